This is an optimization exercise on Yosys and OpenROAD, whose aim is a short achievable clock period and few clock cycles, not a production implementation. Only simulation tests tie the RTL to the original design; equivalence was not proved. The runs stand in the order in which they began. Some may have run side by side, so a run need not build on the results above it, and the first need not be the original design. Some runs may be left out. An edit can pass the tests and still lose a function that they never use. Power figures rest on the tool's default switching activity, not on a simulated workload.

<file path="run.sh">
#!/bin/bash
# synth_recipe.tcl (not shown) runs the flow's synth.tcl, then flattens the netlist and writes it again
# the make line also repeats each setting of config.mk as NAME=value (left out here)
make -C /OpenROAD-flow-scripts/flow DESIGN_CONFIG=/design/flow/config.mk WORK_HOME=/design/flow/orfs CLKGATE_MAP_FILE= SYNTH_SCRIPT=/design/flow/synth_recipe.tcl finish
</file>
<file path="config.mk">
export PLATFORM = sky130hd
export DESIGN_NAME = cpu8_core
export DESIGN_NICKNAME = cpu8_core
export VERILOG_FILES = /design/flow/design.v
export SDC_FILE = /design/flow/constraint.sdc
export NUM_CORES = 4
export LEC_CHECK = 0
export CAP_MARGIN = 20
export CORE_MARGIN = 2
export CORE_UTILIZATION = 40
export PLACE_DENSITY = 0.6
export SLEW_MARGIN = 20
</file>
<file path="constraint.sdc">
create_clock -name core_clock -period 10.0 [get_ports {clk}]
set_input_delay 2.0000 -clock core_clock [delete_from_list [all_inputs] [get_ports {clk}]]
set_output_delay 2.0000 -clock core_clock [all_outputs]
set_load 0.01 [all_outputs]
</file>
<file path="design.v">
module cpu8_core (
    input  wire       clk,
    input  wire       rst,           
    input  wire       host_we,
    input  wire       host_sel,      
    input  wire [7:0] host_addr,
    input  wire [7:0] host_wdata,
    output wire [7:0] host_rdata,    
    input  wire       start,
    input  wire [5:0] prog_len,      
    output wire       in_req,
    input  wire       in_valid,
    input  wire       in_eof,
    input  wire [7:0] in_data,
    output wire [1:0] status,        
    output wire [2:0] err_kind,
    output wire [7:0] err_pc,
    output wire       err_op_valid,
    output wire [7:0] err_opcode,
    output wire [7:0] err_detail,
    output wire [7:0] pc_o,
    output wire [7:0] reg_a,
    output wire [7:0] reg_b,
    output wire [7:0] reg_c,
    output wire [7:0] reg_d,
    output wire [7:0] reg_e,
    output wire       flag_c,
    output wire       flag_z,
    output wire       flag_v,
    output wire       flag_n,
    output wire       ev_valid,
    output wire [7:0] ev_iaddr,
    output wire [7:0] ev_opcode
);
    localparam IMAGE_MAX    = 50;
    localparam MEM_SIZE     = 100;
    localparam SCRATCH_ADDR = 10;
    localparam S_IDLE   = 3'd0;
    localparam S_FETCH  = 3'd1;
    localparam S_DECODE = 3'd2;
    localparam S_OPER2  = 3'd3;
    localparam S_EXEC   = 3'd4;
    localparam S_HALTED = 3'd5;
    localparam S_FAULTED= 3'd6;
    localparam E_NONE   = 3'd0;
    localparam E_DECODE = 3'd1;
    localparam E_BOUNDS = 3'd2;
    localparam E_INPUT  = 3'd4;
    localparam OP_ADD   = 8'h00;
    localparam OP_SUB   = 8'h01;
    localparam OP_ADDC  = 8'h02;
    localparam OP_INC   = 8'h03;
    localparam OP_LOAD  = 8'h04;
    localparam OP_READ  = 8'h05;
    localparam OP_STORE = 8'h06;
    localparam OP_SHL   = 8'h07;
    localparam OP_SHR   = 8'h08;
    localparam OP_AND   = 8'h09;
    localparam OP_OR    = 8'h0A;
    localparam OP_XOR   = 8'h0B;
    localparam OP_CPL   = 8'h0C;
    localparam OP_BZ    = 8'h0D;
    localparam OP_BC    = 8'h0E;
    localparam OP_HALT  = 8'h10;
    reg [2:0] st;
    reg [7:0] pc;
    reg [5:0] plen;
    reg [7:0] ir, op1, op2;
    reg [7:0] x [0:4];
    reg       fc, fz, fv, fn;
    reg [7:0] mem  [0:MEM_SIZE-1];
    reg [7:0] prog [0:IMAGE_MAX-1];
    reg [2:0] ekind;
    reg [7:0] epc, eop, edet;
    reg       eopv;
    reg       evv;
    reg [7:0] ev_pc;
    function [11:0] add8;            
        input [7:0] a, b;
        reg   [7:0] m;
        reg   [1:0] s;
        reg   [7:0] r;
        reg         c1;
        begin
            m  = {1'b0, a[6:0]} + {1'b0, b[6:0]};
            c1 = m[7];
            s  = {1'b0, a[7]} + {1'b0, b[7]} + {1'b0, c1};
            r  = {s[0], m[6:0]};
            add8 = {r, s[1], (r == 8'd0), s[1] ^ c1, r[7]};
        end
    endfunction
    function legal_op;
        input [7:0] op;
        legal_op = (op <= 8'h0E) || (op == OP_HALT);
    endfunction
    function is_len3;
        input [7:0] op;
        is_len3 = (op == OP_ADD) || (op == OP_SUB) || (op == OP_ADDC) ||
                  (op == OP_LOAD) || (op == OP_STORE) ||
                  (op == OP_AND) || (op == OP_OR) || (op == OP_XOR);
    endfunction
    function is_rr;
        input [7:0] op;
        is_rr = (op == OP_ADD) || (op == OP_SUB) || (op == OP_ADDC) ||
                (op == OP_AND) || (op == OP_OR) || (op == OP_XOR);
    endfunction
    function sel_ok;
        input [7:0] s;
        sel_ok = (s >= 8'hF0) && (s <= 8'hF4);
    endfunction
    reg  [7:0] prog_addr;
    always @(*) begin
        case (st)
            S_DECODE: prog_addr = pc + 8'd1;
            S_OPER2:  prog_addr = pc + 8'd2;
            default:  prog_addr = pc;
        endcase
    end
    wire [7:0] prog_byte = (prog_addr < IMAGE_MAX) ? prog[prog_addr] : 8'h00;
    wire [2:0] rd_i = op1[2:0];
    wire [2:0] rs_i = op2[2:0];
    wire [7:0] va   = x[rd_i];
    wire [7:0] vb   = x[rs_i];
    wire [7:0] vmem = (op2 < MEM_SIZE) ? mem[op2] : 8'h00;
    wire [7:0]  sub_b = ~vb + 8'd1;
    wire [11:0] sum   = add8(va, (ir == OP_SUB) ? sub_b : vb);
    wire [7:0]  sum_r = sum[11:4];
    reg  [7:0] result;
    always @(*) begin
        case (ir)
            OP_ADD:   result = sum_r;
            OP_SUB:   result = sum_r;
            OP_ADDC:  result = sum_r + {7'd0, fc};
            OP_INC:   result = va + 8'd1;
            OP_LOAD:  result = vmem;
            OP_READ:  result = in_data;
            OP_SHL:   result = {va[6:0], 1'b0};
            OP_SHR:   result = {1'b0, va[7:1]};
            OP_AND:   result = va & vb;
            OP_OR:    result = va | vb;
            OP_XOR:   result = va ^ vb;
            OP_CPL:   result = ~va;
            default:  result = va;
        endcase
    end
    wire is_branch  = (ir == OP_BZ) || (ir == OP_BC);
    wire is_arith   = (ir == OP_ADD) || (ir == OP_SUB) || (ir == OP_ADDC);
    wire writes_reg = !is_branch && (ir != OP_STORE);
    wire taken      = ((ir == OP_BZ) && fz) || ((ir == OP_BC) && fc);
    wire [7:0] len  = is_len3(ir) ? 8'd3 : 8'd2;
    wire bad_sel1   = !is_branch && !sel_ok(op1);
    wire bad_sel2   = is_rr(ir) && !sel_ok(op2);
    wire bad_addr   = ((ir == OP_LOAD) || (ir == OP_STORE)) && (op2 >= MEM_SIZE);
    wire exec_ok    = !bad_sel1 && !bad_sel2 && !bad_addr;
    wire wait_in    = (ir == OP_READ) && !in_valid && !in_eof;
    assign in_req = (st == S_EXEC) && exec_ok && (ir == OP_READ);
    integer i;
    always @(posedge clk) begin
        if (rst) begin
            st    <= S_IDLE;
            pc    <= 8'd0;
            plen  <= 6'd0;
            fc    <= 1'b0;
            fz    <= 1'b0;
            fv    <= 1'b0;
            fn    <= 1'b0;
            ekind <= E_NONE;
            epc   <= 8'd0;
            eop   <= 8'd0;
            eopv  <= 1'b0;
            edet  <= 8'd0;
            evv   <= 1'b0;
            ev_pc <= 8'd0;
            for (i = 0; i < 5; i = i + 1)
                x[i] <= 8'd0;
            for (i = 0; i < MEM_SIZE; i = i + 1)
                mem[i] <= 8'd0;
        end else begin
            evv <= 1'b0;
            case (st)
                S_IDLE: begin
                    if (host_we) begin
                        if (host_sel && host_addr < IMAGE_MAX)
                            prog[host_addr] <= host_wdata;
                        if (!host_sel && host_addr < MEM_SIZE)
                            mem[host_addr] <= host_wdata;
                    end
                    if (start) begin
                        plen <= prog_len;
                        st   <= S_FETCH;
                    end
                end
                S_FETCH: begin
                    if (pc >= {2'b00, plen}) begin
                        st    <= S_FAULTED;
                        ekind <= E_BOUNDS;
                        epc   <= pc;
                        eopv  <= 1'b0;
                        eop   <= 8'd0;
                        edet  <= pc;
                    end else begin
                        ir <= prog_byte;
                        st <= S_DECODE;
                    end
                end
                S_DECODE: begin
                    if (!legal_op(ir)) begin
                        st    <= S_FAULTED;
                        ekind <= E_DECODE;
                        epc   <= pc;
                        eopv  <= 1'b1;
                        eop   <= ir;
                        edet  <= ir;
                    end else if (ir == OP_HALT) begin
                        st    <= S_HALTED;
                        evv   <= 1'b1;
                        ev_pc <= pc;
                    end else if (pc + 8'd1 >= {2'b00, plen}) begin
                        st    <= S_FAULTED;
                        ekind <= E_BOUNDS;
                        epc   <= pc;
                        eopv  <= 1'b1;
                        eop   <= ir;
                        edet  <= pc + 8'd1;
                    end else begin
                        op1 <= prog_byte;
                        st  <= is_len3(ir) ? S_OPER2 : S_EXEC;
                    end
                end
                S_OPER2: begin
                    if (pc + 8'd2 >= {2'b00, plen}) begin
                        st    <= S_FAULTED;
                        ekind <= E_BOUNDS;
                        epc   <= pc;
                        eopv  <= 1'b1;
                        eop   <= ir;
                        edet  <= pc + 8'd2;
                    end else begin
                        op2 <= prog_byte;
                        st  <= S_EXEC;
                    end
                end
                S_EXEC: begin
                    if (bad_sel1 || bad_sel2) begin
                        st    <= S_FAULTED;
                        ekind <= E_DECODE;
                        epc   <= pc;
                        eopv  <= 1'b1;
                        eop   <= ir;
                        edet  <= bad_sel1 ? op1 : op2;
                    end else if (bad_addr) begin
                        st    <= S_FAULTED;
                        ekind <= E_BOUNDS;
                        epc   <= pc;
                        eopv  <= 1'b1;
                        eop   <= ir;
                        edet  <= op2;
                    end else if ((ir == OP_READ) && !in_valid && in_eof) begin
                        st    <= S_FAULTED;
                        ekind <= E_INPUT;
                        epc   <= pc;
                        eopv  <= 1'b1;
                        eop   <= ir;
                        edet  <= 8'd0;
                    end else if (!wait_in) begin
                        if (writes_reg)
                            x[rd_i] <= result;
                        if (ir == OP_STORE)
                            mem[op2] <= va;
                        if (is_arith) begin
                            mem[SCRATCH_ADDR] <= sum_r;
                            fc <= sum[3];
                            fz <= sum[2];
                            fv <= sum[1];
                            fn <= sum[0];
                        end
                        pc    <= taken ? op1 : pc + len;
                        evv   <= 1'b1;
                        ev_pc <= pc;
                        st    <= S_FETCH;
                    end
                end
                default: ;   
            endcase
        end
    end
    assign host_rdata   = (host_addr < MEM_SIZE) ? mem[host_addr] : 8'h00;
    assign status       = (st == S_IDLE)    ? 2'd0 :
                          (st == S_HALTED)  ? 2'd2 :
                          (st == S_FAULTED) ? 2'd3 : 2'd1;
    assign err_kind     = ekind;
    assign err_pc       = epc;
    assign err_op_valid = eopv;
    assign err_opcode   = eop;
    assign err_detail   = edet;
    assign pc_o   = pc;
    assign reg_a  = x[0];
    assign reg_b  = x[1];
    assign reg_c  = x[2];
    assign reg_d  = x[3];
    assign reg_e  = x[4];
    assign flag_c = fc;
    assign flag_z = fz;
    assign flag_v = fv;
    assign flag_n = fn;
    assign ev_valid  = evv;
    assign ev_iaddr  = ev_pc;
    assign ev_opcode = ir;
endmodule
</file>
==> results of run 1 <==
[sequential cells by signal, indices dropped and copies added, names as in the netlist, 3 cells and up, named ones only]
register  flops
op1           8
mem        1024
ir            8
edet          8
ev_pc         8
eop           8
epc           8
x            64
plen          6
pc            8
op2           8
st            3
ekind         3
prog        400
[cell families after synthesis]
family          Yosys count  synth area share
compound gates         1033            0.0933
flops                  1580             0.599
mux                     746             0.166
simple gates           1812             0.101
buf+inv                 524            0.0289
xor+xnor                 31           0.00348
fa+ha+maj                50           0.00821
other cells               1         0.0000480
[power by group]
group,switching (µW),internal (µW)
clock,2710,3620
sequential,199,7510
combinational,1710,1000
[cell type report]
type	count	share of cell area
Inverter	69	0.00292
Antenna cell	7	0.000198
Clock inverter	90	0.0116
Timing Repair Buffer	294	0.0301
Clock buffer	210	0.0505
Tap cell	2542	0.0359
Sequential cell	1580	0.528
Multi-Input combinational cell	3920	0.341
[metal layers]
metal	GRT usage	part of all wire
met4	0.134	0.054
met5	0	0.00024
met3	0.0628	0.12
met2	0.408	0.45
met1	0.371	0.38
[Yosys cell counts (16+ instances only)]
cell,instances,area (µm²)
a211oi_1,23,173
a21oi_1,186,931
a221oi_1,116,1020
a22o_1,82,718
a22oi_1,205,1540
a311oi_1,19,166
a31oi_1,56,350
and2_1,16,100
and3_1,19,119
buf_1,55,206
buf_2,172,861
clkbuf_1,214,803
dfxtp_1,68,1360
edfxtp_1,1512,45400
ha_1,48,601
inv_1,66,248
mux2_2,45,507
mux2i_1,265,2650
mux4_2,434,9770
nand2_1,287,1080
nand2b_1,139,870
nand3_1,109,546
nand4_1,41,257
nor2_1,1068,4010
nor2b_1,22,138
nor3_1,38,190
o211ai_1,24,180
o21ai_0,118,591
o21ai_1,26,130
o22ai_1,33,206
o31ai_1,16,120
xnor2_1,21,184
[worst paths after layout]
check | start | to | slack [ns] | depth (start not counted)
worst max-delay path | host_addr[1] | host_rdata[6] | 1.35 | 10
worst min register to register | eop[2] | eop[2] | 0.48 | 2
worst min-delay path | eop[2] | eop[2] | 0.48 | 2
worst max register to register | flip-flop | x[5][7] | 3.61 | 17
[metrics by stage]
step           hold WS [ns]  std cells  worst slack [ns]  total power [µW]
3_3_place_gp          0.464       8404              1.49             10500
2_1_floorplan         0.489       6024              3.56              9490
6_report              0.478       8712              1.35             16800
4_1_cts               0.479       8705              1.55             16800
3_5_place_dp          0.470       8405              1.57             10500
5_1_grt               0.494       8710              1.31             17200
[worst reg2reg max path, delay by kind of cell, from the launching register on]
| kind | cells | cell delay, ns |
|---|---|---|
| compound gates | 9 | 2.35 |
| mux | 2 | 1.20 |
| fa+ha+maj | 3 | 1.11 |
| flops | 1 | 0.59 |
| buf+inv | 1 | 0.50 |
| simple gates | 2 | 0.37 |
[cells in the final DEF (no fill, tap or decap), types with 18 or more instances in the layout]
master and count:
inv_1 66, nand2b_1 139, clkbuf_1 35, nand2_1 286, o21ai_1 27, clkbuf_16 172
nor2_1 1062, a211oi_1 23, dfxtp_1 63, clkinv_1 33, xnor2_1 18, nor3_1 35
mux2_2 45, nand3_1 109, o22ai_1 33, a21oi_1 174, nand4_1 41, buf_4 140
and3_1 18, conb_1 248, clkdlybuf4s50_1 129, mux2i_1 265, a221oi_1 116, mux4_2 434
a31oi_1 56, nor2b_1 18, ha_1 48, edfxtp_1 1512, a311oi_1 18, o211ai_1 24
a22oi_1 205, a22o_1 82, clkinv_2 23, o21ai_0 117
==> summary.txt, run 1 <==
routability congestion estimate roughly 1; cell count after synthesis 5777; Final Core Density 0.456; delay-heaviest family, CP buffers and inverters; power per cell area 189 nW/µm²; GR Overflow Total 0; Hold Violations, Final 0; vias in the first global route 53040; Critical Path AT ~6.7 ns; # clock sinks about 1600; critical-path maximum fanout between 50 and 60; final setup violation count 0; fill count 17202; GRT Util Overall 0.272; Reg clk slew, reported paths roughly 0.06 ns; Die H between 400 and 500 µm; Max Slew Vio Count 0; Post-synth ARST share 0; register area 46800 µm²; CTS Root Buffer Type clkbuf_16; vias post-DR 55607; # IOs 145; Die Area 199000 µm²; drt drc 0; Post-DP HPWL 185 mm; fin crit share 0.865; std cell rows between 150 and 200; drt pass-1 iters 9; clock skew 0.0370 ns; # hold bufs at CTS 0; Post-DRT Antenna Nets 0; Area Growth Syn to Fin 13.6%; TritonCTS clock tree done; Critical Path Source Type primary input; crit path kind in2out; core area 194000 µm²; Final TNS setup 0 ns; DR iter-0 viols 8722; share of layout cells above drive strength 1 0.156; Post-synth EDFFs around 1500; Starting Density 0.402; Slew HR 0.111; CP endpoint kind primary output; Max Root-Sink Buffers 3; RSZ-0062 raised after global routing false; Final Net Count roughly 6100; Worst IR Drop VDD around 0.18 mV; wire per inst 31.5 µm; H-tree Lvls 4; CP max-delay cell o21ai_0; outcome no timing/DRC/antenna violations; initial antenna violation count 16; Largest stage delay, worst path 0.88 ns; DP Area 83100 µm²; PortBufs around 140; first-pass GRT wire length 391 mm; area of the multi-input gates roughly 30000 µm²; total of max-cap violations 0; worst-path cell chain buf_6, and3_4, buf_4, a221oi_1, and3_1, o21ai_0, nor4_1, o21bai_1, and4b_1, clkdlybuf4s50_1; largest net degree at the start of global routing 127; post-synth cell types 93; Fmax 116 MHz; synthesized area per cell 13.5 µm²; yosys warns 1; P_leak approximately 0.03 µW; routed wire length 274 mm; ys flop type edfxtp_1; post-CTS setup buffer count 0; worst-skew pair later-pin latency 0.85 ns; vias per inst between 6 and 7; register bit total from synthesis 1580; CTS buffer count 167; worst-margin pin slew between 1 and 1.5 ns; critical path buffer and inverter count 3; post-layout min period 8.65 ns; WP data required 8.00 ns; CTS resizes 0; post-synthesis sequential area ratio 0.599; Die Width roughly 450 µm; synthesized area slightly below 80000 µm²; post-route cell area approximately 89000 µm²; Hold Path Class reg2reg
Testbench counts, summed over its fixed seeds: cycles 42,421.
==> run 2, diff against run 1 <==
==> design.v (replaced) <==
module cpu8_dec (
    input  wire [7:0]  b0,
    input  wire [7:0]  b1,
    input  wire [7:0]  b2,
    input  wire        v0,
    input  wire        v1,
    input  wire        v2,
    output reg         fault,
    output reg  [2:0]  fkind,
    output reg         fopv,
    output reg  [2:0]  fsel,      
    output wire        halt,      
    output wire        len3,
    output wire [14:0] ty,        
    output wire [4:0]  rsel1,     
    output wire [4:0]  rsel2      
);
    localparam E_DECODE = 3'd1;
    localparam E_BOUNDS = 3'd2;
    wire legal  = (b0 <= 8'h0E) || (b0 == 8'h10);
    wire is_h   = (b0 == 8'h10);
    wire is_l3  = (b0 == 8'h00) || (b0 == 8'h01) || (b0 == 8'h02) ||
                  (b0 == 8'h04) || (b0 == 8'h06) ||
                  (b0 == 8'h09) || (b0 == 8'h0A) || (b0 == 8'h0B);
    wire is_rr  = (b0 == 8'h00) || (b0 == 8'h01) || (b0 == 8'h02) ||
                  (b0 == 8'h09) || (b0 == 8'h0A) || (b0 == 8'h0B);
    wire is_br  = (b0 == 8'h0D) || (b0 == 8'h0E);
    wire is_ls  = (b0 == 8'h04) || (b0 == 8'h06);
    wire s1ok   = (b1 >= 8'hF0) && (b1 <= 8'hF4);
    wire s2ok   = (b2 >= 8'hF0) && (b2 <= 8'hF4);
    always @(*) begin
        fault = 1'b1;
        fopv  = 1'b1;
        fkind = E_BOUNDS;
        fsel  = 3'd3;
        if (!v0) begin
            fopv = 1'b0;
            fsel = 3'd0;
        end else if (!legal) begin
            fkind = E_DECODE;
        end else if (is_h) begin
            fault = 1'b0;
        end else if (!v1) begin
            fsel = 3'd1;
        end else if (is_l3 && !v2) begin
            fsel = 3'd2;
        end else if (!is_br && !s1ok) begin
            fkind = E_DECODE;
            fsel  = 3'd4;
        end else if (is_rr && !s2ok) begin
            fkind = E_DECODE;
            fsel  = 3'd5;
        end else if (is_ls && (b2 > 8'd99)) begin
            fsel  = 3'd5;
        end else begin
            fault = 1'b0;
        end
    end
    assign halt = v0 && is_h;
    assign len3 = is_l3;
    genvar i;
    generate
        for (i = 0; i < 15; i = i + 1) begin : g_ty
            assign ty[i] = (b0 == i);
        end
        for (i = 0; i < 5; i = i + 1) begin : g_sel
            assign rsel1[i] = (b1[2:0] == i);
            assign rsel2[i] = (b2[2:0] == i);
        end
    endgenerate
endmodule
module cpu8_core (
    input  wire       clk,
    input  wire       rst,           
    input  wire       host_we,
    input  wire       host_sel,      
    input  wire [7:0] host_addr,
    input  wire [7:0] host_wdata,
    output wire [7:0] host_rdata,    
    input  wire       start,
    input  wire [5:0] prog_len,      
    output wire       in_req,
    input  wire       in_valid,
    input  wire       in_eof,
    input  wire [7:0] in_data,
    output wire [1:0] status,        
    output wire [2:0] err_kind,
    output wire [7:0] err_pc,
    output wire       err_op_valid,
    output wire [7:0] err_opcode,
    output wire [7:0] err_detail,
    output wire [7:0] pc_o,
    output wire [7:0] reg_a,
    output wire [7:0] reg_b,
    output wire [7:0] reg_c,
    output wire [7:0] reg_d,
    output wire [7:0] reg_e,
    output wire       flag_c,
    output wire       flag_z,
    output wire       flag_v,
    output wire       flag_n,
    output wire       ev_valid,
    output wire [7:0] ev_iaddr,
    output wire [7:0] ev_opcode
);
    localparam IMAGE_MAX    = 50;
    localparam MEM_SIZE     = 100;
    localparam SCRATCH_ADDR = 10;
    localparam S_IDLE   = 2'd0;
    localparam S_RUN    = 2'd1;
    localparam S_HALTED = 2'd2;
    localparam S_FAULTED= 2'd3;
    localparam E_INPUT  = 3'd4;
    localparam T_ADD = 0, T_SUB = 1, T_ADDC = 2, T_INC = 3, T_LOAD = 4,
               T_READ = 5, T_STORE = 6, T_SHL = 7, T_SHR = 8, T_AND = 9,
               T_OR = 10, T_XOR = 11, T_CPL = 12, T_BZ = 13, T_BC = 14;
    reg [1:0] st;
    reg [63:0] inb;           
    reg [7:0] pc;             
    reg [7:0] pcs;            
    reg [7:0] x [0:4];
    reg       fc, fz, fv, fn;
    reg [7:0] mem  [0:MEM_SIZE-1];
    reg [7:0] prog [0:IMAGE_MAX-1];
    reg [2:0] ekind;
    reg [7:0] epc, eop, edet;
    reg       eopv;
    reg       evv;
    reg [7:0] ev_pc, ev_op;
    reg        i_fault;
    reg [2:0]  i_fkind;
    reg        i_fopv;
    reg [2:0]  i_fsel;
    reg        i_halt;
    reg [14:0] i_ty;
    reg [4:0]  i_rs1, i_rs2;
    reg [7:0]  i_op, i_b1, i_b2;
    reg        i_ok3;         
    wire idle = (st == S_IDLE);
    wire run  = (st == S_RUN);
    reg [7:0] h0, h1, h2;
    always @(*) begin
        h0 = prog[0];
        h1 = prog[1];
        h2 = prog[2];
        if (host_we && host_sel && host_addr == 8'd0) h0 = host_wdata;
        if (host_we && host_sel && host_addr == 8'd1) h1 = host_wdata;
        if (host_we && host_sel && host_addr == 8'd2) h2 = host_wdata;
    end
    wire        z_fault, z_fopv, z_halt, z_len3;
    wire [2:0]  z_fkind, z_fsel;
    wire [14:0] z_ty;
    wire [4:0]  z_rs1, z_rs2;
    cpu8_dec u_dec0 (
        .b0(h0), .b1(h1), .b2(h2),
        .v0(!start || prog_len > 6'd0), .v1(!start || prog_len > 6'd1),
        .v2(!start || prog_len > 6'd2),
        .fault(z_fault), .fkind(z_fkind), .fopv(z_fopv), .fsel(z_fsel),
        .halt(z_halt), .len3(z_len3), .ty(z_ty), .rsel1(z_rs1), .rsel2(z_rs2)
    );
    wire l_ge3  = (prog_len[5:2] != 4'd0) || (prog_len[1:0] == 2'd3);
    wire go0    = idle && start && i_ok3 && l_ge3;
    wire taken = run && ((i_ty[T_BZ] && fz) || (i_ty[T_BC] && fc));
    wire [7:0] n_a = taken ? i_b1 : pcs;
    reg [7:0] b0, b1, b2;
    reg       v0, v1, v2;
    integer k;
    always @(*) begin
        b0 = 8'h00; b1 = 8'h00; b2 = 8'h00;
        v0 = 1'b0;  v1 = 1'b0;  v2 = 1'b0;
        for (k = 0; k < 64; k = k + 1) begin
            if (n_a[5:0] == k) begin
                if (k < IMAGE_MAX)     b0 = prog[k];
                if (k + 1 < IMAGE_MAX) b1 = prog[k+1];
                if (k + 2 < IMAGE_MAX) b2 = prog[k+2];
                if (k < IMAGE_MAX)     v0 = inb[k];
                if (k + 1 < IMAGE_MAX) v1 = inb[k+1];
                if (k + 2 < IMAGE_MAX) v2 = inb[k+2];
            end
        end
        if (n_a[7:6] != 2'b00) begin
            v0 = 1'b0; v1 = 1'b0; v2 = 1'b0;
        end
        if (idle) begin                      
            v0 = pcs[0] ? (prog_len > 6'd3) : (prog_len > 6'd2);
            v1 = pcs[0] ? (prog_len > 6'd4) : (prog_len > 6'd3);
            v2 = pcs[0] ? (prog_len > 6'd5) : (prog_len > 6'd4);
        end
    end
    wire        n_fault, n_fopv, n_halt, n_len3;
    wire [2:0]  n_fkind, n_fsel;
    wire [14:0] n_ty;
    wire [4:0]  n_rs1, n_rs2;
    cpu8_dec u_dec (
        .b0(b0), .b1(b1), .b2(b2), .v0(v0), .v1(v1), .v2(v2),
        .fault(n_fault), .fkind(n_fkind), .fopv(n_fopv), .fsel(n_fsel),
        .halt(n_halt), .len3(n_len3), .ty(n_ty), .rsel1(n_rs1), .rsel2(n_rs2)
    );
    wire [7:0] n_a2 = n_a + 8'd2;
    wire [7:0] n_a3 = n_a + 8'd3;
    reg [7:0] va, vb;
    always @(*) begin
        va = 8'h00;
        vb = 8'h00;
        for (k = 0; k < 5; k = k + 1) begin
            va = va | ({8{i_rs1[k]}} & x[k]);
            vb = vb | ({8{i_rs2[k]}} & x[k]);
        end
    end
    wire [7:0] vmem = (i_b2 < MEM_SIZE) ? mem[i_b2] : 8'h00;
    wire       sub   = i_ty[T_SUB];
    wire       vb_z  = (vb == 8'h00);
    wire [8:0] s9    = {1'b0, va} + {1'b0, vb ^ {8{sub}}} + {8'd0, sub};
    wire [7:0] sum_r = s9[7:0];
    wire       nb7   = sub ? (!vb_z && (!vb[7] || (vb[6:0] == 7'd0))) : vb[7];
    wire       sum_c = s9[8] && !(sub && vb_z);
    wire       sum_z = (sum_r == 8'h00);
    wire       sum_v = (va[7] == nb7) && (sum_r[7] != va[7]);
    wire       sum_n = sum_r[7];
    wire [7:0] sumc_r = va + vb + {7'd0, fc};
    reg [7:0] result;
    always @(*) begin
        result = ({8{i_ty[T_ADD] | i_ty[T_SUB]}} & sum_r)
               | ({8{i_ty[T_ADDC]}}  & sumc_r)
               | ({8{i_ty[T_INC]}}   & (va + 8'd1))
               | ({8{i_ty[T_LOAD]}}  & vmem)
               | ({8{i_ty[T_READ]}}  & in_data)
               | ({8{i_ty[T_SHL]}}   & {va[6:0], 1'b0})
               | ({8{i_ty[T_SHR]}}   & {1'b0, va[7:1]})
               | ({8{i_ty[T_AND]}}   & (va & vb))
               | ({8{i_ty[T_OR]}}    & (va | vb))
               | ({8{i_ty[T_XOR]}}   & (va ^ vb))
               | ({8{i_ty[T_CPL]}}   & ~va);
    end
    wire is_arith  = i_ty[T_ADD] | i_ty[T_SUB] | i_ty[T_ADDC];
    wire wr_reg_nr = is_arith | i_ty[T_INC] | i_ty[T_LOAD] |
                     i_ty[T_SHL] | i_ty[T_SHR] | i_ty[T_AND] | i_ty[T_OR] |
                     i_ty[T_XOR] | i_ty[T_CPL];
    wire rd_ok    = run && !i_fault && i_ty[T_READ];
    wire in_fault = rd_ok && !in_valid && in_eof;
    wire adv_nr   = (run && !i_fault && !i_halt) || go0;
    wire adv      = adv_nr && (!i_ty[T_READ] || in_valid);
    assign in_req = rd_ok;
    reg [7:0] d_det;
    always @(*) begin
        case (i_fsel)
            3'd0:    d_det = pc;
            3'd1:    d_det = pc + 8'd1;
            3'd2:    d_det = pc + 8'd2;
            3'd3:    d_det = i_op;
            3'd4:    d_det = i_b1;
            default: d_det = i_b2;
        endcase
    end
    integer i;
    always @(posedge clk) begin
        if (rst) begin
            st    <= S_IDLE;
            pc    <= 8'd0;
            pcs   <= 8'd0;
            i_ok3 <= 1'b0;
            fc    <= 1'b0;
            fz    <= 1'b0;
            fv    <= 1'b0;
            fn    <= 1'b0;
            ekind <= 3'd0;
            epc   <= 8'd0;
            eop   <= 8'd0;
            eopv  <= 1'b0;
            edet  <= 8'd0;
            evv   <= 1'b0;
            ev_pc <= 8'd0;
            ev_op <= 8'd0;
            for (i = 0; i < 5; i = i + 1)
                x[i] <= 8'd0;
            for (i = 0; i < MEM_SIZE; i = i + 1)
                mem[i] <= 8'd0;
        end else begin
            evv <= 1'b0;
            if (idle && host_we) begin
                if (host_sel && host_addr < IMAGE_MAX)
                    prog[host_addr] <= host_wdata;
                if (!host_sel && host_addr < MEM_SIZE)
                    mem[host_addr] <= host_wdata;
            end
            if (idle && start) begin
                for (i = 0; i < 64; i = i + 1)
                    inb[i] <= (i < prog_len);
                st <= S_RUN;
            end
            if (adv) begin
                i_fault <= n_fault;
                i_fkind <= n_fkind;
                i_fopv  <= n_fopv;
                i_fsel  <= n_fsel;
                i_halt  <= n_halt;
                i_ty    <= n_ty;
                i_rs1   <= n_rs1;
                i_rs2   <= n_rs2;
                i_op    <= b0;
                i_b1    <= b1;
                i_b2    <= b2;
                pc      <= n_a;
                pcs     <= n_len3 ? n_a3 : n_a2;
            end else if (idle) begin
                i_fault <= z_fault;
                i_fkind <= z_fkind;
                i_fopv  <= z_fopv;
                i_fsel  <= z_fsel;
                i_halt  <= z_halt;
                i_ty    <= z_ty;
                i_rs1   <= z_rs1;
                i_rs2   <= z_rs2;
                i_op    <= h0;
                i_b1    <= h1;
                i_b2    <= h2;
                i_ok3   <= !z_fault && !z_halt && !z_ty[T_READ];
                pc      <= 8'd0;
                pcs     <= z_len3 ? 8'd3 : 8'd2;
            end
            if (run) begin
                if (i_fault) begin
                    st    <= S_FAULTED;
                    ekind <= i_fkind;
                    epc   <= pc;
                    eopv  <= i_fopv;
                    eop   <= i_fopv ? i_op : 8'd0;
                    edet  <= d_det;
                end else if (i_halt) begin
                    st    <= S_HALTED;
                    evv   <= 1'b1;
                    ev_pc <= pc;
                    ev_op <= i_op;
                end else if (in_fault) begin
                    st    <= S_FAULTED;
                    ekind <= E_INPUT;
                    epc   <= pc;
                    eopv  <= 1'b1;
                    eop   <= i_op;
                    edet  <= 8'd0;
                end
            end
            if (adv_nr) begin
                for (i = 0; i < 5; i = i + 1)
                    if (i_rs1[i] && (wr_reg_nr || (i_ty[T_READ] && in_valid)))
                        x[i] <= result;
                if (i_ty[T_STORE])
                    mem[i_b2] <= va;
                if (is_arith) begin
                    mem[SCRATCH_ADDR] <= sum_r;
                    fc <= sum_c;
                    fz <= sum_z;
                    fv <= sum_v;
                    fn <= sum_n;
                end
            end
            if (adv) begin
                evv   <= 1'b1;
                ev_pc <= pc;
                ev_op <= i_op;
            end
        end
    end
    wire [3:0] hp1n, hp2n;
    wire [7:0] hp3n;
    wire [99:0] hs;
    wire [7:0] ht [0:49];
    wire [7:0] hu [0:12];
    wire [7:0] hw [0:3];
    cpu8_hpre u_hpre (.a(host_addr), .p1n(hp1n), .p2n(hp2n), .p3n(hp3n));
    genvar gh;
    generate
        for (gh = 0; gh < MEM_SIZE; gh = gh + 1) begin : g_hs
            cpu8_hsel u_s (.a(hp1n[gh % 4]), .b(hp2n[(gh / 4) % 4]), .c(hp3n[gh / 16]),
                           .y(hs[gh]));
        end
        for (gh = 0; gh < 50; gh = gh + 1) begin : g_ht
            cpu8_hl1 u_t (.s0(hs[2*gh]), .s1(hs[2*gh+1]), .d0(mem[2*gh]), .d1(mem[2*gh+1]),
                          .y(ht[gh]));
        end
        for (gh = 0; gh < 12; gh = gh + 1) begin : g_hu
            cpu8_hl2 u_u (.a(ht[4*gh]), .b(ht[4*gh+1]), .c(ht[4*gh+2]), .d(ht[4*gh+3]),
                          .y(hu[gh]));
        end
        for (gh = 0; gh < 3; gh = gh + 1) begin : g_hw
            cpu8_hl3 u_w (.a(hu[4*gh]), .b(hu[4*gh+1]), .c(hu[4*gh+2]), .d(hu[4*gh+3]),
                          .y(hw[gh]));
        end
    endgenerate
    cpu8_hl2b u_u12 (.a(ht[48]), .b(ht[49]), .y(hu[12]));
    cpu8_hinv u_w3  (.a(hu[12]), .y(hw[3]));
    cpu8_hl2  u_out (.a(hw[0]), .b(hw[1]), .c(hw[2]), .d(hw[3]), .y(host_rdata));
    assign status       = st;
    assign err_kind     = ekind;
    assign err_pc       = epc;
    assign err_op_valid = eopv;
    assign err_opcode   = eop;
    assign err_detail   = edet;
    assign pc_o   = pc;
    assign reg_a  = x[0];
    assign reg_b  = x[1];
    assign reg_c  = x[2];
    assign reg_d  = x[3];
    assign reg_e  = x[4];
    assign flag_c = fc;
    assign flag_z = fz;
    assign flag_v = fv;
    assign flag_n = fn;
    assign ev_valid  = evv;
    assign ev_iaddr  = ev_pc;
    assign ev_opcode = ev_op;
endmodule
module cpu8_hpre (
    input  wire [7:0] a,
    output wire [3:0] p1n,
    output wire [3:0] p2n,
    output wire [7:0] p3n
);
    genvar i;
    generate
        for (i = 0; i < 4; i = i + 1) begin : g_p12
            assign p1n[i] = !(a[1:0] == i);
            assign p2n[i] = !(a[3:2] == i);
        end
        for (i = 0; i < 8; i = i + 1) begin : g_p3
            assign p3n[i] = !(a[7:4] == i);
        end
    endgenerate
endmodule
module cpu8_hsel (input wire a, input wire b, input wire c, output wire y);
    assign y = !(a || b || c);
endmodule
module cpu8_hl1 (
    input  wire       s0,
    input  wire       s1,
    input  wire [7:0] d0,
    input  wire [7:0] d1,
    output wire [7:0] y
);
    assign y = ~(({8{s0}} & d0) | ({8{s1}} & d1));
endmodule
module cpu8_hl2 (
    input  wire [7:0] a, b, c, d,
    output wire [7:0] y
);
    assign y = ~(a & b & c & d);
endmodule
module cpu8_hl2b (
    input  wire [7:0] a, b,
    output wire [7:0] y
);
    assign y = ~(a & b);
endmodule
module cpu8_hl3 (
    input  wire [7:0] a, b, c, d,
    output wire [7:0] y
);
    assign y = ~(a | b | c | d);
endmodule
module cpu8_hinv (
    input  wire [7:0] a,
    output wire [7:0] y
);
    assign y = ~a;
endmodule
--- a/config.mk
+++ b/config.mk
@@ -11,2 +11,5 @@
 export PLACE_DENSITY = 0.6
+export SETUP_SLACK_MARGIN = 4
 export SLEW_MARGIN = 20
+export SYNTH_HIERARCHICAL = 1
+export TNS_END_PERCENT = 10
==> run 2 against run 1 <==
  * Still clean
  * Power is essentially flat
  * Sequential cell count grew 67
  * Worst hold slack lost 0.024 ns
  * Die area grew 27%
  * Cell area grew 28%
  * Area after synthesis grew 27%
  * Clock skew grew 0.012 ns
  * Cell count grew 41%
  * Wire length grew 82%
  * Register-to-register slack gained 0.43 ns
  * First-iteration DRC count grew 81%
  * Worst setup slack gained 2.2 ns
  * Largest cell class unchanged
  * Largest power group unchanged
  * Highest routed layer unchanged
==> summary.txt, run 2 <==
outcome no timing/DRC/antenna violations; vias per inst 7.20 (+13%); clock share of power 0.415 (+0.037); post-route cell area 113000 µm² (+28%); Int Power 12100 µW (about the same); wire per inst 40.6 µm (+29%); critical path buffer and inverter count 6 (+3); worst-margin pin slew 1.32 ns (-0.0124 ns); Sw Pwr 4630 µW (+0.17%); clock skew 0.0492 ns (+0.0123 ns); H-tree Lvls 4 (unchanged); routed wire length 499 mm (+82%); DP Area 103000 µm² (+24%); std cell rows 182 (+12%); Seq pwr share 0.471 (+0.011); delay-heaviest family, CP simple AND/OR/NAND/NOR gates; initial antenna violation count 42 (+26); Max Root-Sink Buffers 3 (unchanged); worst-path cell chain buf_12, buf_8, nand4bb_4, buf_12, buf_12, buf_4, nor3_4, a22oi_2, nand4_1, nor4_4, nand4_1, buf_2; max reg flops 1024 (unchanged); GRT Util Overall 0.383 (+0.111); Post-DP HPWL 349 mm (+89%); routability congestion estimate 1.04 (+7.4%); fill count 22392 (+30%); Die H 502 µm (+13%); synthesized area 99300 µm² (+27%); crit-path most repeated cell buf_12; Largest stage delay, worst path 0.52 ns (-0.36 ns); drt drc 0 (unchanged); Final Net Count 8897 (+45%); Hold Violations, Final 0 (unchanged); total of max-cap violations 0 (unchanged); core area 246000 µm² (+27%); Final Total Pwr 16800 µW (about the same); final setup violation count 0 (unchanged); post-layout min period 6.49 ns (-2.17 ns); Slew HR 0.114 (+0.00296); Critical Path AT 4.49 ns (-2.16 ns); Die Area 252000 µm² (+27%); commonest non-fill, non-tap cell in the layout edfxtp_1; WHS 0.454 ns (-0.0238 ns); RSZ-0062 raised after global routing true; # clock sinks 1647 (+4.2%); DR iter-0 viols 15792 (+81%); Largest Register mem; share of layout cells above drive strength 1 0.225 (+0.0684); Comb power frac 0.114 (-0.048); Fmax 154 MHz (+33%); power per cell area 148 nW/µm² (-22%); largest registers mem: 1024 flops, prog: 400 flops, inb: 50 flops; GR Overflow Total 0 (unchanged); Reg clk slew, reported paths 0.06 ns (about the same); CP endpoint kind primary output; drt pass-1 iters 10 (+1); worst-skew pair later-pin latency 0.88 ns (+0.03 ns); cell count after synthesis 8924 (+54%); yosys warns 10 (+9); # IOs 145 (unchanged); TritonCTS clock tree done; vias post-DR 88575 (+59%); P_leak 0.0375 µW (+23%); PortBufs 144 (unchanged); Switching Fraction 0.276 (about the same); register area 48300 µm² (+3.3%); vias in the first global route 81698 (+54%); Die Width 502 µm (+13%); Max Slew Vio Count 0 (unchanged); crit path kind in2out; Final TNS setup 0 ns (unchanged); Post-DRT Antenna Nets 0 (unchanged); Starting Density 0.403 (+0.00155); Area Growth Syn to Fin 14.1%; Hold Path Class reg2reg; area of the multi-input gates 48300 µm² (+60%); synthesized area per cell 11.1 µm² (-18%); Critical Path Source Type primary input; first-pass GRT wire length 677 mm (+73%); largest net degree at the start of global routing 98 (-23%); Worst IR Drop VDD 0.177 mV (-2.4%); WP data required 8.00 ns (about the same); CTS Root Buffer Type clkbuf_16; most frequent cells in the layout 1532 x edfxtp_1, 1021 x nand2_1, 628 x nor2_1, 576 x o21ai_0, 422 x a21oi_1; CP max-delay cell nor4_4; fin crit share 0.649 (-0.217); critical-path maximum fanout 8 (-85%); CTS buffer count 183 (+9.6%); R2R Setup Slk 4.04 ns (+0.43 ns)
run 2: worst reg2reg max path, cell delays in order (launching register included):
cell,delay [ns]
dfxtp_1,0.32
buf_4,0.34
nand2b_2,0.51
buf_4,0.32
nand2_1,0.31
a31oi_1,0.71
o31ai_1,0.23
nor3_1,0.40
o2111ai_1,0.29
a31oi_4,0.39
nand2_2,0.20
nand2_2,0.21
o21ai_0,0.18
nor2_2,0.28
a31oi_1,0.18
or3_1,0.45
nor3_1,0.23
xnor2_1,0.14
nand2_1,0.07
a21oi_1,0.16
run 2: layout make-up:
cell class / instances / area share
timing repair buffer: 621 / 0.0548
clock buffer: 223 / 0.0427
inverter: 80 / 0.00275
multi-input combinational: 6296 / 0.426
tap: 3312 / 0.0366
sequential: 1647 / 0.426
clock inverter: 116 / 0.0108
antenna: 12 / 0.000265
run 2: worst paths after layout:
| kind | start | end | cells after the start |
|---|---|---|---|
| setup / recovery | host_addr[5] | host_rdata[1] | 12 |
| hold / removal | epc[6] | epc[6] | 2 |
| setup reg to reg | pcs[0] | pcs[7] | 19 |
| hold reg to reg | epc[6] | epc[6] | 2 |
run 2: power by group through the flow:
stage	combinational [µW]	clock [µW]	sequential (µW)
floorplan	974	0	7890
global placement	1720	0	8050
detailed placement	1730	0	8040
CTS	1810	6980	7900
global route	1920	7230	7900
finish	1910	6960	7900
run 2: timing repair:
item                                    in CTS  in global routing
resized for setup                          338                103
cloned                                       4                  5
setup buffers                              198                 17
hold buffers                                 0                  0
endpoints found under the setup margin     785               1087
pin swaps                                  136                 19
run 2: metrics by stage:
| step | cells | worst slack (ns) | utilization |
|---|---|---|---|
| final | 12307 | 3.51 | 0.460 |
| after global routing | 12297 | 3.55 | 0.460 |
| after CTS | 12270 | 3.60 | 0.457 |
| after detailed placement | 11729 | 1.45 | 0.418 |
| after global placement | 11726 | 1.50 | 0.418 |
| after floorplan | 8924 | 4.13 | - |
run 2: metal layers:
metal / track usage / up-vias / share of wire
li1: - / 35454 / -
met1: 0.508 / 44341 / 0.38
met2: 0.562 / 7265 / 0.43
met3: 0.108 / 1485 / 0.13
met4: 0.214 / 30 / 0.070
met5: 0 / - / 0.00039
Testbench counts for the RTL of run 2, summed over its fixed seeds: cycles 11,748.
==> run 3, diff against run 2 <==
--- a/config.mk
+++ b/config.mk
@@ -9,4 +9,4 @@
 export CORE_MARGIN = 2
-export CORE_UTILIZATION = 40
-export PLACE_DENSITY = 0.6
+export CORE_UTILIZATION = 55
+export PLACE_DENSITY = 0.7
 export SETUP_SLACK_MARGIN = 4
==> run 3 against run 2 <==
  * Sequential cell count unchanged
  * Fmax is 3.3% lower
  * Worst setup slack worse by 0.22 ns
  * Synthesized cell count unchanged
  * Clock skew shrank 0.012 ns
  * Highest routed layer unchanged
  * Wire length is 5.8% lower
  * Still clean
==> summary.txt, run 3 <==
outcome no timing/DRC/antenna violations; Hold Path Class reg2reg; worst-path cell chain buf_12, or4b_4, buf_12, nor3_4, buf_6, buf_4, a22oi_2, nand4_1, nor4_4, nand4_1, buf_2; # hold bufs at CTS 0 (unchanged); post-layout min period 6.71 ns (+0.224 ns); std cell rows 155 (-15%); crit path kind in2out; GRT Util Overall 0.496 (+0.113); core area 179000 µm² (-27%); Post-DRT Antenna Nets 0 (unchanged); RSZ-0062 raised after global routing true; Critical Path Source Type primary input; FF-to-FF Start st[0]; Seq pwr share 0.482 (+0.011); routed wire length 470 mm (-5.8%); Reg clk slew, reported paths 0.06 ns (about the same); vias per inst 7.99 (+11%); worst-skew pair later-pin latency 0.89 ns (about the same); drt drc 0 (unchanged); CP startpoint host_addr[6]; Comb power frac 0.116 (+0.002); WP data required 8.00 ns (about the same); TritonCTS clock tree done; met2 Use GR 0.711 (+0.150); largest net degree at the start of global routing 121 (+23%); Slew HR 0.103 (-0.0109); routability congestion estimate 1.09 (+4.7%); Die Width 429 µm (-15%); PortBufs 144 (unchanged); cell count after synthesis 8924 (unchanged); max reg flops 1024 (unchanged); Final Net Count 8852 (-0.51%); met3 usage 0.186 (+0.0780); # IOs 145 (unchanged); first-pass GRT wire length 646 mm (-4.7%); drt pass-1 iters 12 (+2); Fmax 149 MHz (-3.3%); synthesized area per cell 11.1 µm² (unchanged); gr busiest metal met2; share of layout cells above drive strength 1 0.214 (-0.0103); Die H 429 µm (-15%); Hold Violations, Final 0 (unchanged); Max Slew Vio Count 0 (unchanged); largest registers mem: 1024 flops, prog: 400 flops, inb: 50 flops; critical-path maximum fanout 5 (-3); wire per inst 41.6 µm (+2.6%); CP endpoint kind primary output; P_leak 0.0370 µW (-1.3%); Starting Density 0.555 (+0.152); vias in the first global route 82273 (+0.70%); power per cell area 147 nW/µm² (-0.33%); Switching Fraction 0.275 (-0.00141); commonest non-fill, non-tap cell in the layout edfxtp_1; H-tree Lvls 4 (unchanged); DR iter-0 viols 18724 (+19%); met1 Track Usage GR 0.617 (+0.108); Largest stage delay, worst path 0.66 ns (+0.14 ns); Sw Pwr 4500 µW (-2.7%); Area Growth Syn to Fin 12.0%; Max Root-Sink Buffers 3 (unchanged); clock skew 0.0375 ns (-0.0117 ns); synthesized area 99300 µm² (unchanged); # clock sinks 1647 (unchanged); Critical Path AT 4.71 ns (+0.22 ns); critical path buffer and inverter count 5 (-1); CTS Root Buffer Type clkbuf_16; total of max-cap violations 0 (unchanged); Final Core Density 0.621 (+0.161); CP max-delay cell nor4_4; final setup violation count 0 (unchanged); worst-margin pin slew 1.33 ns (+0.00690 ns); Int Power 11900 µW (-2.0%); Final TNS setup 0 ns (unchanged); initial antenna violation count 21 (-50%); clock share of power 0.402 (-0.013); delay-heaviest family, CP simple AND/OR/NAND/NOR gates; Post-DP HPWL 324 mm (-7.0%); Worst IR Drop VDD 0.157 mV (-11%); GR Overflow Total 0 (unchanged); Die Area 184000 µm² (-27%); vias post-DR 90293 (+1.9%); Largest Register mem; HP Start ev_op[7]; CTS buffer count 176 (-3.8%); fin crit share 0.671 (+0.0224); yosys warns 10 (unchanged); most frequent cells in the layout 1532 x edfxtp_1, 1025 x nand2_1, 637 x nor2_1, 588 x o21ai_0, 429 x a21oi_1
## run 3: changes by cell type in the layout (fill, tap and decap cells not counted), moves of 7 or more
cell,previous run,this run
a21oi_1,422,429
buf_12,77,64
buf_4,369,325
buf_6,31,47
clkbuf_16,185,177
clkinv_1,29,42
clkinv_2,41,30
diode_2,12,22
nor2_1,628,637
nor2_2,30,15
o21ai_0,576,588
o21ai_1,35,24
## run 3: stage by stage
stage	worst slack [ns]	area (µm²)	hold slack, ns	instances	power, µW
2_1_floorplan	4.13	99300	0.443	8924	8860
3_3_place_gp	1.30	102000	0.438	10766	9700
3_5_place_dp	1.26	102000	0.447	10767	9720
4_1_cts	3.44	110000	0.458	11207	16200
5_1_grt	3.36	111000	0.473	11280	16600
6_report	3.29	111000	0.458	11302	16400
## run 3: area by class of cell
type	count	area, µm²
Antenna cell	22	55.1
Clock buffer	210	4570
Clock inverter	109	1050
Fill cell	14017	67800
Inverter	80	312
Multi-Input combinational cell	6295	48100
Sequential cell	1647	48300
Tap cell	2355	2950
Timing Repair Buffer	584	5820
## run 3: metal layers
layer,routed length [µm],vias to the layer above
li1,-,35357
met1,154000,43540
met2,196000,9190
met3,76000,2184
met4,44000,22
met5,295,-
## run 3: worst paths after layout
| path | cells past startpoint | slack, ns | end |
|---|---|---|---|
| max | 11 | 3.29 | host_rdata[1] |
| min | 2 | 0.46 | ev_op[7] |
| max reg2reg | 17 | 3.39 | i_fkind[1] |
| min reg2reg | 2 | 0.46 | ev_op[7] |
## run 3: worst min-delay path: cells and delay by family (launching register included)
kind | cells | cell delay (ns)
AOI/OAI and AO/OA | 1 | 0.05
DFF | 1 | 0.31
and+or+nand+nor | 1 | 0.05
## run 3: power by group through the flow
| stage | Clock (µW) | Combinational [µW] | Sequential, µW |
|---|---|---|---|
| final | 6600 | 1900 | 7900 |
| after global routing | 6810 | 1890 | 7900 |
| after CTS | 6540 | 1760 | 7890 |
| after detailed placement | 0 | 1690 | 8030 |
| after global placement | 0 | 1670 | 8040 |
| after floorplan | 0 | 974 | 7890 |
## run 3: what timing repair did
item / CTS / global route
endpoints found under the hold margin: 0 / 0
setup buffers: 112 / 62
pin swaps: 94 / 72
gates resized for setup: 305 / 106
cloned: 9 / 2
setup endpoints to repair: 524 / 989
==> run 4, diff against run 3 <==
--- a/design.v
+++ b/design.v
@@ -140,11 +140,6 @@
     wire run  = (st == S_RUN);
-    reg [7:0] h0, h1, h2;
-    always @(*) begin
-        h0 = prog[0];
-        h1 = prog[1];
-        h2 = prog[2];
-        if (host_we && host_sel && host_addr == 8'd0) h0 = host_wdata;
-        if (host_we && host_sel && host_addr == 8'd1) h1 = host_wdata;
-        if (host_we && host_sel && host_addr == 8'd2) h2 = host_wdata;
-    end
+    wire [7:0] h0 = prog[0];
+    wire [7:0] h1 = prog[1];
+    wire [7:0] h2 = prog[2];
+    reg        w012;
     wire        z_fault, z_fopv, z_halt, z_len3;
@@ -161,3 +156,3 @@
     wire l_ge3  = (prog_len[5:2] != 4'd0) || (prog_len[1:0] == 2'd3);
-    wire go0    = idle && start && i_ok3 && l_ge3;
+    wire go0    = idle && start && i_ok3 && !w012 && l_ge3;
     wire taken = run && ((i_ty[T_BZ] && fz) || (i_ty[T_BC] && fc));
@@ -240,3 +235,4 @@
     wire in_fault = rd_ok && !in_valid && in_eof;
-    wire adv_nr   = (run && !i_fault && !i_halt) || go0;
+    wire adv_run  = run && !i_fault && !i_halt;            
+    wire adv_nr   = adv_run || go0;
     wire adv      = adv_nr && (!i_ty[T_READ] || in_valid);
@@ -261,2 +257,3 @@
             i_ok3 <= 1'b0;
+            w012  <= 1'b1;
             fc    <= 1'b0;
@@ -316,3 +313,5 @@
                 i_b2    <= h2;
-                i_ok3   <= !z_fault && !z_halt && !z_ty[T_READ];
+                w012    <= host_we && host_sel && (host_addr < 8'd3);
+                i_ok3   <= !z_fault && !z_halt && !z_ty[T_READ] && !z_ty[T_STORE] &&
+                           !z_ty[T_ADD] && !z_ty[T_SUB] && !z_ty[T_ADDC];
                 pc      <= 8'd0;
@@ -346,2 +345,4 @@
                         x[i] <= result;
+            end
+            if (adv_run) begin
                 if (i_ty[T_STORE])
@@ -421,3 +422,3 @@
         for (i = 0; i < 4; i = i + 1) begin : g_p12
-            assign p1n[i] = !(a[1:0] == i);
+            assign p1n[i] = !((a[1:0] == i) && !a[7]);
             assign p2n[i] = !(a[3:2] == i);
@@ -425,3 +426,3 @@
         for (i = 0; i < 8; i = i + 1) begin : g_p3
-            assign p3n[i] = !(a[7:4] == i);
+            assign p3n[i] = !(a[6:4] == i);
         end
--- a/config.mk
+++ b/config.mk
@@ -9,4 +9,4 @@
 export CORE_MARGIN = 2
-export CORE_UTILIZATION = 55
-export PLACE_DENSITY = 0.7
+export CORE_UTILIZATION = 40
+export PLACE_DENSITY = 0.6
 export SETUP_SLACK_MARGIN = 4
@@ -14,2 +14,2 @@
 export SYNTH_HIERARCHICAL = 1
-export TNS_END_PERCENT = 10
+export TNS_END_PERCENT = 100
==> run 4 against run 3 <==
  * Critical path depth increased by 1
  * Area after synthesis fell by 8.6%
  * Largest cell class unchanged
  * Die area is 25% higher
  * Highest routed layer unchanged
  * Fmax rose by 4.2%
  * Cell count decreased by 4.8%
  * Clock skew is 0.0011 ns lower
  * Critical endpoint is now host_rdata[6]
==> summary.txt, run 4 <==
outcome no timing/DRC/antenna violations; Die Width 480 µm (+12%); P_leak 0.0365 µW (-1.4%); worst-skew pair later-pin latency 0.86 ns (-0.03 ns); crit path kind in2out; synthesized area 90800 µm² (-8.6%); total of max-cap violations 0 (unchanged); # IOs 145 (unchanged); Die H 480 µm (+12%); GRT Util Overall 0.334 (-0.163); post-layout min period 6.44 ns (-0.269 ns); final setup violation count 0 (unchanged); Die Area 231000 µm² (+25%); TritonCTS clock tree done; Int Power 12400 µW (+3.9%); Max Root-Sink Buffers 3 (unchanged); vias in the first global route 68220 (-17%); routability congestion estimate 1.05 (-3.9%); CP endpoint kind primary output; core area 225000 µm² (+26%); drt pass-1 iters 10 (-2); Comb power frac 0.106 (-0.010); vias post-DR 73933 (-18%); Worst IR Drop VDD 0.139 mV (-12%); critical-path maximum fanout 8 (+3); largest registers mem: 1024 flops, prog: 400 flops, inb: 50 flops; Max Slew Vio Count 0 (unchanged); wire per inst 36.7 µm (-12%); CTS buffer count 184 (+4.5%); cell count after synthesis 7513 (-16%); RSZ-0062 raised after global routing true; CTS Root Buffer Type clkbuf_16; routed wire length 395 mm (-16%); yosys warns 10 (unchanged); GR Overflow Total 0 (unchanged); power per cell area 160 nW/µm² (+8.7%); largest net degree at the start of global routing 102 (-16%); Fmax 155 MHz (+4.2%); Final TNS setup 0 ns (unchanged); Switching Fraction 0.261 (-0.0138); first-pass GRT wire length 549 mm (-15%); Critical Path AT 4.44 ns (-0.27 ns); vias per inst 6.87 (-14%); DR iter-0 viols 12759 (-32%); max reg flops 1024 (unchanged); Hold Violations, Final 0 (unchanged); WP data required 8.00 ns (about the same); # clock sinks 1648 (+0.061%); initial antenna violation count 30 (+43%); Seq pwr share 0.473 (-0.009); worst-margin pin slew 1.34 ns (+0.0120 ns); Final Net Count 7671 (-13%); Largest Register mem; PortBufs 144 (unchanged); share of layout cells above drive strength 1 0.230 (+0.0154); commonest non-fill, non-tap cell in the layout edfxtp_1; clock skew 0.0364 ns (-0.00106 ns); WHS 0.452 ns (-0.00573 ns); H-tree Lvls 4 (unchanged); Reg clk slew, reported paths 0.06 ns (about the same); Hold Path Class reg2reg; Slew HR 0.0992 (-0.00408); fin crit share 0.644 (-0.0269); Post-DP HPWL 284 mm (-12%); Post-DRT Antenna Nets 0 (unchanged); Area Growth Syn to Fin 14.9%; most frequent cells in the layout 1532 x edfxtp_1, 1205 x nor2_1, 526 x nand2_1, 351 x a22oi_2, 336 x mux4_2; Critical Path Source Type primary input; std cell rows 174 (+12%); drt drc 0 (unchanged); # hold bufs at CTS 0 (unchanged); synthesized area per cell 12.1 µm² (+8.5%); clock share of power 0.420 (+0.018); Starting Density 0.403 (-0.152); Sw Pwr 4360 µW (-3.1%)
## run 4: layout make-up
| class | count | area [µm²] |
|---|---|---|
| multi-input cells | 5155 | 40500 |
| clock inverters | 106 | 1200 |
| diodes | 17 | 42.5 |
| fillers | 20118 | 121000 |
| clock buffers | 232 | 5020 |
| inverters | 92 | 345 |
| flip-flops and latches | 1648 | 48400 |
| repair buffers | 522 | 5050 |
| well taps | 2992 | 3740 |
## run 4: what timing repair did
action,CTS,global route
pin swaps,105,38
cloned,12,0
setup buffers,139,26
resized for setup,362,47
endpoints found under the setup margin,137,25
## run 4: final timing paths
path                      from       endpoint  slack (ns)  depth (start not counted)
setup reg to reg       i_b1[1]     i_fkind[1]        3.78                         15
setup / recovery  host_addr[1]  host_rdata[6]        3.56                         12
hold / removal         edet[5]        edet[5]        0.45                          2
hold reg to reg        edet[5]        edet[5]        0.45                          2
## run 4: power by group through the flow
| stage | clock (µW) | sequential [µW] | combinational [µW] |
|---|---|---|---|
| CTS | 7070 | 7910 | 1720 |
| detailed placement | 0 | 8050 | 1610 |
| finish | 7030 | 7920 | 1780 |
| global route | 7350 | 7920 | 1800 |
| floorplan | 0 | 7900 | 945 |
| global placement | 0 | 8060 | 1610 |
## run 4: stage by stage
stage / util / cell area (µm²) / worst slack, ns / power [µW] / instances
6_report: 0.463 / 104000 / 3.56 / 16700 / 10764
5_1_grt: 0.463 / 104000 / 3.54 / 17100 / 10750
4_1_cts: 0.461 / 104000 / 3.61 / 16700 / 10719
3_5_place_dp: 0.420 / 94600 / 1.58 / 9660 / 10230
3_3_place_gp: 0.420 / 94600 / 1.44 / 9660 / 10230
2_1_floorplan: - / 90800 / 4.15 / 8850 / 7513
## run 4: worst max-delay path: stages
cell and delay (ns):
buf_12 0.11, or3b_4 0.30, buf_12 0.14, buf_12 0.17
buf_12 0.12, nor3_4 0.04, buf_4 0.17, a22oi_4 0.19
nand4_1 0.16, nor4_4 0.43, nand4_1 0.32, buf_2 0.25
## run 4: per-layer routing
layer / global-route usage / routed length (µm) / share of wire / up-vias
met4: 0.145 / 20200 / 0.051 / 22
met5: 0 / 306 / 0.00077 / -
met3: 0.104 / 51700 / 0.13 / 989
li1: - / - / - / 29906
met2: 0.482 / 168000 / 0.43 / 5655
met1: 0.461 / 155000 / 0.39 / 37361
Testbench counts for the RTL of run 4, summed over its fixed seeds: cycles 11,748.
==> run 5, diff against run 4 <==
--- a/design.v
+++ b/design.v
@@ -419,2 +419,4 @@
 );
+    wire [7:0] an;
+    cpu8_hinv1 u_inv [7:0] (.a(a), .y(an));
     genvar i;
@@ -422,7 +424,9 @@
         for (i = 0; i < 4; i = i + 1) begin : g_p12
-            assign p1n[i] = !((a[1:0] == i) && !a[7]);
-            assign p2n[i] = !(a[3:2] == i);
+            cpu8_nand3 u_p1 (.a(i[0] ? a[0] : an[0]), .b(i[1] ? a[1] : an[1]), .c(an[7]),
+                             .y(p1n[i]));
+            cpu8_nand2 u_p2 (.a(i[0] ? a[2] : an[2]), .b(i[1] ? a[3] : an[3]), .y(p2n[i]));
         end
         for (i = 0; i < 8; i = i + 1) begin : g_p3
-            assign p3n[i] = !(a[6:4] == i);
+            cpu8_nand3 u_p3 (.a(i[0] ? a[4] : an[4]), .b(i[1] ? a[5] : an[5]),
+                             .c(i[2] ? a[6] : an[6]), .y(p3n[i]));
         end
@@ -430,2 +434,11 @@
 endmodule
+module cpu8_hinv1 (input wire a, output wire y);
+    assign y = !a;
+endmodule
+module cpu8_nand2 (input wire a, input wire b, output wire y);
+    assign y = !(a && b);
+endmodule
+module cpu8_nand3 (input wire a, input wire b, input wire c, output wire y);
+    assign y = !(a && b && c);
+endmodule
 module cpu8_hsel (input wire a, input wire b, input wire c, output wire y);
==> run 5 against run 4 <==
  * Register-to-register slack better by 0.08 ns
  * Non-clock buffer count decreased by 15
  * Power down 1.2%
==> summary.txt, run 5 <==
Starting Density 0.402 (-0.00161); P_leak 0.0355 µW (-2.8%); Final Net Count 7552 (-1.6%); synthesized area 90100 µm² (-0.78%); CP startpoint host_addr[6]; CP max-delay cell nor4_4; FF-to-FF Start i_b1[4]; GR Overflow Total 0 (unchanged); Hold Path Class reg2reg; Final Total Pwr 16500 µW (-1.2%); WP data required 8.00 ns (about the same); Area Growth Syn to Fin 14.3%; core area 224000 µm² (-0.39%); fin crit share 0.659 (+0.0149); Worst IR Drop VDD 0.132 mV (-4.6%); fill count 20085 (-0.16%); TritonCTS clock tree done; H-tree Lvls 4 (unchanged); HP Start eop[0]; CP endpoint kind primary output; delay-heaviest family, CP simple AND/OR/NAND/NOR gates; Final TNS setup 0 ns (unchanged); GRT Util Overall 0.336 (+0.00194); vias in the first global route 66775 (-2.1%); Die Area 229000 µm² (-0.78%); Fmax 152 MHz (-2.3%); Die Width 478 µm (-0.39%); worst-skew pair later-pin latency 0.88 ns (+0.02 ns); CTS buffer count 179 (-2.7%); routed wire length 395 mm (about the same); most frequent cells in the layout 1532 x edfxtp_1, 1174 x nor2_1, 513 x nand2_1, 351 x a22oi_2, 336 x mux4_2; crit path kind in2out; yosys warns 10 (unchanged); post-layout min period 6.59 ns (+0.149 ns); Setup WS pre-CTS 1.40 ns (-0.178 ns); critical path buffer and inverter count 4 (-2); largest registers mem: 1024 flops, prog: 400 flops, inb: 50 flops; CTS Root Buffer Type clkbuf_16; Critical Path AT 4.59 ns (+0.15 ns); Hold Violations, Final 0 (unchanged); Max Slew Vio Count 0 (unchanged); Finished Layout Cells 10632 (-1.2%); critical-path maximum fanout 6 (-2); power per cell area 160 nW/µm² (+0.11%); Slew HR 0.111 (+0.0115); max reg flops 1024 (unchanged); Largest stage delay, worst path 0.72 ns (+0.29 ns); worst setup margin 3.41 ns (-0.149 ns); vias per inst 6.83 (-0.50%); cell count after synthesis 7414 (-1.3%); worst-margin pin slew 1.32 ns (-0.0197 ns); total of max-cap violations 0 (unchanged); synthesized area per cell 12.1 µm² (+0.54%); share of layout cells above drive strength 1 0.230 (+0.000365); final setup violation count 0 (unchanged); # hold bufs at CTS 0 (unchanged); WHS 0.456 ns (+0.00354 ns); clock skew 0.0724 ns (+0.0360 ns); initial antenna violation count 19 (-37%); RSZ-0062 raised after global routing true; vias post-DR 72664 (-1.7%); Inst Count DP 10136 (-0.92%); first-pass GRT wire length 546 mm (-0.51%); outcome no timing/DRC/antenna violations; worst-path cell chain buf_12, clkinvlp_4, nand3_4, buf_12, nor3_4, a22oi_2, nand4_1, nor4_4, nand4_1, buf_2; Die H 478 µm (-0.39%); commonest non-fill, non-tap cell in the layout edfxtp_1; Largest Register mem; # clock sinks 1648 (unchanged); Max Root-Sink Buffers 3 (unchanged); std cell rows 174 (unchanged); wire per inst 37.2 µm (+1.3%); Critical Path Source Type primary input; Reg clk slew, reported paths 0.06 ns (about the same); PortBufs 144 (unchanged); drt drc 0 (unchanged); Post-DRT Antenna Nets 0 (unchanged); DR iter-0 viols 13447 (+5.4%); drt pass-1 iters 10 (unchanged); largest net degree at the start of global routing 102 (unchanged); Post-DP HPWL 286 mm (+0.49%); routability congestion estimate 1.06 (+0.66%); # IOs 145 (unchanged)
run 5: path summary, 6_finish.rpt:
kind	to	slack (ns)	cells past startpoint
worst max-delay path	host_rdata[2]	3.41	10
worst min-delay path	eop[0]	0.46	2
worst max register to register	i_fkind[1]	3.86	16
worst min register to register	eop[0]	0.46	2
run 5: through the flow:
stage | area [µm²] | utilization
2_1_floorplan | 90100 | -
3_3_place_gp | 94000 | 0.419
3_5_place_dp | 94000 | 0.419
4_1_cts | 103000 | 0.457
5_1_grt | 103000 | 0.459
6_report | 103000 | 0.459
run 5: worst register-to-register path: stages (launching register included):
cell and delay [ns]:
edfxtp_1 0.67, buf_4 0.37, nand2b_1 0.63, o311a_1 0.25, a32oi_1 0.16, a2111oi_2 0.63
o211ai_1 0.37, a211oi_1 0.49, o21ai_0 0.43, a21o_1 0.38, nand2b_1 0.29, o21a_1 0.18
nor3_1 0.12, o32a_2 0.45, a211o_1 0.30, nand2_1 0.06, nand2_1 0.08
run 5: final cells by class:
type / instances / area, µm² / share of cell area
diodes: 6 / 15.0 / 0.000146
inverters: 85 / 343 / 0.00333
flip-flops and latches: 1648 / 48300 / 0.469
clock inverters: 116 / 1290 / 0.0126
well taps: 2992 / 3740 / 0.0364
clock buffers: 215 / 4670 / 0.0453
repair buffers: 507 / 4820 / 0.0468
multi-input cells: 5063 / 39700 / 0.386
run 5: per-layer routing:
metal	vias up	global-route usage	part of all wire
li1	29459	-	-
met1	37092	0.488	0.41
met2	5339	0.473	0.42
met3	762	0.108	0.14
met4	12	0.105	0.038
met5	-	0	0.00068
run 5: repair_timing:
item | in CTS | in global routing
gates resized for setup | 316 | 43
gates cloned | 7 | 1
endpoints found under the setup margin | 334 | 384
setup buffers | 129 | 22
pin swaps | 103 | 31
run 5: report_power, final:
group / internal (µW) / total (µW) / switching, µW / leakage [µW]
combinational: 610 / 1770 / 1160 / 0.0168
clock: 3840 / 6850 / 3010 / 0.00287
sequential: 7680 / 7910 / 225 / 0.0158
Testbench counts for the RTL of run 5, summed over its fixed seeds: cycles 11,748.
==> run 6, diff against run 5 <==
--- a/design.v
+++ b/design.v
@@ -367,4 +367,4 @@
     wire [99:0] hs;
-    wire [7:0] ht [0:49];
-    wire [7:0] hu [0:12];
+    wire [7:0] ht [0:47];
+    wire [7:0] hu [0:11];
     wire [7:0] hw [0:3];
@@ -377,3 +377,3 @@
         end
-        for (gh = 0; gh < 50; gh = gh + 1) begin : g_ht
+        for (gh = 0; gh < 44; gh = gh + 1) begin : g_ht
             cpu8_hl1 u_t (.s0(hs[2*gh]), .s1(hs[2*gh+1]), .d0(mem[2*gh]), .d1(mem[2*gh+1]),
@@ -381,2 +381,7 @@
         end
+        for (gh = 0; gh < 4; gh = gh + 1) begin : g_ht3
+            cpu8_hl1c u_t (.s0(hs[88+3*gh]), .s1(hs[89+3*gh]), .s2(hs[90+3*gh]),
+                           .d0(mem[88+3*gh]), .d1(mem[89+3*gh]), .d2(mem[90+3*gh]),
+                           .y(ht[44+gh]));
+        end
         for (gh = 0; gh < 12; gh = gh + 1) begin : g_hu
@@ -385,9 +390,6 @@
         end
-        for (gh = 0; gh < 3; gh = gh + 1) begin : g_hw
-            cpu8_hl3 u_w (.a(hu[4*gh]), .b(hu[4*gh+1]), .c(hu[4*gh+2]), .d(hu[4*gh+3]),
-                          .y(hw[gh]));
+        for (gh = 0; gh < 4; gh = gh + 1) begin : g_hw
+            cpu8_hl3c u_w (.a(hu[3*gh]), .b(hu[3*gh+1]), .c(hu[3*gh+2]), .y(hw[gh]));
         end
     endgenerate
-    cpu8_hl2b u_u12 (.a(ht[48]), .b(ht[49]), .y(hu[12]));
-    cpu8_hinv u_w3  (.a(hu[12]), .y(hw[3]));
     cpu8_hl2  u_out (.a(hw[0]), .b(hw[1]), .c(hw[2]), .d(hw[3]), .y(host_rdata));
@@ -419,4 +421,2 @@
 );
-    wire [7:0] an;
-    cpu8_hinv1 u_inv [7:0] (.a(a), .y(an));
     genvar i;
@@ -424,9 +424,7 @@
         for (i = 0; i < 4; i = i + 1) begin : g_p12
-            cpu8_nand3 u_p1 (.a(i[0] ? a[0] : an[0]), .b(i[1] ? a[1] : an[1]), .c(an[7]),
-                             .y(p1n[i]));
-            cpu8_nand2 u_p2 (.a(i[0] ? a[2] : an[2]), .b(i[1] ? a[3] : an[3]), .y(p2n[i]));
+            assign p1n[i] = !((a[1:0] == i) && !a[7]);
+            assign p2n[i] = !(a[3:2] == i);
         end
         for (i = 0; i < 8; i = i + 1) begin : g_p3
-            cpu8_nand3 u_p3 (.a(i[0] ? a[4] : an[4]), .b(i[1] ? a[5] : an[5]),
-                             .c(i[2] ? a[6] : an[6]), .y(p3n[i]));
+            assign p3n[i] = !(a[6:4] == i);
         end
@@ -434,11 +432,2 @@
 endmodule
-module cpu8_hinv1 (input wire a, output wire y);
-    assign y = !a;
-endmodule
-module cpu8_nand2 (input wire a, input wire b, output wire y);
-    assign y = !(a && b);
-endmodule
-module cpu8_nand3 (input wire a, input wire b, input wire c, output wire y);
-    assign y = !(a && b && c);
-endmodule
 module cpu8_hsel (input wire a, input wire b, input wire c, output wire y);
@@ -461,19 +450,18 @@
 endmodule
-module cpu8_hl2b (
-    input  wire [7:0] a, b,
-    output wire [7:0] y
-);
-    assign y = ~(a & b);
-endmodule
-module cpu8_hl3 (
-    input  wire [7:0] a, b, c, d,
+module cpu8_hl1c (
+    input  wire       s0,
+    input  wire       s1,
+    input  wire       s2,
+    input  wire [7:0] d0,
+    input  wire [7:0] d1,
+    input  wire [7:0] d2,
     output wire [7:0] y
 );
-    assign y = ~(a | b | c | d);
+    assign y = ~(({8{s0}} & d0) | ({8{s1}} & d1) | ({8{s2}} & d2));
 endmodule
-module cpu8_hinv (
-    input  wire [7:0] a,
+module cpu8_hl3c (
+    input  wire [7:0] a, b, c,
     output wire [7:0] y
 );
-    assign y = ~a;
+    assign y = ~(a | b | c);
 endmodule
--- a/config.mk
+++ b/config.mk
@@ -7,3 +7,3 @@
 export LEC_CHECK = 0
-export CAP_MARGIN = 20
+export CAP_MARGIN = 35
 export CORE_MARGIN = 2
==> run 6 against run 5 <==
  * Global-route usage rose by 1.1 points
  * Combinational power fell by 5%
  * Die area rose by 0.14%
  * First-iteration DRC count fell by 4.4%
  * Critical path type unchanged
  * Synthesized cell count fell by 0.31%
  * Core utilization rose by 0.49 points
  * Largest cell class unchanged
  * Cell count rose by 0.70%
  * Cell area rose by 1.2%
  * Sequential power barely moved
  * Worst hold slack got worse by 0.0021 ns
  * Clock power rose by 2%
  * Worst setup slack improved by 0.30 ns
==> summary.txt, run 6 <==
CP endpoint kind primary output; # IOs 145 (unchanged); largest net degree at the start of global routing 113 (+11%); Hold Path Class reg2reg; Final Net Count 7602 (+0.66%); final setup violation count 0 (unchanged); core area 224000 µm² (about the same); first-pass GRT wire length 563 mm (+3.0%); Setup WS pre-CTS 1.72 ns (+0.320 ns); vias in the first global route 68110 (+2.0%); clock skew 0.0725 ns (+0.0000737 ns); post-route cell area 104000 µm² (+1.2%); worst-margin pin slew 1.26 ns (-0.0569 ns); FF-to-FF Start i_b1[3]; Critical Path AT 4.29 ns (-0.30 ns); most frequent cells in the layout 1532 x edfxtp_1, 1204 x nor2_1, 472 x nand2_1, 336 x mux4_2, 309 x a22oi_2; drt pass-1 iters 11 (+1); Die Area 229000 µm² (+0.14%); crit path kind in2out; routability congestion estimate 1.03 (-2.6%); Reg clk slew, reported paths 0.06 ns (about the same); # clock sinks 1648 (unchanged); routed wire length 409 mm (+3.4%); Slew HR 0.136 (+0.0254); CTS buffer count 181 (+1.1%); PortBufs 144 (unchanged); H-tree Lvls 4 (unchanged); Worst IR Drop VDD 0.130 mV (-1.4%); Post-DRT Antenna Nets 0 (unchanged); Post-DP HPWL 295 mm (+3.4%); Die H 479 µm (about the same); DRT met1 WL 154 mm (-5.3%); Cells on Worst Hold Path 2 (unchanged); yosys warns 10 (unchanged); Hold Violations, Final 0 (unchanged); worst setup margin 3.71 ns (+0.302 ns); CTS Root Buffer Type clkbuf_16; DP Area 94200 µm² (+0.17%); DR iter-0 viols 12859 (-4.4%); synthesized area 90200 µm² (+0.14%); power per cell area 159 nW/µm² (-1.0%); vias post-DR 73526 (+1.2%); total of max-cap violations 0 (unchanged); HP Start i_ok3; Area Growth Syn to Fin 15.5%; DR WL met2 181 mm (+10%); share of layout cells above drive strength 1 0.236 (+0.00617); Hold EP i_ok3; TritonCTS clock tree done; RSZ-0062 raised after global routing true; Die Width 479 µm (about the same); max reg flops 1024 (unchanged); wire per inst 38.2 µm (+2.7%); worst-skew pair later-pin latency 0.87 ns (about the same); GR Overflow Total 0 (unchanged); top sig layer met5; vias per inst 6.87 (+0.49%); post-layout min period 6.29 ns (-0.302 ns); synthesized area per cell 12.2 µm² (+0.46%); initial antenna violation count 35 (+16); Largest Register mem; cells on worst reg2reg path 16 (unchanged); std cell rows 174 (unchanged); drt drc 0 (unchanged); fill count 20079 (-0.030%); R2R Setup Slk 3.95 ns (+0.09 ns); outcome no timing/DRC/antenna violations; Max Root-Sink Buffers 3 (unchanged); Max Slew Vio Count 0 (unchanged); Fmax 159 MHz (+4.8%); commonest non-fill, non-tap cell in the layout edfxtp_1; # hold bufs at CTS 0 (unchanged); GRT Util Overall 0.347 (+0.0114); Starting Density 0.402 (about the same); WP data required 8.00 ns (about the same); met3 wire len 46.5 mm (-13%); cell count after synthesis 7391 (-0.31%); Critical Path Source Type primary input; Critical R2R Capture i_fkind[1]; largest registers mem: 1024 flops, prog: 400 flops, inb: 50 flops; P_leak 0.0364 µW (+2.5%); Final TNS setup 0 ns (unchanged); fin crit share 0.629 (-0.0302); critical-path maximum fanout 5 (-1)
-- run 6: per-layer routing --
metal / track usage / vias to the layer above
met5: 0 / -
met1: 0.458 / 37156
li1: - / 29594
met2: 0.527 / 5650
met3: 0.0831 / 1106
met4: 0.190 / 20
-- run 6: worst max path at each step --
| stage | startpoint | endpoint | slack (ns) | cells past startpoint |
|---|---|---|---|---|
| after floorplan | host_addr[7] | host_rdata[6] | 4.12 | 6 |
| after global routing | host_addr[0] | host_rdata[3] | 3.68 | 9 |
| final | host_addr[4] | host_rdata[4] | 3.71 | 11 |
| after CTS | host_addr[0] | host_rdata[4] | 3.76 | 9 |
| after global placement | host_addr[4] | host_rdata[1] | 1.77 | 8 |
| after detailed placement | host_addr[5] | host_rdata[6] | 1.72 | 9 |
-- run 6: through the flow --
| stage | total power [µW] | instances | hold WS [ns] | util |
|---|---|---|---|---|
| 6_report | 16500 | 10706 | 0.454 | 0.464 |
| 3_3_place_gp | 9570 | 10100 | 0.439 | 0.418 |
| 2_1_floorplan | 8800 | 7391 | 0.427 | - |
| 5_1_grt | 16900 | 10694 | 0.470 | 0.464 |
| 4_1_cts | 16500 | 10616 | 0.453 | 0.459 |
| 3_5_place_dp | 9580 | 10140 | 0.447 | 0.420 |
-- run 6: what timing repair did --
item	CTS	global route
gates resized for setup	309	60
endpoints found under the setup margin	30	22
setup buffers	124	53
pin swaps	111	73
cloned	10	1
-- run 6: power by group --
part	total (µW)	internal (µW)	switching (µW)	leakage, µW
clock network	6970	3940	3030	0.00296
logic	1690	571	1110	0.0176
registers	7900	7680	217	0.0158
total	16500	12200	4360	0.0364
-- run 6: area by class of cell --
class	instances	area, µm²	area share
Tap cell	2992	3740	0.0359
Sequential cell	1648	48300	0.464
Clock buffer	207	4660	0.0447
Antenna cell	21	52.6	0.000504
Multi-Input combinational cell	5059	39600	0.380
Inverter	78	293	0.00281
Timing Repair Buffer	566	6000	0.0576
Clock inverter	135	1480	0.0142
-- run 6: critical path, stage by stage --
cell and delay, ns:
buf_16 0.13, or3b_4 0.28, buf_12 0.13, buf_4 0.12
nor3_4 0.04, buf_4 0.15, a22oi_2 0.18, nand4_1 0.29
nor3_2 0.46, nand4_1 0.27, buf_2 0.22
Testbench counts for the RTL of run 6, summed over its fixed seeds: cycles 11,748.
==> run 7, diff against run 6 <==
--- a/design.v
+++ b/design.v
@@ -390,3 +390,3 @@
         end
-        for (gh = 0; gh < 4; gh = gh + 1) begin : g_hw
+        for (gh = 0; gh < 2; gh = gh + 1) begin : g_hw
             cpu8_hl3c u_w (.a(hu[3*gh]), .b(hu[3*gh+1]), .c(hu[3*gh+2]), .y(hw[gh]));
@@ -394,2 +394,4 @@
     endgenerate
+    cpu8_hl3d u_w2 (.a(hu[6]), .b(hu[7]), .c(hu[8]), .d(hu[9]), .y(hw[2]));
+    cpu8_hl3b u_w3 (.a(hu[10]), .b(hu[11]), .y(hw[3]));
     cpu8_hl2  u_out (.a(hw[0]), .b(hw[1]), .c(hw[2]), .d(hw[3]), .y(host_rdata));
@@ -467 +469,13 @@
 endmodule
+module cpu8_hl3d (
+    input  wire [7:0] a, b, c, d,
+    output wire [7:0] y
+);
+    assign y = ~(a | b | c | d);
+endmodule
+module cpu8_hl3b (
+    input  wire [7:0] a, b,
+    output wire [7:0] y
+);
+    assign y = ~(a | b);
+endmodule
==> run 7 against run 6 <==
  * Still clean on timing, DRC and antenna
  * Fmax is 1.4% lower
  * Cell area hardly changed
  * Cell count is 0.45% higher
  * Global-route usage is 0.25 points lower
  * Sequential share of layout area hardly changed
  * Combinational power hardly changed
  * Highest routed layer unchanged
==> summary.txt, run 7 <==
# hold bufs at CTS 0 (unchanged); share of layout cells above drive strength 1 0.241 (+0.00509); top sig layer met5; Starting Density 0.402 (about the same); worst-margin pin slew 1.16 ns (-0.101 ns); max reg flops 1024 (unchanged); Die Area 229000 µm² (about the same); Max Slew Vio Count 0 (unchanged); Critical Path AT 4.38 ns (+0.09 ns); first-pass GRT wire length 560 mm (-0.36%); Reg clk slew, reported paths 0.06 ns (about the same); Post-DP HPWL 294 mm (-0.49%); area of the multi-input gates 39600 µm² (about the same); std cell rows 174 (unchanged); PortBufs 144 (unchanged); Slew HR 0.224 (+0.0875); GR Overflow Total 0 (unchanged); DR iter-0 viols 13191 (+2.6%); largest registers mem: 1024 flops, prog: 400 flops, inb: 50 flops; FF-to-FF Start i_b1[0]; WP data required 8.00 ns (about the same); synthesized area 90200 µm² (about the same); power per cell area 157 nW/µm² (-1.1%); fin crit share 0.638 (+0.00924); routed wire length 406 mm (-0.63%); Stages on worst setup path 12 (+1); Die H 479 µm (about the same); drt pass-1 iters 10 (-1); RSZ-0062 raised after global routing true; critical-path maximum fanout 8 (+3); cells on worst reg2reg path 16 (unchanged); Sw Pwr 4330 µW (-0.59%); outcome no timing/DRC/antenna violations; Worst IR Drop VDD 0.169 mV (+30%); Area Growth Syn to Fin 15.5% (about the same); GRT Util Overall 0.345 (-0.00245); CP max-delay cell nor3_4; Largest Register mem; crit path kind in2out; drt drc 0 (unchanged); # clock sinks 1648 (unchanged); DRT met1 WL 149 mm (-2.9%); worst-skew pair later-pin latency 0.88 ns (about the same); DP Area 94200 µm² (about the same); critical path buffer and inverter count 6 (+1); initial antenna violation count 31 (-11%); Max Root-Sink Buffers 3 (unchanged); Final TNS setup 0 ns (unchanged); # IOs 145 (unchanged); Switching Fraction 0.265 (+0.00153); CTS Root Buffer Type clkbuf_16; Die Width 479 µm (about the same); vias in the first global route 68898 (+1.2%); Hold Path Class reg2reg; total of max-cap violations 0 (unchanged); Seq pwr share 0.483 (+0.006); vias post-DR 74103 (+0.78%); CTS buffer count 176 (-2.8%); Largest stage delay, worst path 0.45 ns (about the same); Comb power frac 0.104 (+0.002); R2R Setup Slk 3.91 ns (-0.04 ns); TritonCTS clock tree done; fill count 20126 (+0.23%); crit-path most repeated cell buf_12; Cells on Worst Hold Path 2 (unchanged); CP endpoint kind primary output; Hold Violations, Final 0 (unchanged); Int Power 12000 µW (-1.4%); largest net degree at the start of global routing 119 (+5.3%); post-route cell area 104000 µm² (about the same); cell count after synthesis 7391 (unchanged); delay-heaviest family, CP simple AND/OR/NAND/NOR gates; vias per inst 6.89 (+0.33%); DR WL met2 179 mm (-1.1%); worst-path cell chain buf_12, or3b_4, buf_12, buf_12, nor3_4, buf_12, buf_4, a22oi_2, nand4_1, nor3_4, nand4_1, buf_2; core area 224000 µm² (unchanged); Final Net Count 7663 (+0.80%); Critical R2R Capture i_fkind[1]; final setup violation count 0 (unchanged); register area 48300 µm² (about the same); Post-DRT Antenna Nets 0 (unchanged); Critical Path Source Type primary input; H-tree Lvls 4 (unchanged); Final Total Pwr 16400 µW (-1.2%); clock skew 0.0720 ns (-0.000486 ns); CP startpoint host_addr[1]; met3 wire len 46.2 mm (-0.48%); most frequent cells in the layout 1532 x edfxtp_1, 1204 x nor2_1, 470 x nand2_1, 359 x buf_4, 336 x mux4_2; P_leak 0.0365 µW (+0.26%); synthesized area per cell 12.2 µm² (about the same); Fmax 157 MHz (-1.4%); post-layout min period 6.38 ns (+0.0924 ns); worst setup path endpoint host_rdata[2]; clock share of power 0.414 (-0.007); routability congestion estimate 1.06 (+3.3%); yosys warns 10 (unchanged); wire per inst 37.8 µm (-1.1%); commonest non-fill, non-tap cell in the layout edfxtp_1
-- run 7: final cells by class --
type / instances / area share
well taps: 2992 / 0.0359
clock inverters: 118 / 0.0127
flip-flops and latches: 1648 / 0.464
clock buffers: 207 / 0.0444
inverters: 78 / 0.00281
repair buffers: 632 / 0.0593
diodes: 20 / 0.000481
multi-input cells: 5059 / 0.380
-- run 7: power groups by stage --
stage               clock [µW]  combinational [µW]  sequential (µW)
CTS                       6810                1630             7890
global placement             0                1520             8040
finish                    6770                1690             7900
global route              7070                1710             7900
floorplan                    0                 898             7900
detailed placement           0                1540             8030
-- run 7: layer usage --
metal,track usage,vias up
met4,0.211,14
met1,0.445,37482
li1,-,29714
met5,0,-
met3,0.0868,1245
met2,0.521,5648
-- run 7: how the worst min path moves through the flow --
stage / to / from / slack [ns]
6_report: eop[4] / eop[4] / 0.46
5_1_grt: epc[5] / epc[5] / 0.47
4_1_cts: eop[4] / eop[4] / 0.46
3_5_place_dp: i_ok3 / i_ok3 / 0.45
3_3_place_gp: i_ok3 / i_ok3 / 0.44
2_1_floorplan: i_ok3 / i_ok3 / 0.43
-- run 7: worst min-delay path, cell delays in order, from the launching register on --
cell,delay (ns)
dfxtp_1,0.31
nand2_1,0.05
a21oi_1,0.05
-- run 7: timing repair --
action / 4_1_cts / 5_1_grt
setup buffers: 190 / 43
pin swaps: 129 / 47
cloned: 8 / 2
resized for setup: 315 / 67
endpoints found under the setup margin: 35 / 26
endpoints found under the hold margin: 0 / 0
-- run 7: per-stage QoR --
stage | hold slack (ns) | util | setup slack, ns | cells
2_1_floorplan | 0.427 | - | 4.13 | 7391
3_3_place_gp | 0.441 | 0.418 | 1.70 | 10109
3_5_place_dp | 0.446 | 0.420 | 1.62 | 10147
4_1_cts | 0.456 | 0.460 | 3.72 | 10670
5_1_grt | 0.470 | 0.464 | 3.61 | 10737
6_report | 0.455 | 0.464 | 3.62 | 10754
Testbench counts for the RTL of run 7, summed over its fixed seeds: cycles 11,748.
==> run 8, diff against run 7 <==
--- a/design.v
+++ b/design.v
@@ -367,4 +367,4 @@
     wire [99:0] hs;
-    wire [7:0] ht [0:47];
-    wire [7:0] hu [0:11];
+    wire [7:0] ht [0:49];
+    wire [7:0] hu [0:12];
     wire [7:0] hw [0:3];
@@ -377,3 +377,3 @@
         end
-        for (gh = 0; gh < 44; gh = gh + 1) begin : g_ht
+        for (gh = 0; gh < 50; gh = gh + 1) begin : g_ht
             cpu8_hl1 u_t (.s0(hs[2*gh]), .s1(hs[2*gh+1]), .d0(mem[2*gh]), .d1(mem[2*gh+1]),
@@ -381,8 +381,3 @@
         end
-        for (gh = 0; gh < 4; gh = gh + 1) begin : g_ht3
-            cpu8_hl1c u_t (.s0(hs[88+3*gh]), .s1(hs[89+3*gh]), .s2(hs[90+3*gh]),
-                           .d0(mem[88+3*gh]), .d1(mem[89+3*gh]), .d2(mem[90+3*gh]),
-                           .y(ht[44+gh]));
-        end
-        for (gh = 0; gh < 12; gh = gh + 1) begin : g_hu
+        for (gh = 0; gh < 11; gh = gh + 1) begin : g_hu
             cpu8_hl2 u_u (.a(ht[4*gh]), .b(ht[4*gh+1]), .c(ht[4*gh+2]), .d(ht[4*gh+3]),
@@ -390,3 +385,6 @@
         end
-        for (gh = 0; gh < 2; gh = gh + 1) begin : g_hw
+        for (gh = 0; gh < 2; gh = gh + 1) begin : g_hu3
+            cpu8_hl2c u_u (.a(ht[44+3*gh]), .b(ht[45+3*gh]), .c(ht[46+3*gh]), .y(hu[11+gh]));
+        end
+        for (gh = 0; gh < 3; gh = gh + 1) begin : g_hw
             cpu8_hl3c u_w (.a(hu[3*gh]), .b(hu[3*gh+1]), .c(hu[3*gh+2]), .y(hw[gh]));
@@ -394,4 +392,3 @@
     endgenerate
-    cpu8_hl3d u_w2 (.a(hu[6]), .b(hu[7]), .c(hu[8]), .d(hu[9]), .y(hw[2]));
-    cpu8_hl3b u_w3 (.a(hu[10]), .b(hu[11]), .y(hw[3]));
+    cpu8_hl3d u_w3 (.a(hu[9]), .b(hu[10]), .c(hu[11]), .d(hu[12]), .y(hw[3]));
     cpu8_hl2  u_out (.a(hw[0]), .b(hw[1]), .c(hw[2]), .d(hw[3]), .y(host_rdata));
@@ -452,14 +449,9 @@
 endmodule
-module cpu8_hl1c (
-    input  wire       s0,
-    input  wire       s1,
-    input  wire       s2,
-    input  wire [7:0] d0,
-    input  wire [7:0] d1,
-    input  wire [7:0] d2,
+module cpu8_hl3c (
+    input  wire [7:0] a, b, c,
     output wire [7:0] y
 );
-    assign y = ~(({8{s0}} & d0) | ({8{s1}} & d1) | ({8{s2}} & d2));
+    assign y = ~(a | b | c);
 endmodule
-module cpu8_hl3c (
+module cpu8_hl2c (
     input  wire [7:0] a, b, c,
@@ -467,3 +459,3 @@
 );
-    assign y = ~(a | b | c);
+    assign y = ~(a & b & c);
 endmodule
@@ -475,7 +467 @@
 endmodule
-module cpu8_hl3b (
-    input  wire [7:0] a, b,
-    output wire [7:0] y
-);
-    assign y = ~(a | b);
-endmodule
==> run 8 against run 7 <==
  * Still clean
  * Global-route usage is 0.72 points lower
  * Sequential power about the same
  * Cell count up 0.82%
  * Clock power increased by 4.6%
  * Core utilization increased by 0.42 points
  * Critical path depth down 2
  * Fmax is 1.2% higher
  * Die area is 0.68% higher
==> summary.txt, run 8 <==
largest net degree at the start of global routing 106 (-11%); commonest non-fill, non-tap cell in the layout edfxtp_1; CTS buffer count 181 (+2.8%); Int Power 12300 µW (+2.3%); Die Area 231000 µm² (+0.68%); cell count after synthesis 7513 (+1.7%); Switching Fraction 0.265 (-0.000385); # hold bufs at CTS 0 (unchanged); clock skew 0.0760 ns (+0.00396 ns); WHS 0.456 ns (+0.000178 ns); vias per inst 6.85 (-0.57%); Starting Density 0.403 (+0.00160); worst-path cell chain buf_12, or3b_4, buf_12, nor3_4, buf_6, a22oi_2, nand4_1, nor3_4, nand4_1, buf_2; max reg flops 1024 (unchanged); R2R Setup Slk 3.83 ns (-0.08 ns); Slew HR 0.284 (+0.0603); Final TNS setup 0 ns (unchanged); core area 225000 µm² (+0.29%); Hold Path Class reg2reg; routability congestion estimate 1.04 (-1.8%); cells on worst reg2reg path 16 (unchanged); Inst Count DP 10272 (+1.2%); Die H 480 µm (+0.34%); H-tree Lvls 4 (unchanged); Largest Register mem; Area Growth Syn to Fin 16.1%; Final Net Count 7749 (+1.1%); final setup violation count 0 (unchanged); RSZ-0062 raised after global routing true; routed wire length 400 mm (-1.4%); PortBufs 144 (unchanged); FF-to-FF Start fc; Final Core Density 0.468 (+0.00416); DR iter-0 viols 12536 (-5.0%); synthesized area 90800 µm² (+0.69%); drt pass-1 iters 8 (-2); CP max-delay cell nor3_4; Worst IR Drop VDD 0.143 mV (-15%); synthesized area per cell 12.1 µm² (-0.95%); CTS Root Buffer Type clkbuf_16; # IOs 145 (unchanged); Largest stage delay, worst path 0.47 ns (+0.02 ns); HP Start eop[7]; fill count 20156 (+0.15%); drt drc 0 (unchanged); share of layout cells above drive strength 1 0.238 (-0.00376); Max Root-Sink Buffers 3 (unchanged); most frequent cells in the layout 1532 x edfxtp_1, 1203 x nor2_1, 521 x nand2_1, 351 x a22oi_2, 336 x mux4_2; Seq pwr share 0.472 (-0.011); Hold EP eop[7]; clock share of power 0.423 (+0.009); wire per inst 36.9 µm (-2.2%); vias post-DR 74283 (+0.24%); fin crit share 0.631 (-0.00764); critical-path maximum fanout 7 (-1); worst-skew pair later-pin latency 0.87 ns (about the same); P_leak 0.0371 µW (+1.7%); worst setup margin 3.69 ns (+0.0764 ns); Critical Path Source Type primary input; crit path kind in2out; TritonCTS clock tree done; yosys warns 10 (unchanged); largest registers mem: 1024 flops, prog: 400 flops, inb: 50 flops; worst-margin pin slew 1.07 ns (-0.0940 ns); Critical Path AT 4.31 ns (-0.07 ns); Cells on Worst Hold Path 2 (unchanged); Reg clk slew, reported paths 0.06 ns (about the same); post-layout min period 6.31 ns (-0.0764 ns); Setup WS pre-CTS 1.79 ns (+0.170 ns); GR Overflow Total 0 (unchanged); Finished Layout Cells 10842 (+0.82%); Post-DRT Antenna Nets 0 (unchanged); total of max-cap violations 0 (unchanged); vias in the first global route 68896 (-0.0029%); Fmax 159 MHz (+1.2%); Post-DP HPWL 286 mm (-2.7%); Critical R2R Capture i_fault; GRT Util Overall 0.337 (-0.00716); std cell rows 174 (unchanged); # clock sinks 1648 (unchanged); CP startpoint host_addr[1]; initial antenna violation count 20 (-35%); Die Width 480 µm (+0.34%); power per cell area 159 nW/µm² (+1.1%); WP data required 8.00 ns (about the same); outcome no timing/DRC/antenna violations; Comb power frac 0.104 (about the same); CP endpoint kind primary output; Hold Violations, Final 0 (unchanged); Sw Pwr 4420 µW (+2.1%); Max Slew Vio Count 0 (unchanged); first-pass GRT wire length 555 mm (-0.90%)
## run 8: cell count changes in the layout (fill, tap and decap cells not counted), moves of 15 or more
cell / before / now
nand2_1: 470 / 521
a22oi_1: 168 / 146
a21oi_1: 224 / 240
o22ai_1: 168 / 148
buf_12: 67 / 84
buf_4: 359 / 317
a222oi_1: 88 / 57
o21ai_0: 203 / 218
a22oi_2: 309 / 351
## run 8: metal layers
metal  part of all wire  GRT usage
met4              0.061      0.160
met2               0.45      0.520
met1               0.38      0.453
met5            0.00042          0
met3               0.11     0.0736
## run 8: cell type report
type	instances	area (µm²)	area share
Timing Repair Buffer	603	6260	0.0594
Tap cell	2992	3740	0.0355
Antenna cell	15	37.5	0.000356
Clock inverter	127	1590	0.0151
Sequential cell	1648	48400	0.459
Clock buffer	210	4690	0.0445
Multi-Input combinational cell	5163	40400	0.383
Inverter	84	315	0.00299
## run 8: through the flow
| stage | instance area, µm² | power (µW) |
|---|---|---|
| 6_report | 105000 | 16700 |
| 5_1_grt | 105000 | 17100 |
| 4_1_cts | 104000 | 16700 |
| 3_5_place_dp | 95200 | 9640 |
| 3_3_place_gp | 94600 | 9630 |
| 2_1_floorplan | 90800 | 8850 |
## run 8: power groups by stage
stage                     sequential (µW)  clock (µW)  combinational [µW]
after floorplan                      7900           0                 945
after global placement               8050           0                1580
after detailed placement             8040           0                1600
after CTS                            7890        7130                1690
after global routing                 7900        7390                1780
final                                7900        7080                1750
## run 8: worst max path at each step
stage | end | slack (ns) | depth (start not counted)
after CTS | host_rdata[7] | 3.77 | 10
after detailed placement | host_rdata[7] | 1.79 | 9
after global placement | host_rdata[3] | 1.64 | 10
after floorplan | host_rdata[0] | 4.15 | 7
after global routing | host_rdata[3] | 3.73 | 9
final | host_rdata[7] | 3.69 | 10
## run 8: timing repair
| action | 4_1_cts | 5_1_grt |
|---|---|---|
| gates resized for setup | 331 | 54 |
| cloned | 11 | 3 |
| pin swaps | 130 | 52 |
| setup buffers | 142 | 40 |
| endpoints found under the setup margin | 245 | 73 |
## run 8: worst max-delay path, delay by kind of cell
family                 cells  cell delay, ns
and+or+nand+nor            5            1.44
buffers and inverters      4            0.67
AOI/OAI and AO/OA          1            0.14
Testbench counts for the RTL of run 8, summed over its fixed seeds: cycles 11,748.
==> run 9, diff against run 8 <==
--- a/design.v
+++ b/design.v
@@ -420,2 +420,4 @@
 );
+    wire [7:0] an;
+    cpu8_hinv1 u_inv [7:0] (.a(a), .y(an));
     genvar i;
@@ -423,7 +425,9 @@
         for (i = 0; i < 4; i = i + 1) begin : g_p12
-            assign p1n[i] = !((a[1:0] == i) && !a[7]);
-            assign p2n[i] = !(a[3:2] == i);
+            cpu8_nand3 u_p1 (.a(i[0] ? a[0] : an[0]), .b(i[1] ? a[1] : an[1]), .c(an[7]),
+                             .y(p1n[i]));
+            cpu8_nand2 u_p2 (.a(i[0] ? a[2] : an[2]), .b(i[1] ? a[3] : an[3]), .y(p2n[i]));
         end
         for (i = 0; i < 8; i = i + 1) begin : g_p3
-            assign p3n[i] = !(a[6:4] == i);
+            cpu8_nand3 u_p3 (.a(i[0] ? a[4] : an[4]), .b(i[1] ? a[5] : an[5]),
+                             .c(i[2] ? a[6] : an[6]), .y(p3n[i]));
         end
@@ -431,2 +435,11 @@
 endmodule
+module cpu8_hinv1 (input wire a, output wire y);
+    assign y = !a;
+endmodule
+module cpu8_nand2 (input wire a, input wire b, output wire y);
+    assign y = !(a && b);
+endmodule
+module cpu8_nand3 (input wire a, input wire b, input wire c, output wire y);
+    assign y = !(a && b && c);
+endmodule
 module cpu8_hsel (input wire a, input wire b, input wire c, output wire y);
==> run 9 against run 8 <==
  * Die area down 0.78%
  * Largest power group unchanged
  * Sequential power about the same
  * Cell area is 1.6% lower
  * Largest cell class unchanged
  * Highest routed layer unchanged
  * Cell count is 1.3% lower
  * Via count shrank 1.5%
  * Critical endpoint unchanged
  * Clock-buffer cell count increased by 8
  * Clock skew down 0.028 ns
  * Sequential share of layout area rose by 0.72 points
  * Worst hold slack gained 0.0022 ns
==> summary.txt, run 9 <==
crit path kind in2out; drt drc 0 (unchanged); # clock sinks 1648 (unchanged); # hold bufs at CTS 0 (unchanged); worst-path cell chain buf_16, clkinvlp_4, nand2_4, buf_12, buf_6, nor3_4, buf_12, buf_12, a22oi_2, nand4_1, nor3_2, nand4_1, buf_2; Cells on Worst Hold Path 2 (unchanged); crit-path most repeated cell buf_12; critical path buffer and inverter count 7 (+3); Hold Path Class reg2reg; cell count after synthesis 7414 (-1.3%); Slew HR 0.202 (-0.0823); Die Width 479 µm (-0.39%); Int Power 12200 µW (-0.60%); CTS buffer count 181 (unchanged); Hold Violations, Final 0 (unchanged); Worst IR Drop VDD 0.150 mV (+4.6%); vias per inst 6.84 (-0.18%); synthesized area per cell 12.1 µm² (+0.54%); Final TNS setup 0 ns (unchanged); DR iter-0 viols 12863 (+2.6%); Post-DRT Antenna Nets 0 (unchanged); critical-path maximum fanout 7 (unchanged); Sw Pwr 4380 µW (-1.1%); initial antenna violation count 23 (+15%); Final Core Density 0.463 (-0.00547); GR Overflow Total 0 (unchanged); largest registers mem: 1024 flops, prog: 400 flops, inb: 50 flops; Die Area 229000 µm² (-0.78%); routed wire length 397 mm (-0.71%); std cell rows 174 (unchanged); first-pass GRT wire length 548 mm (-1.4%); Seq pwr share 0.476 (+0.004); Die H 479 µm (-0.39%); CP max-delay cell nor3_2; WHS 0.458 ns (+0.00218 ns); CTS Root Buffer Type clkbuf_16; clock skew 0.0482 ns (-0.0278 ns); vias in the first global route 67154 (-2.5%); Reg clk slew, reported paths 0.06 ns (about the same); Fmax 158 MHz (-0.67%); Inst Count DP 10174 (-0.95%); yosys warns 10 (unchanged); largest net degree at the start of global routing 129 (+22%); Largest Register mem; wire per inst 37.2 µm (+0.64%); Max Slew Vio Count 0 (unchanged); routability congestion estimate 1.06 (+1.2%); CP endpoint kind primary output; Final Net Count 7607 (-1.8%); Largest stage delay, worst path 0.36 ns (-0.11 ns); worst-margin pin slew 1.19 ns (+0.125 ns); Switching Fraction 0.264 (-0.000907); clock share of power 0.414 (-0.009); Stages on worst setup path 13 (+3); most frequent cells in the layout 1532 x edfxtp_1, 1176 x nor2_1, 502 x nand2_1, 351 x a22oi_2, 336 x mux4_2; outcome no timing/DRC/antenna violations; Critical Path Source Type primary input; Starting Density 0.402 (-0.00161); GRT Util Overall 0.337 (-0.000741); # IOs 145 (unchanged); core area 224000 µm² (-0.39%); P_leak 0.0359 µW (-3.2%); worst-skew pair later-pin latency 0.86 ns (about the same); power per cell area 160 nW/µm² (+0.84%); Max Root-Sink Buffers 3 (unchanged); final setup violation count 0 (unchanged); WP data required 8.00 ns (about the same); Critical Path AT 4.35 ns (+0.04 ns); RSZ-0062 raised after global routing true; max reg flops 1024 (unchanged); Comb power frac 0.110 (+0.006); H-tree Lvls 4 (unchanged); total of max-cap violations 0 (unchanged); delay-heaviest family, CP simple AND/OR/NAND/NOR gates; vias post-DR 73149 (-1.5%); fill count 20127 (-0.14%); Finished Layout Cells 10696 (-1.3%); commonest non-fill, non-tap cell in the layout edfxtp_1; synthesized area 90100 µm² (-0.78%); post-layout min period 6.35 ns (+0.0426 ns); fin crit share 0.635 (+0.00426); drt pass-1 iters 9 (+1); cells on worst reg2reg path 16 (unchanged); PortBufs 144 (unchanged); Area Growth Syn to Fin 15.2%; TritonCTS clock tree done; share of layout cells above drive strength 1 0.236 (-0.00189); Post-DP HPWL 289 mm (+0.95%); R2R Setup Slk 3.84 ns (about the same)
[run 9: final timing paths]
kind | start | endpoint
worst max register to register | i_b1[5] | i_fsel[2]
worst max-delay path | host_addr[2] | host_rdata[7]
worst min-delay path | eop[1] | eop[1]
worst min register to register | eop[1] | eop[1]
[run 9: per-layer routing]
| metal | track usage | up-vias | wire [µm] |
|---|---|---|---|
| met4 | 0.113 | 22 | 16900 |
| met1 | 0.475 | 37228 | 159000 |
| met2 | 0.485 | 5476 | 168000 |
| met5 | 0 | - | 234 |
| met3 | 0.112 | 873 | 52700 |
| li1 | - | 29550 | - |
[run 9: what timing repair did]
action                                  4_1_cts  5_1_grt
cloned                                        4        0
setup buffers                               111       38
hold endpoints to repair                      0        0
gates resized for setup                     313       57
endpoints found under the setup margin       38       82
pin swaps                                    81       38
[run 9: power groups by stage]
stage / Sequential [µW] / Combinational, µW / Clock (µW)
4_1_cts: 7910 / 1730 / 6920
3_5_place_dp: 8050 / 1640 / 0
2_1_floorplan: 7900 / 951 / 0
6_report: 7910 / 1820 / 6870
5_1_grt: 7920 / 1850 / 7190
3_3_place_gp: 8060 / 1620 / 0
[run 9: tightest hold or removal path, cell delays in order, from the launching register on]
cell     delay, ns
dfxtp_1       0.31
nand2_1       0.05
a21oi_1       0.05
[run 9: per-stage QoR]
| step | cell area [µm²] | total power [µW] | setup WS [ns] |
|---|---|---|---|
| 2_1_floorplan | 90100 | 8850 | 4.11 |
| 3_3_place_gp | 93900 | 9680 | 1.31 |
| 3_5_place_dp | 94400 | 9690 | 1.39 |
| 4_1_cts | 103000 | 16600 | 3.67 |
| 5_1_grt | 104000 | 16900 | 3.66 |
| 6_report | 104000 | 16600 | 3.65 |
[run 9: layout make-up]
class | count | area [µm²] | area share
clock buffer | 218 | 4890 | 0.0471
sequential | 1648 | 48300 | 0.466
tap | 2992 | 3740 | 0.0361
inverter | 77 | 315 | 0.00304
timing repair buffer | 562 | 5630 | 0.0542
clock inverter | 116 | 1150 | 0.0111
antenna | 14 | 35.0 | 0.000338
multi-input combinational | 5069 | 39600 | 0.382
Testbench counts for the RTL of run 9, summed over its fixed seeds: cycles 11,748.

port drivers added, routing unchanged:
In the flow no input, the clock included, has a driving cell. The finished layouts below were timed again as built, in two steps. Step 1 sets driving cells, clkbuf_16 on the clock port and buf_2 on the other inputs (assumed; they add their load-dependent delay and slew). Step 2 adds t to the input delays and takes it off the output delays; t is the mean of the earliest and latest rising clock arrival at the registers after step 1. Input paths then give back, and output paths get back, about the clock's delay inside the block. Three values: ideal, step 1, step 2; two values: the first two.
| run | t (ns) | setup WS [ns] | worst setup path at the end | clock arrival spread, ns | worst data-port slew with drivers (ns) |
|---|---|---|---|---|---|
| run 1 | 0.927 | 1.349 / 1.307 / 1.307 | input to output | 0.038 / 0.039 | 0.14 |
| run 2 | 0.952 | 3.514 / 3.390 / 2.674 | input to register | 0.070 / 0.070 | 0.19 |
| run 3 | 0.962 | 3.290 / 3.154 / 2.681 | input to register | 0.051 / 0.052 | 0.17 |
| run 4 | 0.926 | 3.558 / 3.511 / 3.122 | input to register | 0.042 / 0.042 | 0.13 |
| run 5 | 0.959 | 3.409 / 3.187 / 3.187 | input to output | 0.078 / 0.077 | 0.24 |
| run 6 | 0.952 | 3.711 / 3.453 / 3.453 | input to output | 0.089 / 0.089 | 0.30 |
| run 7 | 0.926 | 3.618 / 3.541 / 3.541 | input to output | 0.078 / 0.078 | 0.13 |
| run 8 | 0.929 | 3.695 / 3.515 / 3.275 | input to register | 0.081 / 0.081 | 0.29 |
| run 9 | 0.915 | 3.652 / 3.456 / 3.456 | input to output | 0.055 / 0.055 | 0.20 |
After both steps setup and hold are still met in every run listed. For run 2, which loses most, drivers alone change the setup slack by -0.124 ns; drivers and shift together by -0.840 ns.
